Background: an optimization exercise with open tools, aiming at small area and a short achievable clock period. Do not read the settings as production practice.
Only simulation tests tie the RTL to the original design; equivalence was not proved.
Runs are listed by start time; runs that overlapped did not see each other's results, and the first one shown may already differ from the original design.
Not every run is shown, and edits may drop behaviour that the tests do not exercise.
Power and IR drop assume default switching activity.

==> design.v <==
module rbc_ring_calc (
    input  wire        clk,
    input  wire        rst,
    input  wire        in_valid,
    output wire        in_ready,
    input  wire [31:0] in_cmd,        
    input  wire [31:0] in_arg0,       
    input  wire [31:0] in_arg1,       
    input  wire [31:0] in_arg2,       
    input  wire        in_bound,      
    input  wire        in_grant,      
    input  wire        in_role,       
    input  wire [3:0]  in_kind,       
    input  wire [31:0] in_slots,      
    input  wire [31:0] in_base,       
    input  wire [31:0] in_grant_wr,   
    input  wire [31:0] in_grant_n,    
    input  wire [31:0] in_rd,
    input  wire [31:0] in_wr,
    output reg         out_valid,
    input  wire        out_ready,
    output reg  [3:0]  out_err,       
    output reg  [31:0] out_info,      
    output reg  [31:0] out_res0,      
    output reg  [31:0] out_res1,
    output reg  [31:0] out_res2,
    output reg  [31:0] out_first,     
    output reg  [31:0] out_second,    
    output reg  [31:0] out_addr0,
    output reg  [31:0] out_addr1,
    output reg  [31:0] out_addr2,
    output reg         out_store,     
    output reg  [31:0] out_store_val  
);
    localparam [7:0] OPC_NOP    = 8'h00;
    localparam [7:0] OPC_BIND   = 8'h01;
    localparam [7:0] OPC_SIZE   = 8'h02;
    localparam [7:0] OPC_EMPTY  = 8'h03;
    localparam [7:0] OPC_FULL   = 8'h04;
    localparam [7:0] OPC_CAP    = 8'h05;
    localparam [7:0] OPC_AVRD   = 8'h06;
    localparam [7:0] OPC_AVWR   = 8'h07;
    localparam [7:0] OPC_PUSH   = 8'h10;
    localparam [7:0] OPC_POP    = 8'h11;
    localparam [7:0] OPC_ACQ    = 8'h12;
    localparam [7:0] OPC_COMMIT = 8'h13;
    localparam [3:0] E_NONE          = 4'd0;
    localparam [3:0] E_ILLEGAL_CMD   = 4'd1;
    localparam [3:0] E_NOT_BOUND     = 4'd2;
    localparam [3:0] E_ROLE          = 4'd3;
    localparam [3:0] E_ALIGN         = 4'd5;
    localparam [3:0] E_BUS           = 4'd6;
    localparam [3:0] E_TYPE_MISMATCH = 4'd7;
    localparam [3:0] E_SIZE_OVERFLOW = 4'd9;
    localparam [3:0] E_INDEX_RANGE   = 4'd10;
    localparam [3:0] E_GRANT_PENDING = 4'd11;
    localparam [3:0] E_NO_GRANT      = 4'd12;
    localparam [3:0] E_COMMIT_RANGE  = 4'd13;
    localparam ROLE_PRODUCER = 1'b0;
    localparam ROLE_CONSUMER = 1'b1;
    localparam [36:0] MEM_SIZE = 37'h1_0000_0000;
    function [1:0] esize_log2(input [3:0] kind);
        case (kind)
            4'd0, 4'd1, 4'd2:       esize_log2 = 2'd0;
            4'd3, 4'd4:             esize_log2 = 2'd1;
            4'd5, 4'd6, 4'd7:       esize_log2 = 2'd2;
            default:                esize_log2 = 2'd3;
        endcase
    endfunction
    wire [7:0] opc      = in_cmd[31:24];
    wire [3:0] c_kind   = in_cmd[23:20];
    wire [1:0] c_proto  = in_cmd[19:18];
    wire       c_role   = in_cmd[17];
    wire       c_init   = in_cmd[16];
    wire       c_dflt   = in_cmd[16];
    wire [1:0]  size_e      = esize_log2(c_kind);
    wire [32:0] size_slots  = {1'b0, in_arg0} + 33'd1;
    wire [35:0] size_bytes  = ({3'b0, size_slots} << size_e) + 36'd8;
    wire        size_ovf    = (size_slots > 33'h0_8000_0000) ||
                              (size_bytes > 36'h0_FFFF_FFFF);
    wire [1:0]  bind_e      = esize_log2(c_kind);
    wire [32:0] bind_end    = {1'b0, in_arg0} + {1'b0, in_arg1};
    wire [32:0] bind_minsz  = 33'd8 + (33'd1 << bind_e);
    wire [31:0] bind_body   = in_arg1 - 32'd8;
    wire        bind_rem    = (bind_e == 2'd0) ? 1'b0 :
                              (bind_e == 2'd1) ? bind_body[0] :
                              (bind_e == 2'd2) ? (bind_body[1:0] != 2'd0) :
                                                 (bind_body[2:0] != 3'd0);
    wire [31:0] bind_s      = bind_body >> bind_e;
    wire        bind_badsz  = ({1'b0, in_arg1} < bind_minsz) || bind_rem;
    wire [1:0]  ring_e      = esize_log2(in_kind);
    wire        rd_bad      = (in_rd >= in_slots);
    wire        wr_bad      = (in_wr >= in_slots);
    wire [32:0] wr_plus_s   = {1'b0, in_wr} + {1'b0, in_slots};
    wire [32:0] avr_sum     = wr_plus_s - {1'b0, in_rd};
    wire [31:0] avail_read  = (avr_sum >= {1'b0, in_slots}) ?
                              avr_sum[31:0] - in_slots : avr_sum[31:0];
    wire [31:0] capacity    = in_slots - 32'd1;
    wire [31:0] avail_write = capacity - avail_read;
    wire [32:0] wr_plus_1   = {1'b0, in_wr} + 33'd1;
    wire [32:0] wr_next     = (wr_plus_1 >= {1'b0, in_slots}) ?
                              wr_plus_1 - {1'b0, in_slots} : wr_plus_1;
    wire        is_empty    = (in_wr == in_rd);
    wire        is_full     = (wr_next[31:0] == in_rd);
    wire        is_pop      = (opc == OPC_POP);
    wire [32:0] off_len     = {1'b0, in_arg2} + {1'b0, in_arg1};
    wire [36:0] buf_end     = {4'b0, in_arg0} + ({4'b0, off_len} << ring_e);
    wire        buf_bus     = (buf_end > MEM_SIZE);
    wire        buf_align   = (ring_e == 2'd0) ? 1'b0 :
                              (ring_e == 2'd1) ? in_arg0[0] :
                              (ring_e == 2'd2) ? (in_arg0[1:0] != 2'd0) :
                                                 (in_arg0[2:0] != 3'd0);
    wire [31:0] xfer_avail  = is_pop ? avail_read : avail_write;
    wire [31:0] xfer_req    = (opc == OPC_ACQ) ? in_arg0 : in_arg1;
    wire [31:0] xfer_n      = (xfer_req < xfer_avail) ? xfer_req : xfer_avail;
    wire [31:0] xfer_start  = is_pop ? in_rd : in_wr;
    wire [31:0] to_end      = in_slots - xfer_start;
    wire [31:0] xfer_first  = (to_end < xfer_n) ? to_end : xfer_n;
    wire [31:0] xfer_second = xfer_n - xfer_first;
    wire [32:0] adv_sum     = {1'b0, xfer_start} + {1'b0, xfer_n};
    wire [32:0] adv_idx     = (adv_sum >= {1'b0, in_slots}) ?
                              adv_sum - {1'b0, in_slots} : adv_sum;
    wire [31:0] slot0_addr  = in_base + 32'd8;
    wire [31:0] slot_addr   = slot0_addr + (xfer_start << ring_e);
    wire [31:0] buf_addr0   = in_arg0 + (in_arg2 << ring_e);
    wire [31:0] buf_addr1   = in_arg0 + ((in_arg2 + xfer_first) << ring_e);
    wire [31:0] commit_c    = c_dflt ? in_grant_n : in_arg0;
    wire [32:0] commit_sum  = {1'b0, in_grant_wr} + {1'b0, commit_c};
    wire [32:0] commit_idx  = (commit_sum >= {1'b0, in_slots}) ?
                              commit_sum - {1'b0, in_slots} : commit_sum;
    reg [3:0]  n_err;
    reg [31:0] n_info;
    reg [31:0] n_res0, n_res1, n_res2;
    reg [31:0] n_first, n_second;
    reg [31:0] n_addr0, n_addr1, n_addr2;
    reg        n_store;
    reg [31:0] n_store_val;
    always @(*) begin
        n_err       = E_NONE;
        n_info      = 32'd0;
        n_res0      = 32'd0;
        n_res1      = 32'd0;
        n_res2      = 32'd0;
        n_first     = 32'd0;
        n_second    = 32'd0;
        n_addr0     = 32'd0;
        n_addr1     = 32'd0;
        n_addr2     = 32'd0;
        n_store     = 1'b0;
        n_store_val = 32'd0;
        case (opc)
            OPC_NOP: begin
                if (in_cmd[23:0] != 24'd0) begin
                    n_err  = E_ILLEGAL_CMD;
                    n_info = in_cmd;
                end
            end
            OPC_BIND: begin
                if (in_cmd[15:0] != 16'd0 || c_proto == 2'd3) begin
                    n_err  = E_ILLEGAL_CMD;
                    n_info = in_cmd;
                end else if (in_grant) begin
                    n_err  = E_GRANT_PENDING;
                end else if (c_kind >= 4'd11) begin
                    n_err  = E_TYPE_MISMATCH;
                    n_info = {28'd0, c_kind};
                end else if (in_arg0[2:0] != 3'd0) begin
                    n_err  = E_ALIGN;
                    n_info = in_arg0;
                end else if ({4'b0, bind_end} > MEM_SIZE) begin
                    n_err  = E_BUS;
                    n_info = in_arg0;
                end else if (bind_badsz) begin
                    n_err  = E_TYPE_MISMATCH;
                    n_info = in_arg1;
                end else if (bind_s > 32'h8000_0000) begin
                    n_err  = E_SIZE_OVERFLOW;
                    n_info = in_arg1;
                end else if (c_proto == 2'd1 && c_kind != 4'd7) begin
                    n_err  = E_TYPE_MISMATCH;
                    n_info = {28'd0, c_kind};
                end else if (c_proto == 2'd2 && c_kind != 4'd1) begin
                    n_err  = E_TYPE_MISMATCH;
                    n_info = {28'd0, c_kind};
                end else begin
                    n_res0      = bind_s - 32'd1;
                    n_res1      = bind_s;
                    n_res2      = {21'd0, c_role, c_proto,
                                   4'd1 << bind_e, c_kind};
                    n_store     = c_init;
                    n_store_val = 32'd0;
                end
            end
            OPC_SIZE: begin
                if (in_cmd[19:0] != 20'd0) begin
                    n_err  = E_ILLEGAL_CMD;
                    n_info = in_cmd;
                end else if (c_kind >= 4'd11) begin
                    n_err  = E_TYPE_MISMATCH;
                    n_info = {28'd0, c_kind};
                end else if (size_ovf) begin
                    n_err  = E_SIZE_OVERFLOW;
                    n_info = in_arg0;
                end else begin
                    n_res0 = size_bytes[31:0];
                end
            end
            OPC_EMPTY, OPC_FULL, OPC_CAP, OPC_AVRD, OPC_AVWR: begin
                if (in_cmd[23:0] != 24'd0) begin
                    n_err  = E_ILLEGAL_CMD;
                    n_info = in_cmd;
                end else if (!in_bound) begin
                    n_err  = E_NOT_BOUND;
                end else if (opc == OPC_CAP) begin
                    n_res0 = capacity;
                end else if (rd_bad) begin
                    n_err  = E_INDEX_RANGE;
                    n_info = in_rd;
                end else if (wr_bad) begin
                    n_err  = E_INDEX_RANGE;
                    n_info = in_wr;
                end else begin
                    case (opc)
                        OPC_EMPTY: n_res0 = {31'd0, is_empty};
                        OPC_FULL:  n_res0 = {31'd0, is_full};
                        OPC_AVRD:  n_res0 = avail_read;
                        default:   n_res0 = avail_write;
                    endcase
                end
            end
            OPC_PUSH, OPC_POP: begin
                if (in_cmd[23:0] != 24'd0) begin
                    n_err  = E_ILLEGAL_CMD;
                    n_info = in_cmd;
                end else if (!in_bound) begin
                    n_err  = E_NOT_BOUND;
                end else if (in_role != (is_pop ? ROLE_CONSUMER : ROLE_PRODUCER)) begin
                    n_err  = E_ROLE;
                    n_info = {31'd0, in_role};
                end else if (!is_pop && in_grant) begin
                    n_err  = E_GRANT_PENDING;
                end else if (buf_align) begin
                    n_err  = E_ALIGN;
                    n_info = in_arg0;
                end else if (buf_bus) begin
                    n_err  = E_BUS;
                    n_info = in_arg0;
                end else if (rd_bad) begin
                    n_err  = E_INDEX_RANGE;
                    n_info = in_rd;
                end else if (wr_bad) begin
                    n_err  = E_INDEX_RANGE;
                    n_info = in_wr;
                end else begin
                    n_res0      = xfer_n;
                    n_first     = xfer_first;
                    n_second    = xfer_second;
                    n_addr0     = slot_addr;
                    n_addr1     = buf_addr0;
                    n_addr2     = buf_addr1;
                    n_store     = is_pop ? !is_empty : !is_full;
                    n_store_val = n_store ? adv_idx[31:0] : 32'd0;
                end
            end
            OPC_ACQ: begin
                if (in_cmd[23:0] != 24'd0) begin
                    n_err  = E_ILLEGAL_CMD;
                    n_info = in_cmd;
                end else if (!in_bound) begin
                    n_err  = E_NOT_BOUND;
                end else if (in_role != ROLE_PRODUCER) begin
                    n_err  = E_ROLE;
                    n_info = {31'd0, in_role};
                end else if (in_grant) begin
                    n_err  = E_GRANT_PENDING;
                end else if (rd_bad) begin
                    n_err  = E_INDEX_RANGE;
                    n_info = in_rd;
                end else if (wr_bad) begin
                    n_err  = E_INDEX_RANGE;
                    n_info = in_wr;
                end else begin
                    n_res0   = xfer_n;
                    n_res1   = in_wr;
                    n_first  = xfer_first;
                    n_second = xfer_second;
                    n_addr0  = slot_addr;
                    n_addr1  = slot0_addr;
                end
            end
            OPC_COMMIT: begin
                if (in_cmd[23:17] != 7'd0 || in_cmd[15:0] != 16'd0) begin
                    n_err  = E_ILLEGAL_CMD;
                    n_info = in_cmd;
                end else if (!in_bound) begin
                    n_err  = E_NOT_BOUND;
                end else if (in_role != ROLE_PRODUCER) begin
                    n_err  = E_ROLE;
                    n_info = {31'd0, in_role};
                end else if (!in_grant) begin
                    n_err  = E_NO_GRANT;
                end else if (commit_c > in_grant_n) begin
                    n_err  = E_COMMIT_RANGE;
                    n_info = commit_c;
                end else begin
                    n_res0      = commit_c;
                    n_store     = 1'b1;
                    n_store_val = commit_idx[31:0];
                end
            end
            default: begin
                n_err  = E_ILLEGAL_CMD;
                n_info = in_cmd;
            end
        endcase
    end
    assign in_ready = !out_valid || out_ready;
    always @(posedge clk) begin
        if (rst) begin
            out_valid <= 1'b0;
        end else if (in_ready) begin
            out_valid <= in_valid;
        end
    end
    always @(posedge clk) begin
        if (in_valid && in_ready) begin
            out_err       <= n_err;
            out_info      <= n_info;
            out_res0      <= n_res0;
            out_res1      <= n_res1;
            out_res2      <= n_res2;
            out_first     <= n_first;
            out_second    <= n_second;
            out_addr0     <= n_addr0;
            out_addr1     <= n_addr1;
            out_addr2     <= n_addr2;
            out_store     <= n_store;
            out_store_val <= n_store_val;
        end
    end
endmodule
==> run.sh <==
#!/bin/bash
# synth_recipe.tcl (not shown) runs the flow's synth.tcl, then flattens the netlist and writes it again
# the make line also repeats each setting of config.mk as NAME=value (left out here)
make -C /OpenROAD-flow-scripts/flow DESIGN_CONFIG=/design/flow/config.mk WORK_HOME=/design/flow/orfs CLKGATE_MAP_FILE= SYNTH_SCRIPT=/design/flow/synth_recipe.tcl finish
==> config.mk <==
export PLATFORM = sky130hd
export DESIGN_NAME = rbc_ring_calc
export DESIGN_NICKNAME = rbc_ring_calc
export VERILOG_FILES = /design/flow/design.v
export SDC_FILE = /design/flow/constraint.sdc
export NUM_CORES = 4
export LEC_CHECK = 0
export CAP_MARGIN = 20
export CORE_MARGIN = 2
export CORE_UTILIZATION = 40
export SLEW_MARGIN = 20
==> constraint.sdc <==
create_clock -name core_clock -period 30.0 [get_ports {clk}]
set_input_delay 6.0000 -clock core_clock [delete_from_list [all_inputs] [get_ports {clk}]]
set_output_delay 6.0000 -clock core_clock [all_outputs]
set_load 0.01 [all_outputs]
==> metrics.csv, run 1 <==
stage,metric,value,unit
min_path,hp-class,flip-flop to flip-flop,
placement,hpwl,280000,um
worst_setup_path,critical-path-top-delay-family,compound AO/OA/AOI/OAI gates,
cts,cts-root-buf,clkbuf_16,
floorplan,die_h,390,um
yosys,synth-seq-cells,305,
floorplan,core,148000,um2
yosys,ys_seq_area_share,15.4,%
cts,cts_resized,0,
cts,postCtsSetupRepairBufs,0,
yosys,synthesis.instances,7994,
worst_setup_path,critPathLaunchType,primary input,
timing,hold_viol,0,
flow_run,drv_cap,0,
global_route,gr-usage-all-layers,43.0,%
yosys,syn_area,59500,um2
yosys,ys.flop_type,edfxtp_1,
routing,dr.pass1.iters,10,
routing,routedWlPerCell,32.2,um
timing,max_slew_margin,13.5,%
cts,hold_buffers,0,
timing,tns,0,ns
final_layout,layout_commonest_cell,nor2_1,
placement,globalplace.congestion,1.10,
worst_setup_path,crit_required,30.39,ns
global_route,overflow,0,
routing,drt_wl_total,340000,um
worst_setup_path,crit_cells,103,
floorplan,initial_core_util,40.3,%
yosys,synth.avg_cell_area,7.44,um2
floorplan,dieWidth,390,um
final_layout,final_cell_mix,"796 x nor2_1, 701 x nand2_1, 700 x ha_1",
worst_setup_path,r2r_cells,4,
cts,clock_path_buffers,3,
timing,drv_slew,0,
routing,antenna_left,0,
global_route,grt_max_degree,81,
worst_setup_path,cp_common_cell,a21o_1,
yosys,synth-edff-count,304,
cts,clkLatencyLatePin,0.67,ns
yosys,ys_top_cells_by_area,"edfxtp_1 15%, ha_1 15%, xnor2_1 6.2%, a21oi_1 5.8%, nor2_1 5.0%",
status,status,no timing/DRC/antenna violations,
floorplan,die-area,152000,um2
worst_setup_path,cp-end-kind,flip-flop,
global_route,grt_pass1_wl,468000,um
routing,first_iter_violations,9309,
worst_setup_path,path_max_fanout,19,
timing,fin_crit,28.41,ns
final_layout,drive_above_1_share,5.48,%
cts,cts_tree,built,
worst_setup_path,critPathArrivalTime,28.81,ns
routing,drc,0,
yosys,yosys_warnings,1,
yosys,synth_top_area_share,15.3,%
cts,clock_sinks,305,
yosys,async_flop_share,0,%
worst_setup_path,cp.buffers_inverters,6,
cts,clk_pin_slew,0.06,ns
worst_setup_path,crit_type,primary input to flip-flop,
timing,rsz0062_at_grt,false,
final_layout,syn_to_final_growth,18.4,%
yosys,synth.distinct_cells,104,
timing,fin_crit_sh,94.7,%
worst_setup_path,cpMaxStageDelayCell,clkdlybuf4s50_1,
floorplan,num_rows,141,
timing,setup_viol,0,
final_layout,nNetsFinal,9674,
timing,worst_pin_slew,1.28,ns
cts,cts_inserted_buffers,38,
placement,port_buffers,636,
worst_setup_path,cp_slowest_stage_delay,0.70,ns
yosys,synth_top_cell_by_area,edfxtp_1,
routing,vias,68300,
timing,final.setup_skew,0.0444,ns
floorplan,pin_count,658,
global_route,antenna_found_initial,34,
timing,fmaxAchievable,35.2,MHz
cts,htreeDepth,2,
routing,vias_per_cell,6.46,
min_path,min_path_cells,2,
global_route,grt_pass1_vias,63300,
==> worst min-delay path: cells and delay by family, from the launching register on <==
kind,cells,cell delay (ns)
AOI/OAI and AO/OA,1,0.08
DFF,1,0.31
and+or+nand+nor,1,0.11
==> through the flow <==
stage	area [um2]	setup WS, ns	cells	utilization, %	hold WS [ns]
after detailed placement	69000	1.06	10500	46.8	0.530
after floorplan	59500	3.46	8014	-	0.593
after global routing	70400	0.0793	10600	47.7	0.566
final	70400	1.59	10600	47.7	0.537
after global placement	69000	1.30	10500	46.7	0.515
after CTS	70300	1.58	10600	47.6	0.541
==> final cells by class <==
cell class	instances	area [um2]
diodes	14	35.0
clock buffers	42	966
clock inverters	27	309
fillers	14800	77300
inverters	551	2070
multi-input cells	6801	47100
flip-flops and latches	305	9150
well taps	1930	2410
repair buffers	898	8330
==> kinds of logic (layout without fill, tap and decap cells) <==
group | count (synthesis) | in the layout | share of synthesized area, %
other | 1 | 35 | 0.00631
flip-flops | 305 | 305 | 15.4
adder cells (fa/ha/maj) | 751 | 751 | 16.4
multiplexers | 324 | 324 | 5.54
AND/OR/NAND/NOR | 2576 | 2576 | 20.3
XOR/XNOR | 610 | 610 | 9.01
buffers and inverters | 908 | 1518 | 5.93
AO/OA/AOI/OAI | 2519 | 2519 | 27.5
==> cell usage after synthesis (81+ instances only) <==
cell type  instances
a21oi_1          688
a21o_1           230
mux2i_1          293
and3_1           104
xor2_1           185
inv_1            548
nand2_1          704
a31oi_1          111
nand2b_1         104
o21bai_1          81
clkbuf_1         271
nor2b_1           82
edfxtp_1         304
ha_1             700
xnor2_1          424
nand3_1          202
o21ai_0          545
nor3_1           180
nor2_1           800
nand4_1           96
o21a_1           108
==> layer usage <==
| layer | track usage (%) | vias to the layer above | wire length (um) |
|---|---|---|---|
| li1 | - | 30500 | - |
| met1 | 55.0 | 32500 | 134000 |
| met2 | 61.3 | 4252 | 135000 |
| met3 | 11.5 | 953 | 40100 |
| met4 | 32.5 | 12 | 30700 |
| met5 | 0 | - | 90 |
==> path summary, 6_finish.rpt <==
kind	start	to	slack [ns]
worst max-delay path	in_wr[0]	out_addr2[31]	1.59
worst min register to register	out_valid	out_valid	0.54
worst max register to register	out_valid	out_res2[4]	26.75
worst min-delay path	out_valid	out_valid	0.54
Power of run 1 is not shown: the default activity estimate is doubtful for this run.
==> run 2: changes to the inputs <==
==> design.v (replaced) <==
module rbc_ring_calc (
    input  wire        clk,
    input  wire        rst,
    input  wire        in_valid,
    output wire        in_ready,
    input  wire [31:0] in_cmd,        
    input  wire [31:0] in_arg0,       
    input  wire [31:0] in_arg1,       
    input  wire [31:0] in_arg2,       
    input  wire        in_bound,      
    input  wire        in_grant,      
    input  wire        in_role,       
    input  wire [3:0]  in_kind,       
    input  wire [31:0] in_slots,      
    input  wire [31:0] in_base,       
    input  wire [31:0] in_grant_wr,   
    input  wire [31:0] in_grant_n,    
    input  wire [31:0] in_rd,
    input  wire [31:0] in_wr,
    output reg         out_valid,
    input  wire        out_ready,
    output wire [3:0]  out_err,       
    output wire [31:0] out_info,      
    output wire [31:0] out_res0,      
    output wire [31:0] out_res1,
    output wire [31:0] out_res2,
    output wire [31:0] out_first,     
    output wire [31:0] out_second,    
    output wire [31:0] out_addr0,
    output wire [31:0] out_addr1,
    output wire [31:0] out_addr2,
    output wire        out_store,     
    output wire [31:0] out_store_val  
);
    localparam [3:0] E_NONE          = 4'd0;
    localparam [3:0] E_ILLEGAL_CMD   = 4'd1;
    localparam [3:0] E_NOT_BOUND     = 4'd2;
    localparam [3:0] E_ROLE          = 4'd3;
    localparam [3:0] E_ALIGN         = 4'd5;
    localparam [3:0] E_BUS           = 4'd6;
    localparam [3:0] E_TYPE_MISMATCH = 4'd7;
    localparam [3:0] E_SIZE_OVERFLOW = 4'd9;
    localparam [3:0] E_INDEX_RANGE   = 4'd10;
    localparam [3:0] E_GRANT_PENDING = 4'd11;
    localparam [3:0] E_NO_GRANT      = 4'd12;
    localparam [3:0] E_COMMIT_RANGE  = 4'd13;
    function [1:0] esize_log2(input [3:0] kind);
        case (kind)
            4'd0, 4'd1, 4'd2:       esize_log2 = 2'd0;
            4'd3, 4'd4:             esize_log2 = 2'd1;
            4'd5, 4'd6, 4'd7:       esize_log2 = 2'd2;
            default:                esize_log2 = 2'd3;
        endcase
    endfunction
    wire [7:0] opc      = in_cmd[31:24];
    wire [3:0] c_kind   = in_cmd[23:20];
    wire [1:0] c_proto  = in_cmd[19:18];
    wire       c_role   = in_cmd[17];
    wire       c_init   = in_cmd[16];
    wire       c_dflt   = in_cmd[16];
    wire op_nop    = (opc == 8'h00);
    wire op_bind   = (opc == 8'h01);
    wire op_size   = (opc == 8'h02);
    wire op_empty  = (opc == 8'h03);
    wire op_full   = (opc == 8'h04);
    wire op_cap    = (opc == 8'h05);
    wire op_avrd   = (opc == 8'h06);
    wire op_avwr   = (opc == 8'h07);
    wire op_push   = (opc == 8'h10);
    wire op_pop    = (opc == 8'h11);
    wire op_acq    = (opc == 8'h12);
    wire op_commit = (opc == 8'h13);
    wire op_query  = op_empty | op_full | op_cap | op_avrd | op_avwr;
    wire op_pp     = op_push | op_pop;
    wire z23 = (in_cmd[23:0] == 24'd0);
    wire z15 = (in_cmd[15:0] == 16'd0);
    wire legal = ((op_nop | op_query | op_pp | op_acq) & z23) |
                 (op_bind & z15 & (c_proto != 2'd3)) |
                 (op_size & (in_cmd[19:0] == 20'd0)) |
                 (op_commit & (in_cmd[23:17] == 7'd0) & z15);
    wire [1:0] re = esize_log2(in_kind);    
    wire [1:0] ce = esize_log2(c_kind);     
    wire [32:0] d1      = {1'b0, in_wr} - {1'b0, in_rd};
    wire        wr_lt   = d1[32];                        
    wire        use_w   = ~(op_empty | op_avrd | op_pop);
    wire [31:0] avail   = (d1[31:0] ^ {32{use_w}}) +
                          ((wr_lt ^ use_w) ? in_slots : 32'd0);
    wire        av_zero = (avail == 32'd0);              
    wire        rd_bad  = (in_rd >= in_slots);
    wire        wr_bad  = (in_wr >= in_slots);
    wire [31:0] req      = op_acq ? in_arg0 : in_arg1;
    wire        req_lt   = (req < avail);
    wire [31:0] commit_c = c_dflt ? in_grant_n : in_arg0;
    wire [31:0] pa  = op_commit ? in_grant_wr : (op_pop ? in_rd : in_wr);
    wire [31:0] pb  = op_commit ? commit_c : req;
    wire [32:0] psum = {1'b0, pa} + {1'b0, pb};
    wire [33:0] tsum = {1'b0, psum} - {2'b0, in_slots};
    wire        t_neg   = tsum[33];
    wire [31:0] mod_req = t_neg ? psum[31:0] : tsum[31:0];
    wire [31:0] sec_req = t_neg ? 32'd0 : tsum[31:0];
    wire [31:0] rd_m1   = in_rd - 32'd1;
    wire [31:0] s_m1    = in_slots - 32'd1;
    wire        rd_zero = (in_rd == 32'd0);
    wire [31:0] adv_av  = op_pop ? in_wr : (rd_zero ? s_m1 : rd_m1);
    wire [31:0] sec_av  = op_pop ? (wr_lt ? in_wr : 32'd0) :
                                   ((~wr_lt & ~rd_zero) ? rd_m1 : 32'd0);
    wire [31:0] xfer_n   = req_lt ? req : avail;
    wire [31:0] xfer_sec = req_lt ? sec_req : sec_av;
    wire [31:0] xfer_adv = req_lt ? mod_req : adv_av;
    wire [31:0] slot_addr = in_base + 32'd8 + (pa << re);
    wire [1:0]  sh   = op_size ? ce : (op_pp ? re : 2'd0);
    wire [31:0] a0   = op_acq ? in_base : (op_size ? 32'd8 : in_arg0);
    wire [31:0] a2   = op_pp ? in_arg2 : (op_acq ? 32'd8 : {31'd0, op_size});
    wire [31:0] ls   = op_size ? in_arg0 : in_arg1;
    wire [35:0] wsum = {4'd0, a0} + ({4'd0, a2} << sh);
    wire [36:0] zsum = {1'd0, wsum} + ({5'd0, ls} << sh);
    wire        z_hi = (zsum[36:32] != 5'd0);
    wire        z_bus = z_hi & ~((zsum[36:32] == 5'd1) & (zsum[31:0] == 32'd0));
    wire        buf_align = (re == 2'd0) ? 1'b0 :
                            (re == 2'd1) ? in_arg0[0] :
                            (re == 2'd2) ? (in_arg0[1:0] != 2'd0) :
                                           (in_arg0[2:0] != 3'd0);
    wire [31:0] bind_body = in_arg1 - 32'd8;
    wire [31:0] bind_s    = bind_body >> ce;
    wire        bind_rem  = (ce == 2'd0) ? 1'b0 :
                            (ce == 2'd1) ? bind_body[0] :
                            (ce == 2'd2) ? (bind_body[1:0] != 2'd0) :
                                           (bind_body[2:0] != 3'd0);
    wire        bind_small = (in_arg1 < ({28'd0, 4'd8} + (32'd1 << ce)));
    wire        bind_ovf  = (in_arg1 > 32'h8000_0008);    
    wire        bind_badk = (c_kind >= 4'd11);
    wire [3:0]  bind_esz  = 4'd1 << ce;
    reg [3:0]  n_err;
    reg [31:0] n_info;
    always @(*) begin
        n_err  = E_NONE;
        n_info = 32'd0;
        if (!legal) begin
            n_err  = E_ILLEGAL_CMD;
            n_info = in_cmd;
        end else if (op_bind) begin
            if (in_grant) begin
                n_err  = E_GRANT_PENDING;
            end else if (bind_badk) begin
                n_err  = E_TYPE_MISMATCH;
                n_info = {28'd0, c_kind};
            end else if (in_arg0[2:0] != 3'd0) begin
                n_err  = E_ALIGN;
                n_info = in_arg0;
            end else if (z_bus) begin
                n_err  = E_BUS;
                n_info = in_arg0;
            end else if (bind_small | bind_rem) begin
                n_err  = E_TYPE_MISMATCH;
                n_info = in_arg1;
            end else if (bind_ovf & (ce == 2'd0)) begin
                n_err  = E_SIZE_OVERFLOW;
                n_info = in_arg1;
            end else if ((c_proto == 2'd1 && c_kind != 4'd7) ||
                         (c_proto == 2'd2 && c_kind != 4'd1)) begin
                n_err  = E_TYPE_MISMATCH;
                n_info = {28'd0, c_kind};
            end
        end else if (op_size) begin
            if (bind_badk) begin
                n_err  = E_TYPE_MISMATCH;
                n_info = {28'd0, c_kind};
            end else if (in_arg0[31] | z_hi) begin
                n_err  = E_SIZE_OVERFLOW;
                n_info = in_arg0;
            end
        end else if (op_nop) begin
        end else if (!in_bound) begin
            n_err  = E_NOT_BOUND;
        end else if (op_query) begin
            if (op_cap) begin
            end else if (rd_bad) begin
                n_err  = E_INDEX_RANGE;
                n_info = in_rd;
            end else if (wr_bad) begin
                n_err  = E_INDEX_RANGE;
                n_info = in_wr;
            end
        end else if (in_role != op_pop) begin
            n_err  = E_ROLE;
            n_info = {31'd0, in_role};
        end else if (op_commit) begin
            if (!in_grant) begin
                n_err  = E_NO_GRANT;
            end else if (!c_dflt && (in_arg0 > in_grant_n)) begin
                n_err  = E_COMMIT_RANGE;
                n_info = in_arg0;
            end
        end else if (!op_pop && in_grant) begin
            n_err  = E_GRANT_PENDING;
        end else if (op_pp && buf_align) begin
            n_err  = E_ALIGN;
            n_info = in_arg0;
        end else if (op_pp && z_bus) begin
            n_err  = E_BUS;
            n_info = in_arg0;
        end else if (rd_bad) begin
            n_err  = E_INDEX_RANGE;
            n_info = in_rd;
        end else if (wr_bad) begin
            n_err  = E_INDEX_RANGE;
            n_info = in_wr;
        end
    end
    wire ok = (n_err == E_NONE);
    reg [31:0] n_x0;      
    reg [31:0] n_x1;      
    reg [31:0] n_x4;      
    reg        n_store;
    always @(*) begin
        n_x0    = 32'd0;
        n_x1    = 32'd0;
        n_x4    = 32'd0;
        n_store = 1'b0;
        if (op_bind) begin
            n_x0    = bind_s - 32'd1;
            n_x1    = {21'd0, c_role, c_proto, bind_esz, c_kind};
            n_x4    = bind_s;
            n_store = c_init;
        end else if (op_size) begin
            n_x0    = zsum[31:0];
        end else if (op_cap) begin
            n_x0    = s_m1;
        end else if (op_empty | op_full) begin
            n_x0    = {31'd0, av_zero};
        end else if (op_avrd | op_avwr) begin
            n_x0    = avail;
        end else if (op_commit) begin
            n_x0    = commit_c;
            n_x4    = mod_req;
            n_store = 1'b1;
        end else if (op_acq) begin
            n_x0    = xfer_n;
            n_x1    = xfer_sec;
            n_x4    = in_wr;
        end else if (op_pp) begin
            n_x0    = xfer_n;
            n_x1    = xfer_sec;
            n_x4    = xfer_adv;
            n_store = ~av_zero;
        end
        if (!ok) begin
            n_x0    = n_info;
            n_store = 1'b0;
        end
    end
    assign in_ready = !out_valid || out_ready;
    reg [3:0]  r_err;
    reg [31:0] x0, x1, x2, x3, x4;
    reg        r_store;
    reg        k_pp;       
    reg        k_acq;      
    reg        k_bind;     
    reg [1:0]  r_e;        
    always @(posedge clk) begin
        if (rst) begin
            out_valid <= 1'b0;
        end else if (in_ready) begin
            out_valid <= in_valid;
        end
    end
    always @(posedge clk) begin
        if (in_ready) begin
            r_err   <= n_err;
            x0      <= n_x0;
            x1      <= n_x1;
            x2      <= slot_addr;
            x3      <= wsum[31:0];
            x4      <= n_x4;
            r_store <= n_store;
            k_pp    <= ok & op_pp;
            k_acq   <= ok & op_acq;
            k_bind  <= ok & op_bind;
            r_e     <= re;
        end
    end
    wire        is_err  = (r_err != E_NONE);
    wire        k_xfer  = k_pp | k_acq;
    wire [31:0] first   = x0 - x1;
    wire [31:0] addr2   = x3 + (first << r_e);
    assign out_err       = r_err;
    assign out_info      = is_err ? x0 : 32'd0;
    assign out_res0      = is_err ? 32'd0 : x0;
    assign out_res1      = (k_bind | k_acq) ? x4 : 32'd0;
    assign out_res2      = k_bind ? {21'd0, x1[10:0]} : 32'd0;
    assign out_first     = k_xfer ? first : 32'd0;
    assign out_second    = k_xfer ? x1 : 32'd0;
    assign out_addr0     = k_xfer ? x2 : 32'd0;
    assign out_addr1     = k_xfer ? x3 : 32'd0;
    assign out_addr2     = k_pp ? addr2 : 32'd0;
    assign out_store     = r_store;
    assign out_store_val = (r_store & ~k_bind) ? x4 : 32'd0;
endmodule
==> run 2 against run 1 <==
Die area down 32%. Highest routed layer unchanged. Non-clock buffer count is 162 lower. Routed wire length shrank 25%. Largest cell class unchanged. Synthesized cell count shrank 30%. Critical endpoint is now x0[13]. Synthesized area shrank 32%. Critical path depth decreased by 68. Clock skew shrank 0.026 ns. Maximum frequency is 61% higher. Setup slack better by 11 ns. Count of clock-buffer cells in the layout shrank 25.
==> metrics.csv, run 2 <==
stage,metric,value,unit,change
status,status,no timing/DRC/antenna violations,,unchanged
global_route,gr-usage-all-layers,47.1,%,was 43.0%
min_path,min_path_cells,2,,unchanged
yosys,ys_top_cells_by_area,"ha_1 14%, edfxtp_1 13%, nor2_1 5.5%, xnor2_1 5.5%, mux2i_1 5.3%",,"was edfxtp_1 15%, ha_1 15%, xnor2_1 6.2%, a21oi_1 5.8%, nor2_1 5.0%"
power,pwr_density_cell,40.6,nW/um2,
yosys,synth_simple_gate_area_share,24.7,%,was 20.3%
yosys,syn_area,40600,um2,was 59500 um2
yosys,synth.distinct_cells,105,,was 104
power,leakagePower,20.7,nW,
global_route,overflow,0,,unchanged
yosys,synth_compound_area_share,26.9,%,was 27.5%
cts,cts_inserted_buffers,17,,was 38
routing,dr.pass1.iters,9,,was 10
yosys,synth-edff-count,170,,was 304
yosys,synth_top_area_share,13.8,%,was 15.3%
timing,drv_slew,0,,unchanged
yosys,synth_adder_area_share,14.3,%,was 16.4%
yosys,ys.flop_type,edfxtp_1,,unchanged
worst_setup_path,crit_required,30.39,ns,about the same
cts,clock_path_buffers,2,,was 3
floorplan,die_h,322,um,was 390 um
cts,clk_pin_slew,0.08,ns,was 0.06 ns
cts,cts_tree,built,,unchanged
final_layout,final_util,48.8,%,was 47.7%
floorplan,die-area,104000,um2,was 152000 um2
cts,clkLatencyLatePin,0.54,ns,was 0.67 ns
yosys,yosysMostFrequentCell,nor2_1,,unchanged
min_path,hold_path.startpoint,out_valid,,unchanged
routing,drc,0,,unchanged
worst_setup_path,reg2reg_to,x2[6],,was out_res2[4]
timing,worst_pin_slew,1.39,ns,was 1.28 ns
routing,routedWlPerCell,34.2,um,was 32.2 um
final_layout,nNetsFinal,6850,,was 9674
cts,cts_resized,0,,unchanged
power,peakVddDrop,50.7,uV,
floorplan,num_rows,116,,was 141
min_path,whs_endpoint,out_valid,,unchanged
yosys,yosys_warnings,1,,unchanged
routing,vias,49400,,was 68300
floorplan,initial_core_util,40.4,%,was 40.3%
yosys,synth_top_cell_by_area,ha_1,,was edfxtp_1
timing,final.setup_skew,0.0188,ns,was 0.0444 ns
cts,cts-root-buf,clkbuf_16,,unchanged
timing,setup_viol,0,,unchanged
timing,fin_crit_sh,58.9,%,was 94.7%
worst_setup_path,cpMaxStageDelayCell,clkdlybuf4s50_1,,unchanged
cts,hold_buffers,0,,unchanged
yosys,synth.avg_cell_area,7.22,um2,was 7.44 um2
worst_setup_path,critPathLaunchType,primary input,,unchanged
worst_setup_path,reg2reg_from,out_valid,,unchanged
global_route,grt_pass1_wl,343000,um,was 468000 um
final_layout,final_cell_mix,"635 x clkdlybuf4s50_1, 590 x nor2_1, 510 x nand2_1",,"was 796 x nor2_1, 701 x nand2_1, 700 x ha_1"
placement,port_buffers,636,,unchanged
yosys,async_flop_share,0,%,unchanged
timing,hold_viol,0,,unchanged
flow_run,drv_cap,0,,unchanged
worst_setup_path,r2r_cells,2,,was 4
worst_setup_path,cp_slowest_stage_delay,0.92,ns,was 0.70 ns
floorplan,dieWidth,322,um,was 390 um
global_route,grt_max_degree,125,,was 81
routing,vias_per_cell,6.64,,was 6.46
worst_setup_path,cp-end-kind,flip-flop,,unchanged
routing,drt_wl_total,255000,um,was 340000 um
cts,htreeDepth,4,,was 2
yosys,synth_comb_area_leader,compound AO/OA/AOI/OAI gates,,unchanged
power,total_power,1.99,mW,
worst_setup_path,path_max_fanout,52,,was 19
yosys,synthMuxAreaShare,7.44,%,was 5.54%
floorplan,core,100000,um2,was 148000 um2
cts,postCtsSetupRepairBufs,0,,unchanged
final_layout,drive_above_1_share,4.54,%,was 5.48%
worst_setup_path,crit_type,primary input to flip-flop,,unchanged
yosys,synthTopCellsByCount,"596 x nor2_1, 510 x nand2_1, 447 x ha_1",,"was 800 x nor2_1, 704 x nand2_1, 700 x ha_1"
final_layout,layout_commonest_cell,clkdlybuf4s50_1,,was nor2_1
routing,first_iter_violations,8137,,was 9309
yosys,synth-seq-cells,171,,was 305
floorplan,pin_count,658,,unchanged
global_route,grt_pass1_vias,44300,,was 63300
placement,globalplace.congestion,1.14,,was 1.10
yosys,ys_seq_area_share,12.6,%,was 15.4%
routing,antenna_left,0,,unchanged
worst_setup_path,rrSetupSlack,27.79,ns,was 26.75 ns
timing,fmaxAchievable,56.6,MHz,was 35.2 MHz
timing,fin_crit,17.67,ns,was 28.41 ns
min_path,hp-class,flip-flop to flip-flop,,unchanged
final_layout,syn_to_final_growth,20.7,%,was 18.4%
global_route,antenna_found_initial,21,,was 34
timing,tns,0,ns,unchanged
placement,hpwl,211000,um,was 280000 um
cts,clock_sinks,171,,was 305
timing,max_slew_margin,6.98,%,was 13.5%
yosys,synthesis.instances,5615,,was 7994
yosys,synth_xor_area_share,7.77,%,was 9.01%
timing,rsz0062_at_grt,false,,unchanged
worst_setup_path,critPathArrivalTime,18.06,ns,was 28.81 ns
run 2: changes by cell type in the layout (fill, tap and decap cells not counted), sizes merged, moves of 101 or more:
cell    before  now
a21o       230  121
a21oi      690  429
and2        54  155
buf        263  101
edfxtp     304  170
ha         700  447
inv        554  310
nand2      704  511
nor2       801  596
nor2b       82  185
o21ai      556  291
xnor2      424  254
run 2: report_power, final:
group          switching [mW]  leakage, nW  internal, mW  total (mW)
clock network           0.125        0.313         0.141       0.266
registers              0.0247         1.86         0.300       0.325
logic                   0.897         18.5         0.500        1.40
total                    1.05         20.7         0.941        1.99
run 2: layout make-up:
cell class	instances	area [um2]
antenna	11	27.5
clock buffer	17	425
clock inverter	15	206
fill	10200	51300
inverter	304	1140
multi-input combinational	4833	33200
sequential	171	5120
tap	1357	1700
timing repair buffer	736	7140
run 2: worst max-delay path: cells and delay by family:
family                   cells  cell delay (ns)
AO/OA/AOI/OAI               15             4.07
AND/OR/NAND/NOR             14             4.97
adder cells (fa/ha/maj)      2             0.86
buffers and inverters        3             1.47
XOR/XNOR                     1             0.60
run 2: per-stage QoR:
step                      cells  cell area, um2  setup WS (ns)  hold WS, ns
after floorplan            5635           40600          13.83         4.10
after global routing       7435           49000          11.69         1.34
after detailed placement   7399           48200          12.30         1.25
after global placement     7398           48200          11.53         1.22
final                      7444           49000          12.33         1.25
after CTS                  7431           48900          12.81         1.26
run 2: per-layer routing:
| metal | part of all wire, % | GRT usage [%] | vias to the layer above |
|---|---|---|---|
| met5 | 0.050 | 0 | - |
| met4 | 10 | 37.6 | 20 |
| met3 | 12 | 13.1 | 932 |
| met2 | 40 | 68.7 | 3676 |
| met1 | 37 | 58.0 | 23300 |
| li1 | - | - | 21500 |
run 2: cell families after synthesis:
family                   after synthesis
XOR/XNOR                             360
multiplexers                         272
buffers and inverters                631
AND/OR/NAND/NOR                     2080
other                                  1
adder cells (fa/ha/maj)              460
AO/OA/AOI/OAI                       1640
flip-flops                           171
run 2: worst max path at each step:
stage / startpoint / slack [ns] / endpoint
2_1_floorplan: out_ready / 13.83 / in_ready
3_3_place_gp: in_cmd[26] / 11.53 / x0[13]
3_5_place_dp: in_rd[2] / 12.30 / x4[15]
4_1_cts: in_rd[2] / 12.81 / x4[15]
5_1_grt: in_rd[2] / 11.69 / x0[15]
6_report: in_cmd[25] / 12.33 / x0[13]
==> run 3: changes to the inputs <==
--- a/design.v
+++ b/design.v
@@ -78,54 +78,88 @@
                  (op_bind & z15 & (c_proto != 2'd3)) |
                  (op_size & (in_cmd[19:0] == 20'd0)) |
                  (op_commit & (in_cmd[23:17] == 7'd0) & z15);
+    wire ob4 = opc[4], ob2 = opc[2], ob1 = opc[1], ob0 = opc[0];
     wire [1:0] re = esize_log2(in_kind);    
     wire [1:0] ce = esize_log2(c_kind);     
-    wire [32:0] d1      = {1'b0, in_wr} - {1'b0, in_rd};
-    wire        wr_lt   = d1[32];                        
-    wire        use_w   = ~(op_empty | op_avrd | op_pop);
-    wire [31:0] avail   = (d1[31:0] ^ {32{use_w}}) +
-                          ((wr_lt ^ use_w) ? in_slots : 32'd0);
+    wire        use_w = ob4 ? ~ob0 : (ob2 & ~(ob1 & ~ob0));    
+    wire [31:0] iy    = use_w ? in_wr : in_rd;     
+    wire        x_rd  = ob4 ? ~ob0 : (ob2 & ~(ob1 ^ ob0));     
+    wire [31:0] ix    = x_rd ? in_rd : in_wr;      
+    wire [31:0] av0;
+    wire        av0_c;
+    rbc_add #(32) u_av0 (.a(ix), .b(~iy), .ci(~use_w), .s(av0), .co(av0_c));
+    wire [31:0] cs_s = ix ^ ~iy ^ in_slots;
+    wire [31:0] cs_c = (ix & ~iy) | (ix & in_slots) | (~iy & in_slots);
+    wire [31:0] av1;
+    rbc_add #(32) u_av1 (.a(cs_s), .b({cs_c[30:0], ~use_w}), .ci(1'b0), .s(av1), .co());
+    wire [31:0] avail   = av0_c ? av0 : av1;
     wire        av_zero = (avail == 32'd0);              
-    wire        rd_bad  = (in_rd >= in_slots);
-    wire        wr_bad  = (in_wr >= in_slots);
-    wire [31:0] req      = op_acq ? in_arg0 : in_arg1;
-    wire        req_lt   = (req < avail);
-    wire [31:0] commit_c = c_dflt ? in_grant_n : in_arg0;
-    wire [31:0] pa  = op_commit ? in_grant_wr : (op_pop ? in_rd : in_wr);
-    wire [31:0] pb  = op_commit ? commit_c : req;
-    wire [32:0] psum = {1'b0, pa} + {1'b0, pb};
-    wire [33:0] tsum = {1'b0, psum} - {2'b0, in_slots};
-    wire        t_neg   = tsum[33];
-    wire [31:0] mod_req = t_neg ? psum[31:0] : tsum[31:0];
-    wire [31:0] sec_req = t_neg ? 32'd0 : tsum[31:0];
-    wire [31:0] rd_m1   = in_rd - 32'd1;
-    wire [31:0] s_m1    = in_slots - 32'd1;
+    wire rd_ok, wr_ok;                                   
+    rbc_add #(32) u_rdc (.a(in_slots), .b(~in_rd), .ci(1'b0), .s(), .co(rd_ok));
+    rbc_add #(32) u_wrc (.a(in_slots), .b(~in_wr), .ci(1'b0), .s(), .co(wr_ok));
+    wire rd_bad = ~rd_ok;
+    wire wr_bad = ~wr_ok;
+    wire        req_a0   = ob1 & ~(ob0 & c_dflt);          
+    wire        req_gn   = ob1 & ob0 & c_dflt;             
+    wire [31:0] req      = req_a0 ? in_arg0 : (req_gn ? in_grant_n : in_arg1);
+    wire        req_ge;
+    rbc_add #(32) u_req (.a(req), .b(~avail), .ci(1'b1), .s(), .co(req_ge));
+    wire        req_lt   = ~req_ge;
+    wire        commit_ok;                               
+    rbc_add #(32) u_cmt (.a(in_grant_n), .b(~in_arg0), .ci(1'b1), .s(), .co(commit_ok));
+    wire [31:0] bind_nsh = in_arg1 >> ce;
+    wire [31:0] bind_neg = ~(32'd8 >> ce);
+    wire [31:0] pa = ~ob4 ? bind_nsh : ((ob1 & ob0) ? in_grant_wr : iy);
+    wire [31:0] pb = ~ob4 ? bind_neg : req;
+    wire [31:0] so = ~ob4 ? 32'hFFFF_FFFF : in_slots;
+    wire [31:0] ps;
+    wire        pc;
+    rbc_add #(32) u_p (.a(pa), .b(pb), .ci(1'b0), .s(ps), .co(pc));
+    wire [32:0] tc_s = {1'b1, pa ^ pb ^ ~so};
+    wire [32:0] tc_c = {(pa & pb) | (pa & ~so) | (pb & ~so), 1'b1};
+    wire [32:0] ts;
+    wire        t_co;
+    rbc_add #(33) u_t (.a(tc_s), .b(tc_c), .ci(1'b0), .s(ts), .co(t_co));
+    wire        t_ge = ~ts[32];                          
+    wire [31:0] mod_req = t_ge ? ts[31:0] : ps;
+    wire [31:0] sec_req = t_ge ? ts[31:0] : 32'd0;
     wire        rd_zero = (in_rd == 32'd0);
-    wire [31:0] adv_av  = op_pop ? in_wr : (rd_zero ? s_m1 : rd_m1);
-    wire [31:0] sec_av  = op_pop ? (wr_lt ? in_wr : 32'd0) :
-                                   ((~wr_lt & ~rd_zero) ? rd_m1 : 32'd0);
-    wire [31:0] xfer_n   = req_lt ? req : avail;
+    wire [31:0] dm_in   = op_pop ? in_wr : (rd_zero ? in_slots : in_rd);
+    wire [31:0] dm_or;
+    rbc_por #(32) u_dmo (.a(dm_in), .o(dm_or));
+    wire [31:0] adv_av  = dm_in ^ ({32{~op_pop}} & ~{dm_or[30:0], 1'b0});
+    wire        sec_on  = ~av0_c & (op_pop | ~rd_zero);
+    wire [31:0] sec_av  = sec_on ? adv_av : 32'd0;
     wire [31:0] xfer_sec = req_lt ? sec_req : sec_av;
-    wire [31:0] xfer_adv = req_lt ? mod_req : adv_av;
-    wire [31:0] slot_addr = in_base + 32'd8 + (pa << re);
-    wire [1:0]  sh   = op_size ? ce : (op_pp ? re : 2'd0);
-    wire [31:0] a0   = op_acq ? in_base : (op_size ? 32'd8 : in_arg0);
-    wire [31:0] a2   = op_pp ? in_arg2 : (op_acq ? 32'd8 : {31'd0, op_size});
-    wire [31:0] ls   = op_size ? in_arg0 : in_arg1;
-    wire [35:0] wsum = {4'd0, a0} + ({4'd0, a2} << sh);
-    wire [36:0] zsum = {1'd0, wsum} + ({5'd0, ls} << sh);
+    wire [31:0] slot_off = iy << re;
+    wire [28:0] slot_hi;
+    rbc_add #(29) u_slot (.a(in_base[31:3]), .b(slot_off[31:3]), .ci(1'b1), .s(slot_hi), .co());
+    wire [31:0] slot_addr = {slot_hi, slot_off[2:0]};
+    wire [1:0]  sh   = ob4 ? (ob1 ? 2'd0 : re) : (ob1 ? ce : 2'd0);
+    wire [31:0] a0   = ob1 ? (ob4 ? in_base : 32'd8) : in_arg0;
+    wire [31:0] a2   = ob4 ? (ob1 ? 32'd8 : in_arg2) : {31'd0, ob1};
+    wire [31:0] ls   = (~ob4 & ob1) ? in_arg0 : in_arg1;
+    wire [35:0] wsh  = {4'd0, a2} << sh;
+    wire [34:0] lsh  = {3'd0, ls} << sh;
+    wire [35:0] wsum;
+    rbc_add #(36) u_w (.a({4'd0, a0}), .b(wsh), .ci(1'b0), .s(wsum), .co());
+    wire [36:0] zc_a = {5'd0, a0};
+    wire [36:0] zc_b = {1'b0, wsh};
+    wire [36:0] zc_l = {2'd0, lsh};
+    wire [36:0] zc_s = zc_a ^ zc_b ^ zc_l;
+    wire [36:0] zc_c = (zc_a & zc_b) | (zc_a & zc_l) | (zc_b & zc_l);
+    wire [36:0] zsum;
+    rbc_add #(37) u_z (.a(zc_s), .b({zc_c[35:0], 1'b0}), .ci(1'b0), .s(zsum), .co());
     wire        z_hi = (zsum[36:32] != 5'd0);
     wire        z_bus = z_hi & ~((zsum[36:32] == 5'd1) & (zsum[31:0] == 32'd0));
     wire        buf_align = (re == 2'd0) ? 1'b0 :
                             (re == 2'd1) ? in_arg0[0] :
                             (re == 2'd2) ? (in_arg0[1:0] != 2'd0) :
                                            (in_arg0[2:0] != 3'd0);
-    wire [31:0] bind_body = in_arg1 - 32'd8;
-    wire [31:0] bind_s    = bind_body >> ce;
     wire        bind_rem  = (ce == 2'd0) ? 1'b0 :
-                            (ce == 2'd1) ? bind_body[0] :
-                            (ce == 2'd2) ? (bind_body[1:0] != 2'd0) :
-                                           (bind_body[2:0] != 3'd0);
+                            (ce == 2'd1) ? in_arg1[0] :
+                            (ce == 2'd2) ? (in_arg1[1:0] != 2'd0) :
+                                           (in_arg1[2:0] != 3'd0);
     wire        bind_small = (in_arg1 < ({28'd0, 4'd8} + (32'd1 << ce)));
     wire        bind_ovf  = (in_arg1 > 32'h8000_0008);    
     wire        bind_badk = (c_kind >= 4'd11);
@@ -187,7 +221,7 @@
         end else if (op_commit) begin
             if (!in_grant) begin
                 n_err  = E_NO_GRANT;
-            end else if (!c_dflt && (in_arg0 > in_grant_n)) begin
+            end else if (!c_dflt && !commit_ok) begin
                 n_err  = E_COMMIT_RANGE;
                 n_info = in_arg0;
             end
@@ -208,47 +242,26 @@
         end
     end
     wire ok = (n_err == E_NONE);
-    reg [31:0] n_x0;      
-    reg [31:0] n_x1;      
-    reg [31:0] n_x4;      
-    reg        n_store;
+    wire [31:0] xfer_n = ((req_lt & (op_pp | op_acq)) | op_commit) ? req : avail;
+    reg  [31:0] n_x0;
     always @(*) begin
-        n_x0    = 32'd0;
-        n_x1    = 32'd0;
-        n_x4    = 32'd0;
-        n_store = 1'b0;
-        if (op_bind) begin
-            n_x0    = bind_s - 32'd1;
-            n_x1    = {21'd0, c_role, c_proto, bind_esz, c_kind};
-            n_x4    = bind_s;
-            n_store = c_init;
-        end else if (op_size) begin
-            n_x0    = zsum[31:0];
-        end else if (op_cap) begin
-            n_x0    = s_m1;
-        end else if (op_empty | op_full) begin
-            n_x0    = {31'd0, av_zero};
-        end else if (op_avrd | op_avwr) begin
-            n_x0    = avail;
-        end else if (op_commit) begin
-            n_x0    = commit_c;
-            n_x4    = mod_req;
-            n_store = 1'b1;
-        end else if (op_acq) begin
-            n_x0    = xfer_n;
-            n_x1    = xfer_sec;
-            n_x4    = in_wr;
-        end else if (op_pp) begin
-            n_x0    = xfer_n;
-            n_x1    = xfer_sec;
-            n_x4    = xfer_adv;
-            n_store = ~av_zero;
-        end
-        if (!ok) begin
-            n_x0    = n_info;
-            n_store = 1'b0;
-        end
+        if (!ok)
+            n_x0 = n_info;
+        else if (op_bind)
+            n_x0 = ps;
+        else if (op_size)
+            n_x0 = zsum[31:0];
+        else if (op_empty | op_full)
+            n_x0 = {31'd0, av_zero};
+        else if (op_nop)
+            n_x0 = 32'd0;
+        else
+            n_x0 = xfer_n;
     end
+    wire [31:0] n_x1 = ob4 ? xfer_sec : {21'd0, c_role, c_proto, bind_esz, c_kind};
+    wire [31:0] n_x4 = (ob1 & ~ob0 & ob4) ? in_wr :
+                       ((req_lt | ~ob4 | ob1) ? mod_req : adv_av);
+    wire        n_store = ok & (op_bind ? c_init : (op_commit | (op_pp & ~av_zero)));
     assign in_ready = !out_valid || out_ready;
     reg [3:0]  r_err;
     reg [31:0] x0, x1, x2, x3, x4;
@@ -281,8 +294,10 @@
     end
     wire        is_err  = (r_err != E_NONE);
     wire        k_xfer  = k_pp | k_acq;
-    wire [31:0] first   = x0 - x1;
-    wire [31:0] addr2   = x3 + (first << r_e);
+    wire [31:0] first;
+    wire [31:0] addr2;
+    rbc_add #(32) u_first (.a(x0), .b(~x1), .ci(1'b1), .s(first), .co());
+    rbc_add #(32) u_addr2 (.a(x3), .b(first << r_e), .ci(1'b0), .s(addr2), .co());
     assign out_err       = r_err;
     assign out_info      = is_err ? x0 : 32'd0;
     assign out_res0      = is_err ? 32'd0 : x0;
@@ -296,3 +311,49 @@
     assign out_store     = r_store;
     assign out_store_val = (r_store & ~k_bind) ? x4 : 32'd0;
 endmodule
+module rbc_add #(parameter W = 32) (
+    input  wire [W-1:0] a,
+    input  wire [W-1:0] b,
+    input  wire         ci,
+    output wire [W-1:0] s,
+    output wire         co
+);
+    localparam integer DS = (W > 32) ? 16 : (W > 16) ? 8 : (W > 8) ? 4 : (W > 4) ? 2 : 1;
+    reg [W-1:0] g, p, G, P;
+    integer i, d;
+    always @(*) begin
+        g = a & b;
+        p = a ^ b;
+        G = g;
+        P = p;
+        G[0] = g[0] | (p[0] & ci);
+        for (d = 1; d < W; d = d * 2)
+            for (i = 2 * d - 1; i < W; i = i + 2 * d) begin
+                G[i] = G[i] | (P[i] & G[i - d]);
+                P[i] = P[i] & P[i - d];
+            end
+        for (d = DS; d >= 1; d = d / 2)
+            for (i = 3 * d - 1; i < W; i = i + 2 * d) begin
+                G[i] = G[i] | (P[i] & G[i - d]);
+                P[i] = P[i] & P[i - d];
+            end
+    end
+    assign s  = p ^ {G[W-2:0], ci};
+    assign co = G[W-1];
+endmodule
+module rbc_por #(parameter W = 32) (
+    input  wire [W-1:0] a,
+    output reg  [W-1:0] o
+);
+    localparam integer DS = (W > 32) ? 16 : (W > 16) ? 8 : (W > 8) ? 4 : (W > 4) ? 2 : 1;
+    integer i, d;
+    always @(*) begin
+        o = a;
+        for (d = 1; d < W; d = d * 2)
+            for (i = 2 * d - 1; i < W; i = i + 2 * d)
+                o[i] = o[i] | o[i - d];
+        for (d = DS; d >= 1; d = d / 2)
+            for (i = 3 * d - 1; i < W; i = i + 2 * d)
+                o[i] = o[i] | o[i - d];
+    end
+endmodule
--- a/config.mk
+++ b/config.mk
@@ -7,5 +7,5 @@
 export LEC_CHECK = 0
 export CAP_MARGIN = 20
 export CORE_MARGIN = 2
-export CORE_UTILIZATION = 40
+export CORE_UTILIZATION = 60
 export SLEW_MARGIN = 20
==> run 3 against run 2 <==
Critical path type unchanged. Sequential share of layout area is 0.86 points higher. Highest routed layer unchanged. Critical endpoint is now x0[24]. Routed wire length is 24% lower. Maximum frequency is 6.5% higher. Clock skew is 0.0086 ns higher. Clock power is 9.0% lower. Flip-flop and latch count stayed put. Final area is 7.6% lower. Largest cell class unchanged. Die area is 38% lower.
==> metrics.csv, run 3 <==
stage,metric,value,unit,change
yosys,ys.flop_type,edfxtp_1,,unchanged
worst_setup_path,reg2reg_from,out_valid,,unchanged
yosys,async_flop_share,0,%,unchanged
floorplan,dieWidth,254,um,was 322 um
timing,fin_crit_sh,55.3,%,was 58.9%
cts,clkLatencyLatePin,0.52,ns,was 0.54 ns
yosys,synth.distinct_cells,104,,was 105
worst_setup_path,cp-end-kind,flip-flop,,unchanged
final_layout,postLayoutCellArea,45300,um2,was 49000 um2
placement,hpwl,160000,um,was 211000 um
yosys,syn_area,37600,um2,was 40600 um2
cts,cts_tree,built,,unchanged
floorplan,pin_count,658,,unchanged
final_layout,nNetsFinal,6248,,was 6850
cts,postCtsSetupRepairBufs,0,,unchanged
floorplan,num_rows,91,,was 116
timing,worst_pin_slew,1.33,ns,was 1.39 ns
worst_setup_path,reg2reg_to,x1[11],,was x2[6]
final_layout,syn_to_final_growth,20.4,%,was 20.7%
placement,port_buffers,636,,unchanged
final_layout,num-fill-cells,4743,,was 10200
yosys,yosysMostFrequentCell,nand2_1,,was nor2_1
floorplan,die_h,254,um,was 322 um
global_route,antenna_found_initial,20,,was 21
cts,clk_pin_slew,0.08,ns,about the same
final_layout,final_util,73.2,%,was 48.8%
timing,fmaxAchievable,60.3,MHz,was 56.6 MHz
cts,cts_resized,0,,unchanged
yosys,synth-edff-count,170,,unchanged
min_path,min_path_cells,2,,unchanged
final_layout,layout_commonest_cell,clkdlybuf4s50_1,,unchanged
timing,tns,0,ns,unchanged
placement,globalplace.congestion,1.19,,was 1.14
worst_setup_path,cpMaxStageDelayCell,fa_1,,was clkdlybuf4s50_1
yosys,yosys_warnings,7,,was 1
global_route,grt_pass1_vias,40400,,was 44300
worst_setup_path,rrSetupSlack,26.98,ns,was 27.79 ns
routing,dr.pass1.iters,16,,was 9
min_path,hp-class,flip-flop to flip-flop,,unchanged
timing,fin_crit,16.59,ns,was 17.67 ns
floorplan,initial_core_util,60.8,%,was 40.4%
timing,hold_viol,0,,unchanged
floorplan,die-area,64700,um2,was 104000 um2
routing,antenna_left,0,,unchanged
timing,drv_slew,0,,unchanged
yosys,synth-seq-cells,171,,unchanged
yosys,ys_seq_area_share,13.6,%,was 12.6%
cts,hold_buffers,0,,unchanged
worst_setup_path,cp_common_cell,buf_4,,
placement,place_area,44600,um2,was 48200 um2
cts,clock_path_buffers,2,,unchanged
yosys,synth.avg_cell_area,7.85,um2,was 7.22 um2
placement,dp_slack,12.88,ns,was 12.30 ns
worst_setup_path,cp_slowest_stage_delay,0.60,ns,was 0.92 ns
cts,cts_inserted_buffers,17,,unchanged
yosys,synthTopCellsByCount,"557 x nand2_1, 528 x inv_1, 403 x ha_1",,"was 596 x nor2_1, 510 x nand2_1, 447 x ha_1"
worst_setup_path,r2r_cells,3,,was 2
cts,htreeDepth,4,,unchanged
routing,vias,43200,,was 49400
yosys,synth_top_cell_by_area,edfxtp_1,,was ha_1
cts,cts-root-buf,clkbuf_16,,unchanged
worst_setup_path,critPathArrivalTime,16.83,ns,was 18.06 ns
timing,final.setup_skew,0.0274,ns,was 0.0188 ns
routing,first_iter_violations,8245,,was 8137
final_layout,drive_above_1_share,3.90,%,was 4.54%
min_path,whs_endpoint,out_valid,,unchanged
routing,routedWlPerCell,31.6,um,was 34.2 um
floorplan,core,61800,um2,was 100000 um2
min_path,hold_path.startpoint,out_valid,,unchanged
final_layout,multi_input_area,29600,um2,was 33200 um2
yosys,ys_top_cells_by_area,"edfxtp_1 14%, ha_1 13%, fa_1 13%, nand2_1 5.6%, inv_1 5.3%",,"was ha_1 14%, edfxtp_1 13%, nor2_1 5.5%, xnor2_1 5.5%, mux2i_1 5.3%"
global_route,grt_max_degree,70,,was 125
power,peakVddDrop,47.0,uV,was 50.7 uV
flow_run,drv_cap,0,,unchanged
timing,layout_setup_ws,13.41,ns,was 12.33 ns
yosys,synth_top_area_share,13.6,%,was 13.8%
status,status,no timing/DRC/antenna violations,,unchanged
global_route,overflow,0,,unchanged
routing,drc,0,,unchanged
timing,setup_viol,0,,unchanged
worst_setup_path,crit_required,30.24,ns,was 30.39 ns
timing,max_slew_margin,11.6,%,was 6.98%
cts,clock_sinks,171,,unchanged
routing,drt_wl_total,194000,um,was 255000 um
power,pwr_density_cell,62.4,nW/um2,was 40.6 nW/um2
final_layout,area.sequential,5120,um2,unchanged
yosys,synthesis.instances,4789,,was 5615
routing,vias_per_cell,7.03,,was 6.64
global_route,grt_pass1_wl,271000,um,was 343000 um
worst_setup_path,critPathLaunchType,primary input,,unchanged
final_layout,final_cell_mix,"635 x clkdlybuf4s50_1, 557 x nand2_1, 527 x inv_1",,"was 635 x clkdlybuf4s50_1, 590 x nor2_1, 510 x nand2_1"
timing,rsz0062_at_grt,false,,unchanged
power,leakagePower,20.5,nW,was 20.7 nW
worst_setup_path,crit_type,primary input to flip-flop,,unchanged
worst_setup_path,path_max_fanout,52,,unchanged
global_route,gr-usage-all-layers,58.6,%,was 47.1%
-- run 3: kinds of logic (layout without fill, tap and decap cells) --
kind of cell / Yosys count / after routing / share of synthesized area (%)
AO/OA/AOI/OAI: 1237 / 1237 / 20.9
buffers and inverters: 785 / 1264 / 8.23
multiplexers: 235 / 235 / 7.31
XOR/XNOR: 167 / 167 / 3.91
other: 1 / 38 / 0.00998
AND/OR/NAND/NOR: 1551 / 1551 / 19.8
flip-flops: 171 / 171 / 13.6
adder cells (fa/ha/maj): 642 / 642 / 26.1
-- run 3: worst max-delay path by stage --
stage / end / start / depth (start not counted)
after global placement: x1[9] / in_cmd[25] / 38
after CTS: x1[1] / in_cmd[25] / 38
after floorplan: in_ready / out_ready / 1
after global routing: x0[24] / in_cmd[25] / 37
after detailed placement: x1[17] / in_cmd[25] / 38
final: x0[24] / in_cmd[25] / 37
-- run 3: where the power goes --
group	switching (mW)	internal (mW)
Combinational	1.35	0.813
Clock	0.130	0.113
Sequential	0.0662	0.358
Total	1.54	1.28
-- run 3: stage by stage --
step | hold slack, ns | std cells | total power, mW
after floorplan | 4.10 | 4809 | 1.62
after global placement | 1.13 | 6092 | 2.37
after detailed placement | 1.18 | 6093 | 2.42
after CTS | 1.21 | 6125 | 2.67
after global routing | 1.27 | 6131 | 2.91
final | 1.24 | 6142 | 2.83
-- run 3: final cells by class --
type	instances	area share (%)
Multi-Input combinational cell	3853	65.4
Antenna cell	17	0.0940
Clock inverter	15	0.376
Clock buffer	17	0.940
Sequential cell	171	11.3
Inverter	532	4.41
Tap cell	837	2.31
Timing Repair Buffer	700	15.2
-- run 3: metal layers --
metal | up-vias | wire length [um] | GRT usage, %
li1 | 17700 | - | -
met1 | 19700 | 60800 | 65.4
met2 | 4453 | 73900 | 79.3
met3 | 1343 | 36000 | 32.5
met4 | 26 | 22600 | 51.4
met5 | - | 563 | 3.91
-- run 3: critical path: cells and delay by family --
family,cells,cell delay [ns]
compound gates,14,3.67
xor+xnor,1,0.26
fa+ha+maj,3,1.33
buf+inv,9,3.09
simple gates,10,2.40
==> run 4: changes to the inputs <==
--- a/design.v
+++ b/design.v
@@ -94,19 +94,17 @@
     rbc_add #(32) u_av1 (.a(cs_s), .b({cs_c[30:0], ~use_w}), .ci(1'b0), .s(av1), .co());
     wire [31:0] avail   = av0_c ? av0 : av1;
     wire        av_zero = (avail == 32'd0);              
-    wire rd_ok, wr_ok;                                   
-    rbc_add #(32) u_rdc (.a(in_slots), .b(~in_rd), .ci(1'b0), .s(), .co(rd_ok));
-    rbc_add #(32) u_wrc (.a(in_slots), .b(~in_wr), .ci(1'b0), .s(), .co(wr_ok));
-    wire rd_bad = ~rd_ok;
-    wire wr_bad = ~wr_ok;
+    wire rd_bad, wr_bad;                                 
+    rbc_ge #(32) u_rdc (.a(in_rd), .b(in_slots), .ge(rd_bad));
+    rbc_ge #(32) u_wrc (.a(in_wr), .b(in_slots), .ge(wr_bad));
     wire        req_a0   = ob1 & ~(ob0 & c_dflt);          
     wire        req_gn   = ob1 & ob0 & c_dflt;             
     wire [31:0] req      = req_a0 ? in_arg0 : (req_gn ? in_grant_n : in_arg1);
     wire        req_ge;
-    rbc_add #(32) u_req (.a(req), .b(~avail), .ci(1'b1), .s(), .co(req_ge));
+    rbc_ge #(32) u_req (.a(req), .b(avail), .ge(req_ge));
     wire        req_lt   = ~req_ge;
     wire        commit_ok;                               
-    rbc_add #(32) u_cmt (.a(in_grant_n), .b(~in_arg0), .ci(1'b1), .s(), .co(commit_ok));
+    rbc_ge #(32) u_cmt (.a(in_grant_n), .b(in_arg0), .ge(commit_ok));
     wire [31:0] bind_nsh = in_arg1 >> ce;
     wire [31:0] bind_neg = ~(32'd8 >> ce);
     wire [31:0] pa = ~ob4 ? bind_nsh : ((ob1 & ob0) ? in_grant_wr : iy);
@@ -262,7 +260,8 @@
     wire [31:0] n_x4 = (ob1 & ~ob0 & ob4) ? in_wr :
                        ((req_lt | ~ob4 | ob1) ? mod_req : adv_av);
     wire        n_store = ok & (op_bind ? c_init : (op_commit | (op_pp & ~av_zero)));
-    assign in_ready = !out_valid || out_ready;
+    assign in_ready = out_ready;
+    wire   load     = out_ready | ~out_valid;
     reg [3:0]  r_err;
     reg [31:0] x0, x1, x2, x3, x4;
     reg        r_store;
@@ -273,12 +272,12 @@
     always @(posedge clk) begin
         if (rst) begin
             out_valid <= 1'b0;
-        end else if (in_ready) begin
-            out_valid <= in_valid;
+        end else if (load) begin
+            out_valid <= in_valid & out_ready;
         end
     end
     always @(posedge clk) begin
-        if (in_ready) begin
+        if (load) begin
             r_err   <= n_err;
             x0      <= n_x0;
             x1      <= n_x1;
@@ -357,3 +356,28 @@
                 o[i] = o[i] | o[i - d];
     end
 endmodule
+module rbc_ge #(parameter W = 32) (
+    input  wire [W-1:0] a,
+    input  wire [W-1:0] b,
+    output wire         ge
+);
+    localparam integer DS = (W > 32) ? 16 : (W > 16) ? 8 : (W > 8) ? 4 : (W > 4) ? 2 : 1;
+    reg [W-1:0] G, T;
+    integer i, d;
+    always @(*) begin
+        G = a & ~b;              
+        T = a | ~b;              
+        G[0] = T[0];             
+        for (d = 1; d < W; d = d * 2)
+            for (i = 2 * d - 1; i < W; i = i + 2 * d) begin
+                G[i] = G[i] | (T[i] & G[i - d]);
+                T[i] = T[i] & T[i - d];
+            end
+        for (d = DS; d >= 1; d = d / 2)
+            for (i = 3 * d - 1; i < W; i = i + 2 * d) begin
+                G[i] = G[i] | (T[i] & G[i - d]);
+                T[i] = T[i] & T[i - d];
+            end
+    end
+    assign ge = G[W-1];
+endmodule
==> flow/run.sh (new file) <==
#!/bin/bash
set -euo pipefail
export BUFFER_PORTS_ARGS="-buffer_cell sky130_fd_sc_hd__buf_1"
export SETUP_SLACK_MARGIN=16
bash standard.sh > standard_flow.log 2>&1
==> standard.sh (new file) <==
#!/bin/bash
# synth_recipe.tcl (not shown) runs the flow's synth.tcl, then flattens the netlist and writes it again
# the make line also repeats each setting of config.mk as NAME=value (left out here)
make -C /OpenROAD-flow-scripts/flow DESIGN_CONFIG=/design/flow/config.mk WORK_HOME=/design/flow/orfs CLKGATE_MAP_FILE= SYNTH_SCRIPT=/design/flow/synth_recipe.tcl "${@:-finish}"
--- a/config.mk
+++ b/config.mk
@@ -5,7 +5,8 @@
 export SDC_FILE = /design/flow/constraint.sdc
 export NUM_CORES = 4
 export LEC_CHECK = 0
+export ABC_AREA = 1
 export CAP_MARGIN = 20
 export CORE_MARGIN = 2
-export CORE_UTILIZATION = 60
+export CORE_UTILIZATION = 50
 export SLEW_MARGIN = 20
removed: run.sh
==> run 4 against run 3 <==
Non-clock buffer count up 9. Count of clock-buffer cells in the layout is the same. Flip-flop and latch count did not move. Critical path type unchanged. First-iteration DRC count fell by 11%. Combinational power is 5% lower.
==> metrics.csv, run 4 <==
stage,metric,value,unit,change
yosys,async_flop_share,0,%,unchanged
min_path,hp-class,flip-flop to flip-flop,,unchanged
yosys,synth.distinct_cells,66,,was 104
routing,dr.pass1.iters,12,,was 16
timing,fin_crit_sh,46.2,%,was 55.3%
yosys,synthTopCellsByCount,"1451 x nand2_1, 1021 x inv_1, 585 x nor2_1",,"was 557 x nand2_1, 528 x inv_1, 403 x ha_1"
worst_setup_path,cpMaxStageDelayCell,fa_1,,unchanged
floorplan,die-area,77100,um2,was 64700 um2
cts,clock_sinks,171,,unchanged
power,peakVddDrop,40.8,uV,was 47.0 uV
worst_setup_path,critPathArrivalTime,14.10,ns,was 16.83 ns
worst_setup_path,critPathLaunchType,primary input,,unchanged
yosys,ys_seq_area_share,13.7,%,was 13.6%
routing,vias,46500,,was 43200
worst_setup_path,cp_common_cell,nand2_1,,was buf_4
yosys,ys_top_cells_by_area,"nand2_1 15%, edfxtp_1 14%, fa_1 13%, inv_1 10%, ha_1 9.3%",,"was edfxtp_1 14%, ha_1 13%, fa_1 13%, nand2_1 5.6%, inv_1 5.3%"
worst_setup_path,crit_required,30.25,ns,was 30.24 ns
worst_setup_path,cp_slowest_stage_delay,0.62,ns,was 0.60 ns
cts,clkLatencyLatePin,0.55,ns,was 0.52 ns
floorplan,dieWidth,278,um,was 254 um
yosys,synth-edff-count,170,,unchanged
timing,rsz0062_at_grt,true,,was false
cts,clk_pin_slew,0.09,ns,was 0.08 ns
yosys,synth_top_cell_by_area,nand2_1,,was edfxtp_1
placement,globalplace.congestion,1.15,,was 1.19
global_route,overflow,0,,unchanged
timing,drv_slew,0,,unchanged
global_route,grt_pass1_vias,42800,,was 40400
yosys,synth.avg_cell_area,6.30,um2,was 7.85 um2
timing,hold_viol,0,,unchanged
timing,max_slew_margin,11.1,%,was 11.6%
worst_setup_path,critical-path-top-delay-family,compound AO/OA/AOI/OAI gates,,unchanged
timing,fmaxAchievable,72.2,MHz,was 60.3 MHz
yosys,synth-seq-cells,171,,unchanged
floorplan,core,74300,um2,was 61800 um2
routing,first_iter_violations,7367,,was 8245
timing,fin_crit,13.85,ns,was 16.59 ns
final_layout,syn_to_final_growth,11.4,%,was 20.4%
global_route,antenna_found_initial,19,,was 20
timing,tns,0,ns,unchanged
global_route,grt_pass1_wl,295000,um,was 271000 um
routing,antenna_left,0,,unchanged
cts,htreeDepth,4,,unchanged
cts,clock_path_buffers,2,,unchanged
routing,routedWlPerCell,28.9,um,was 31.6 um
yosys,yosysMostFrequentCell,nand2_1,,unchanged
timing,setup_viol,0,,unchanged
cts,cts-root-buf,clkbuf_16,,unchanged
final_layout,nNetsFinal,7263,,was 6248
floorplan,initial_core_util,50.4,%,was 60.8%
yosys,synthesis.instances,5938,,was 4789
status,status,no timing/DRC/antenna violations,,unchanged
placement,hpwl,178000,um,was 160000 um
routing,vias_per_cell,6.27,,was 7.03
final_layout,layout_commonest_cell,nand2_1,,was clkdlybuf4s50_1
timing,worst_pin_slew,1.32,ns,was 1.33 ns
final_layout,postLayoutCellArea,41700,um2,was 45300 um2
routing,drt_wl_total,214000,um,was 194000 um
cts,cts_tree,built,,unchanged
floorplan,num_rows,100,,was 91
yosys,synth_top_area_share,14.5,%,was 13.6%
yosys,ys.flop_type,edfxtp_1,,unchanged
global_route,gr-usage-all-layers,53.4,%,was 58.6%
floorplan,die_h,278,um,was 254 um
power,pwr_density_cell,65.5,nW/um2,was 62.4 nW/um2
placement,port_buffers,636,,unchanged
yosys,syn_area,37400,um2,was 37600 um2
final_layout,drive_above_1_share,4.08,%,was 3.90%
routing,drc,0,,unchanged
worst_setup_path,path_max_fanout,44,,was 52
flow_run,drv_cap,0,,unchanged
cts,cts_inserted_buffers,17,,unchanged
timing,final.setup_skew,0.0205,ns,was 0.0274 ns
power,leakagePower,20.2,nW,was 20.5 nW
placement,place_area,40400,um2,was 44600 um2
worst_setup_path,cp.buffers_inverters,6,,was 9
floorplan,pin_count,658,,unchanged
yosys,yosys_warnings,8,,was 7
final_layout,final_cell_mix,"1442 x nand2_1, 1019 x inv_1, 632 x buf_1",,"was 635 x clkdlybuf4s50_1, 557 x nand2_1, 527 x inv_1"
worst_setup_path,cp-end-kind,flip-flop,,unchanged
worst_setup_path,crit_type,primary input to flip-flop,,unchanged
global_route,grt_max_degree,85,,was 70
[run 4: cell count changes in the layout (fill, tap and decap cells not counted), moves of 164 or more]
cell and change:
buf_1 +632, clkdlybuf4s50_1 -635, inv_1 +492, mux2i_1 -192
nand2_1 +885, nand3_1 +194, nor2_1 +238, nor2b_1 -164
o21ai_0 +282
[run 4: timing repair]
action / CTS / global route
endpoints found under the setup margin: 104 / 102
pin swaps: 1 / 6
setup buffers: 2 / 3
hold buffers: 0 / 0
cloned: 2 / 7
gates resized for setup: 42 / 80
[run 4: power by group]
group	leakage (nW)	total (mW)	switching [mW]	internal, mW
sequential	1.85	0.405	0.0453	0.360
combinational	18.1	2.06	1.44	0.623
clock	0.303	0.265	0.150	0.115
[run 4: worst min-delay path: stages (launching register included)]
cell and delay (ns):
dfxtp_1 0.35, nand2_4 0.55, a21oi_1 0.12
[run 4: metal layers]
layer / vias to the layer above / wire, um / track usage [%]
li1: 20100 / - / -
met1: 21400 / 71000 / 61.0
met2: 3949 / 87700 / 79.6
met3: 1120 / 29900 / 16.7
met4: 12 / 25600 / 49.6
met5: - / 138 / 0.250
[run 4: cell families (layout without fill, tap and decap cells)]
group | count (synthesis) | count (layout) | synth area share (%)
fa+ha+maj | 518 | 518 | 22.1
other cells | 1 | 40 | 0.0100
mux | 6 | 6 | 0.160
buf+inv | 1323 | 1789 | 13.9
compound gates | 1289 | 1289 | 19.6
flops | 171 | 171 | 13.7
simple gates | 2479 | 2482 | 27.0
xor+xnor | 151 | 151 | 3.53
[run 4: through the flow]
step | utilization [%] | hold WS [ns] | cells | power (mW) | worst slack, ns
after global routing | 56.1 | 1.13 | 7399 | 2.85 | 15.94
after CTS | 55.5 | 1.09 | 7385 | 2.58 | 16.01
after detailed placement | 54.4 | 1.08 | 7349 | 2.30 | 13.14
after floorplan | - | 3.98 | 5958 | 1.61 | 17.07
final | 56.1 | 1.06 | 7415 | 2.73 | 16.15
after global placement | 54.4 | 1.04 | 7349 | 2.26 | 13.40
[run 4: area by class of cell]
cell class | instances | area (um2)
well taps | 969 | 1210
flip-flops and latches | 171 | 5120
diodes | 19 | 47.5
inverters | 1048 | 4030
clock inverters | 15 | 206
repair buffers | 709 | 3170
multi-input cells | 4467 | 27500
fillers | 7484 | 32600
clock buffers | 17 | 425
[run 4: final timing paths]
kind              startpoint   endpoint  slack, ns  cells past startpoint
setup / recovery  in_cmd[25]     x1[23]      16.15                     29
setup reg to reg   out_valid     x2[12]      27.71                      2
hold / removal     out_valid  out_valid       1.06                      2
hold reg to reg    out_valid  out_valid       1.06                      2
==> run 5: changes to the inputs <==
--- a/design.v
+++ b/design.v
@@ -83,16 +83,13 @@
     wire [1:0] ce = esize_log2(c_kind);     
     wire        use_w = ob4 ? ~ob0 : (ob2 & ~(ob1 & ~ob0));    
     wire [31:0] iy    = use_w ? in_wr : in_rd;     
-    wire        x_rd  = ob4 ? ~ob0 : (ob2 & ~(ob1 ^ ob0));     
-    wire [31:0] ix    = x_rd ? in_rd : in_wr;      
-    wire [31:0] av0;
-    wire        av0_c;
-    rbc_add #(32) u_av0 (.a(ix), .b(~iy), .ci(~use_w), .s(av0), .co(av0_c));
-    wire [31:0] cs_s = ix ^ ~iy ^ in_slots;
-    wire [31:0] cs_c = (ix & ~iy) | (ix & in_slots) | (~iy & in_slots);
-    wire [31:0] av1;
-    rbc_add #(32) u_av1 (.a(cs_s), .b({cs_c[30:0], ~use_w}), .ci(1'b0), .s(av1), .co());
-    wire [31:0] avail   = av0_c ? av0 : av1;
+    wire [31:0] d1;
+    wire        av0_c;                               
+    rbc_add #(32) u_d1 (.a(in_wr), .b(~in_rd), .ci(1'b1), .s(d1), .co(av0_c));
+    wire        add_s = op_cap | (av0_c ^ ~use_w);
+    wire [31:0] av_a  = (d1 ^ {32{use_w}}) | {32{op_cap}};
+    wire [31:0] avail;
+    rbc_add #(32) u_av (.a(av_a), .b(in_slots & {32{add_s}}), .ci(1'b0), .s(avail), .co());
     wire        av_zero = (avail == 32'd0);              
     wire rd_bad, wr_bad;                                 
     rbc_ge #(32) u_rdc (.a(in_rd), .b(in_slots), .ge(rd_bad));
@@ -126,7 +123,7 @@
     wire [31:0] dm_or;
     rbc_por #(32) u_dmo (.a(dm_in), .o(dm_or));
     wire [31:0] adv_av  = dm_in ^ ({32{~op_pop}} & ~{dm_or[30:0], 1'b0});
-    wire        sec_on  = ~av0_c & (op_pop | ~rd_zero);
+    wire        sec_on  = (op_pop ? ~av0_c : av0_c) & (op_pop | ~rd_zero);
     wire [31:0] sec_av  = sec_on ? adv_av : 32'd0;
     wire [31:0] xfer_sec = req_lt ? sec_req : sec_av;
     wire [31:0] slot_off = iy << re;
==> flow/run.sh (replaced) <==
#!/bin/bash
set -euo pipefail
export BUFFER_PORTS_ARGS="-buffer_cell sky130_fd_sc_hd__buf_1"
export SETUP_SLACK_MARGIN=17.6
bash standard.sh > standard_flow.log 2>&1
==> run 5 against run 4 <==
Sequential share of layout area shrank 0.85 points. Critical path depth decreased by 1. Highest routed layer unchanged. Utilization increased by 5.0 points. Combinational power down 5%. Now fails the layout checks on capacitance limit, slew limit. Total power down 3.9%. Routed wire length grew 5.7%. Clock power about the same. Die area decreased by 0.65%. Setup slack improved by 1.3 ns. Synthesized cell count increased by 1.5%. Clock skew is 0.0040 ns higher.
==> metrics.csv, run 5 <==
stage,metric,value,unit,change
final_layout,postLayoutCellArea,44800,um2,was 41700 um2
final_layout,area.sequential,5120,um2,unchanged
worst_setup_path,reg2reg_to,x2[29],,was x2[12]
cts,cts_tree,built,,unchanged
final_layout,num-fill-cells,7386,,was 7484
final_layout,nNetsFinal,7444,,was 7263
global_route,gr-usage-all-layers,55.6,%,was 53.4%
yosys,synth-edff-count,170,,unchanged
final_layout,final_util,61.1,%,was 56.1%
worst_setup_path,reg2reg_from,out_valid,,unchanged
floorplan,initial_core_util,50.7,%,was 50.4%
min_path,hold_path.startpoint,out_valid,,unchanged
power,leakagePower,21.7,nW,was 20.2 nW
yosys,synth_top_cell_by_area,nand2_1,,unchanged
cts,cts_inserted_buffers,17,,unchanged
yosys,ys_top_cells_by_area,"nand2_1 17%, edfxtp_1 14%, fa_1 11%, ha_1 9.3%, inv_1 8.8%",,"was nand2_1 15%, edfxtp_1 14%, fa_1 13%, inv_1 10%, ha_1 9.3%"
yosys,yosys_warnings,8,,unchanged
min_path,hp-class,flip-flop to flip-flop,,unchanged
floorplan,core,73300,um2,was 74300 um2
worst_setup_path,startpoint,in_cmd[23],,was in_cmd[25]
final_layout,fin_cells,7621,,was 7415
timing,max_slew_margin,-18.6,%,was 11.1%
routing,first_iter_violations,8877,,was 7367
min_path,whs_endpoint,out_valid,,unchanged
final_layout,multi_input_area,29300,um2,was 27500 um2
power,power.net_switching,1.51,mW,was 1.63 mW
placement,port_buffers,636,,unchanged
timing,final.setup_skew,0.0245,ns,was 0.0205 ns
yosys,yosysMostFrequentCell,nand2_1,,unchanged
yosys,synth-seq-cells,171,,unchanged
power,internal_power,1.12,mW,was 1.10 mW
floorplan,num_rows,99,,was 100
final_layout,final_cell_mix,"1579 x nand2_1, 839 x inv_1, 604 x buf_1",,"was 1442 x nand2_1, 1019 x inv_1, 632 x buf_1"
status,status,failed layout checks,,was no timing/DRC/antenna violations
power,pwr-share-seq,15.6,%,was 14.8%
yosys,ys_seq_area_share,13.8,%,was 13.7%
routing,antenna_left,0,,unchanged
yosys,synthTopCellsByCount,"1651 x nand2_1, 871 x inv_1, 613 x nor2_1",,"was 1451 x nand2_1, 1021 x inv_1, 585 x nor2_1"
routing,dr.pass1.iters,13,,was 12
worst_setup_path,critPathLaunchType,primary input,,unchanged
placement,place_area,40100,um2,was 40400 um2
final_layout,layout_commonest_cell,nand2_1,,unchanged
timing,setup_viol,0,,unchanged
timing,tns,0,ns,unchanged
power,clockPowerShare,10.0,%,was 9.7%
timing,rsz0062_at_grt,true,,unchanged
worst_setup_path,crit_type,primary input to flip-flop,,unchanged
cts,clk_pin_slew,0.09,ns,about the same
yosys,syn_area,37200,um2,was 37400 um2
timing,drv_slew,5,,was 0
power,peakVddDrop,36.9,uV,was 40.8 uV
global_route,antenna_found_initial,18,,was 19
cts,clkLatencyLatePin,0.54,ns,was 0.55 ns
worst_setup_path,critical-path-top-delay-family,compound AO/OA/AOI/OAI gates,,unchanged
worst_setup_path,path_max_fanout,46,,was 44
flow_run,drv_cap,1,,was 0
routing,drt_wl_total,227000,um,was 214000 um
timing,worst_pin_slew,1.78,ns,was 1.32 ns
timing,fin_crit_sh,41.7,%,was 46.2%
min_path,min_path_cells,2,,unchanged
worst_setup_path,cpMaxStageDelayCell,a21oi_1,,was fa_1
timing,fmaxAchievable,79.9,MHz,was 72.2 MHz
yosys,synth.avg_cell_area,6.17,um2,was 6.30 um2
placement,dp_slack,14.37,ns,was 13.14 ns
floorplan,die-area,76600,um2,was 77100 um2
cts,cts-root-buf,clkbuf_16,,unchanged
placement,dp_cells,7413,,was 7349
timing,fin_crit,12.52,ns,was 13.85 ns
routing,vias_per_cell,6.44,,was 6.27
floorplan,die_h,277,um,was 278 um
worst_setup_path,crit_required,30.30,ns,was 30.25 ns
global_route,overflow,0,,unchanged
worst_setup_path,critPathArrivalTime,12.82,ns,was 14.10 ns
timing,hold_viol,0,,unchanged
worst_setup_path,cp.buffers_inverters,8,,was 6
routing,drc,0,,unchanged
placement,globalplace.congestion,1.22,,was 1.15
global_route,grt_pass1_wl,306000,um,was 295000 um
routing,routedWlPerCell,29.7,um,was 28.9 um
power,sw_frac_of_total,57.5,%,was 59.8%
final_layout,drive_above_1_share,11.4,%,was 4.08%
cts,clock_sinks,171,,unchanged
power,p_comb_share,74.4,%,was 75.5%
placement,hpwl,175000,um,was 178000 um
yosys,synth_top_area_share,16.7,%,was 14.5%
timing,layout_setup_ws,17.48,ns,was 16.15 ns
yosys,synthesis.instances,6028,,was 5938
floorplan,dieWidth,277,um,was 278 um
worst_setup_path,cp_slowest_stage_delay,0.78,ns,was 0.62 ns
global_route,grt_pass1_vias,43400,,was 42800
cts,hold_buffers,0,,unchanged
floorplan,pin_count,658,,unchanged
routing,vias,49100,,was 46500
worst_setup_path,r2r_cells,2,,unchanged
worst_setup_path,cp-end-kind,flip-flop,,unchanged
cts,htreeDepth,4,,unchanged
status,so_faults,"capacitance limit, slew limit",,
power,pwr_density_cell,58.6,nW/um2,was 65.5 nW/um2
global_route,grt_max_degree,79,,was 85
yosys,ys.flop_type,edfxtp_1,,unchanged
worst_setup_path,rrSetupSlack,27.58,ns,was 27.71 ns
final_layout,syn_to_final_growth,20.6,%,was 11.4%
yosys,synth.distinct_cells,63,,was 66
yosys,async_flop_share,0,%,unchanged
cts,clock_path_buffers,2,,unchanged
-- run 5: per-layer routing --
| metal | GRT usage [%] | wire (um) |
|---|---|---|
| met1 | 65.0 | 75500 |
| met2 | 75.9 | 85500 |
| met3 | 26.4 | 38700 |
| met4 | 47.1 | 26100 |
| met5 | 2.38 | 686 |
-- run 5: cell type report --
| type | count | share of cell area, % |
|---|---|---|
| Multi-Input combinational cell | 4683 | 65.3 |
| Sequential cell | 171 | 11.4 |
| Timing Repair Buffer | 858 | 11.4 |
| Inverter | 898 | 7.67 |
| Tap cell | 959 | 2.68 |
| Clock buffer | 17 | 0.949 |
| Clock inverter | 15 | 0.472 |
| Antenna cell | 19 | 0.106 |
| Timing Repair inverter | 1 | 0.0112 |
-- run 5: power by group through the flow --
stage               logic, mW  registers, mW  clock network, mW
floorplan                1.03          0.376                  0
global placement         1.58          0.408                  0
detailed placement       1.60          0.408                  0
CTS                      1.69          0.403              0.258
global route             2.04          0.411              0.266
finish                   1.95          0.409              0.262
-- run 5: worst max path at each step --
| stage | to | cells past startpoint | slack (ns) |
|---|---|---|---|
| CTS | x0[30] | 48 | 17.60 |
| global placement | x0[29] | 44 | 14.34 |
| global route | x0[23] | 54 | 17.44 |
| detailed placement | x0[29] | 47 | 14.37 |
| finish | x4[9] | 28 | 17.48 |
| floorplan | x4[26] | 55 | 17.65 |
-- run 5: worst min-delay path: stages, from the launching register on --
cell and delay (ns):
dfxtp_1 0.35, nand2_4 0.71, a21oi_1 0.12
-- run 5: cells by family after synthesis --
logic type	Yosys count	share of synthesized area (%)
AND/OR/NAND/NOR	2859	31.7
buffers and inverters	1200	12.8
AO/OA/AOI/OAI	1154	17.4
adder cells (fa/ha/maj)	483	20.4
flip-flops	171	13.8
XOR/XNOR	141	3.32
multiplexers	19	0.511
other	1	0.0101
-- run 5: through the flow --
| step | power (mW) | hold slack, ns |
|---|---|---|
| global placement | 1.99 | 1.16 |
| floorplan | 1.41 | 3.98 |
| CTS | 2.36 | 1.20 |
| finish | 2.63 | 1.22 |
| detailed placement | 2.01 | 1.19 |
| global route | 2.72 | 1.25 |
-- run 5: timing repair --
action | 4_1_cts | 5_1_grt
gates resized for setup | 238 | 353
setup buffers | 36 | 78
cloned | 22 | 15
endpoints found under the setup margin | 110 | 109
pin swaps | 34 | 135
endpoints found under the hold margin | 0 | 0
==> run 6: changes to the inputs <==
--- a/design.v
+++ b/design.v
@@ -128,7 +128,7 @@
     wire [31:0] xfer_sec = req_lt ? sec_req : sec_av;
     wire [31:0] slot_off = iy << re;
     wire [28:0] slot_hi;
-    rbc_add #(29) u_slot (.a(in_base[31:3]), .b(slot_off[31:3]), .ci(1'b1), .s(slot_hi), .co());
+    rbc_addb #(29) u_slot (.a(in_base[31:3]), .b(slot_off[31:3]), .ci(1'b1), .s(slot_hi), .co());
     wire [31:0] slot_addr = {slot_hi, slot_off[2:0]};
     wire [1:0]  sh   = ob4 ? (ob1 ? 2'd0 : re) : (ob1 ? ce : 2'd0);
     wire [31:0] a0   = ob1 ? (ob4 ? in_base : 32'd8) : in_arg0;
@@ -137,7 +137,7 @@
     wire [35:0] wsh  = {4'd0, a2} << sh;
     wire [34:0] lsh  = {3'd0, ls} << sh;
     wire [35:0] wsum;
-    rbc_add #(36) u_w (.a({4'd0, a0}), .b(wsh), .ci(1'b0), .s(wsum), .co());
+    rbc_addb #(36) u_w (.a({4'd0, a0}), .b(wsh), .ci(1'b0), .s(wsum), .co());
     wire [36:0] zc_a = {5'd0, a0};
     wire [36:0] zc_b = {1'b0, wsh};
     wire [36:0] zc_l = {2'd0, lsh};
@@ -378,3 +378,46 @@
     end
     assign ge = G[W-1];
 endmodule
+module rbc_addb #(parameter W = 32) (
+    input  wire [W-1:0] a,
+    input  wire [W-1:0] b,
+    input  wire         ci,
+    output wire [W-1:0] s,
+    output wire         co
+);
+    localparam integer NB = (W + 3) / 4;
+    localparam integer WP = NB * 4;
+    localparam integer DS = (NB > 32) ? 16 : (NB > 16) ? 8 : (NB > 8) ? 4 : (NB > 4) ? 2 : 1;
+    wire [WP-1:0] ax = {{(WP-W){1'b0}}, a};
+    wire [WP-1:0] bx = {{(WP-W){1'b0}}, b};
+    reg  [WP-1:0] g, p, c;
+    reg  [NB-1:0] BG, BP;
+    integer i, k, d;
+    always @(*) begin
+        g = ax & bx;
+        p = ax ^ bx;
+        for (k = 0; k < NB; k = k + 1) begin
+            BG[k] = g[4*k+3] | (p[4*k+3] & (g[4*k+2] | (p[4*k+2] & (g[4*k+1] | (p[4*k+1] & g[4*k])))));
+            BP[k] = p[4*k+3] & p[4*k+2] & p[4*k+1] & p[4*k];
+        end
+        BG[0] = BG[0] | (BP[0] & ci);
+        for (d = 1; d < NB; d = d * 2)
+            for (i = 2 * d - 1; i < NB; i = i + 2 * d) begin
+                BG[i] = BG[i] | (BP[i] & BG[i - d]);
+                BP[i] = BP[i] & BP[i - d];
+            end
+        for (d = DS; d >= 1; d = d / 2)
+            for (i = 3 * d - 1; i < NB; i = i + 2 * d) begin
+                BG[i] = BG[i] | (BP[i] & BG[i - d]);
+                BP[i] = BP[i] & BP[i - d];
+            end
+        for (k = 0; k < NB; k = k + 1) begin
+            c[4*k]   = (k == 0) ? ci : BG[(k == 0) ? 0 : k - 1];
+            c[4*k+1] = g[4*k]   | (p[4*k]   & c[4*k]);
+            c[4*k+2] = g[4*k+1] | (p[4*k+1] & c[4*k+1]);
+            c[4*k+3] = g[4*k+2] | (p[4*k+2] & c[4*k+2]);
+        end
+    end
+    assign s  = p[W-1:0] ^ c[W-1:0];
+    assign co = (W == WP) ? BG[NB-1] : c[W];
+endmodule
==> run 6 against run 5 <==
The run now finishes clean. First-iteration DRC count shrank 15%. Setup slack improved by 0.17 ns. Synthesized area fell by 0.41%. Maximum frequency grew 1.4%. Via count decreased by 4.6%. Total power about the same. Global-route usage decreased by 3.1 points. Critical path depth grew 17. Flip-flop and latch count stayed put. Sequential share of layout area rose by 0.16 points. Hold slack worse by 0.062 ns.
==> metrics.csv, run 6 <==
stage,metric,value,unit,change
status,status,no timing/DRC/antenna violations,,was failed layout checks
placement,place_area,40000,um2,was 40100 um2
timing,tns,0,ns,unchanged
timing,fin_crit_sh,41.2,%,was 41.7%
timing,fin_crit,12.36,ns,was 12.52 ns
worst_setup_path,cpMaxStageDelayCell,o211ai_1,,was a21oi_1
yosys,synth-edff-count,170,,unchanged
cts,clkLatencyLatePin,0.52,ns,was 0.54 ns
yosys,synth_top_cell_by_area,nand2_1,,unchanged
placement,hpwl,168000,um,was 175000 um
routing,route.met2.wl,83000,um,was 85500 um
routing,dr.pass1.iters,10,,was 13
worst_setup_path,path_max_fanout,8,,was 46
global_route,grt_pass1_wl,289000,um,was 306000 um
flow_run,drv_cap,0,,was 1
yosys,ys_seq_area_share,13.8,%,about the same
global_route,gr-usage-all-layers,52.5,%,was 55.6%
worst_setup_path,critPathArrivalTime,12.62,ns,was 12.82 ns
timing,setup_viol,0,,unchanged
routing,vias_per_cell,6.16,,was 6.44
final_layout,num-fill-cells,7117,,was 7386
routing,top_layer_used,met5,,unchanged
global_route,overflow,0,,unchanged
floorplan,die_h,276,um,was 277 um
routing,drc,0,,unchanged
timing,fmaxAchievable,80.9,MHz,was 79.9 MHz
timing,final.setup_skew,0.0128,ns,was 0.0245 ns
placement,dp_slack,14.56,ns,was 14.37 ns
routing,drt_wl_total,211000,um,was 227000 um
floorplan,die-area,76300,um2,was 76600 um2
cts,clk_pin_slew,0.10,ns,was 0.09 ns
final_layout,final_cell_mix,"1578 x nand2_1, 972 x inv_1, 603 x buf_1",,"was 1579 x nand2_1, 839 x inv_1, 604 x buf_1"
timing,hold_slack,1.16,ns,was 1.22 ns
yosys,synth_top_area_share,16.8,%,was 16.7%
routing,wl_met3,33100,um,was 38700 um
global_route,grt_max_degree,77,,was 79
worst_setup_path,crit_type,primary input to flip-flop,,unchanged
cts,clock_sinks,171,,unchanged
power,peakVddDrop,41.1,uV,was 36.9 uV
routing,routedWlPerCell,27.7,um,was 29.7 um
yosys,synthTopCellsByCount,"1653 x nand2_1, 1002 x inv_1, 613 x nor2_1",,"was 1651 x nand2_1, 871 x inv_1, 613 x nor2_1"
final_layout,nNetsFinal,7425,,was 7444
yosys,synthesis.instances,6015,,was 6028
floorplan,dieWidth,276,um,was 277 um
yosys,synth-seq-cells,171,,unchanged
power,power.net_switching,1.49,mW,was 1.51 mW
power,p_comb_share,74.8,%,was 74.4%
worst_setup_path,critPathLaunchType,primary input,,unchanged
floorplan,core,73100,um2,was 73300 um2
yosys,synth.distinct_cells,63,,unchanged
worst_setup_path,cp_common_cell,nand2_1,,
power,clockPowerShare,10.0,%,about the same
routing,antenna_left,0,,unchanged
routing,first_iter_violations,7538,,was 8877
worst_setup_path,cp-end-kind,flip-flop,,unchanged
yosys,ys_top_cells_by_area,"nand2_1 17%, edfxtp_1 14%, fa_1 12%, inv_1 10%, ha_1 9.3%",,"was nand2_1 17%, edfxtp_1 14%, fa_1 11%, ha_1 9.3%, inv_1 8.8%"
yosys,synth.avg_cell_area,6.16,um2,was 6.17 um2
cts,cts_inserted_buffers,17,,unchanged
power,sw_frac_of_total,56.9,%,was 57.5%
final_layout,multi_input_area,28800,um2,was 29300 um2
floorplan,initial_core_util,50.7,%,about the same
floorplan,num_rows,99,,unchanged
power,leakagePower,21.7,nW,about the same
yosys,async_flop_share,0,%,unchanged
global_route,antenna_found_initial,31,,was 18
yosys,yosysMostFrequentCell,nand2_1,,unchanged
final_layout,postLayoutCellArea,44200,um2,was 44800 um2
final_layout,syn_to_final_growth,19.3,%,was 20.6%
floorplan,pin_count,658,,unchanged
worst_setup_path,crit_required,30.27,ns,was 30.30 ns
timing,hold_viol,0,,unchanged
yosys,yosys_warnings,8,,unchanged
cts,cts-root-buf,clkbuf_16,,unchanged
timing,max_slew_margin,10.4,%,was -18.6%
routing,vias,46800,,was 49100
final_layout,drive_above_1_share,10.5,%,was 11.4%
timing,worst_pin_slew,1.33,ns,was 1.78 ns
power,pwr_density_cell,59.4,nW/um2,was 58.6 nW/um2
min_path,hp-class,flip-flop to flip-flop,,unchanged
cts,clock_path_buffers,2,,unchanged
power,pwr-share-seq,15.2,%,was 15.6%
global_route,grt_pass1_vias,41800,,was 43400
yosys,ys.flop_type,edfxtp_1,,unchanged
timing,drv_slew,0,,was 5
power,internal_power,1.13,mW,was 1.12 mW
placement,port_buffers,636,,unchanged
final_layout,layout_commonest_cell,nand2_1,,unchanged
worst_setup_path,cp_slowest_stage_delay,0.58,ns,was 0.78 ns
cts,htreeDepth,4,,unchanged
placement,globalplace.congestion,1.16,,was 1.22
routing,route.layer.met1.wl,72400,um,was 75500 um
timing,rsz0062_at_grt,true,,unchanged
yosys,syn_area,37000,um2,was 37200 um2
timing,layout_setup_ws,17.64,ns,was 17.48 ns
cts,cts_tree,built,,unchanged
final_layout,area.sequential,5120,um2,unchanged
run 6: cell types whose count changed after synthesis, moves of 14 or more:
| cell | before | now |
|---|---|---|
| o221ai_1 | 7 | 28 |
| o21ai_0 | 543 | 508 |
| nand3_1 | 361 | 323 |
| buf_2 | 41 | 23 |
| inv_1 | 871 | 1002 |
| nand4_1 | 77 | 53 |
| o22ai_1 | 68 | 85 |
| a21oi_1 | 242 | 216 |
| o211ai_1 | 29 | 57 |
| fa_1 | 207 | 221 |
run 6: what timing repair did:
action / CTS / global route
setup endpoints to repair: 122 / 115
hold endpoints to repair: 0 / 0
pin swaps: 31 / 111
gates resized for setup: 223 / 353
cloned: 20 / 9
setup buffers: 35 / 68
hold buffers: 0 / 0
run 6: cell type report:
cell class | count | area share (%)
sequential | 171 | 11.6
antenna | 28 | 0.159
tap | 959 | 2.71
clock inverter | 15 | 0.484
inverter | 1023 | 8.85
clock buffer | 17 | 0.963
timing repair buffer | 811 | 9.89
multi-input combinational | 4570 | 65.3
timing repair inverter | 5 | 0.0849
run 6: worst max-delay path: cells and delay by family:
kind / cells / cell delay, ns
compound gates: 7 / 1.49
xor+xnor: 1 / 0.34
fa+ha+maj: 4 / 1.37
buf+inv: 4 / 0.54
simple gates: 29 / 2.82
run 6: path summary, 6_finish.rpt:
check | from | endpoint | slack [ns] | cells past startpoint
setup / recovery | in_wr[11] | x4[25] | 17.64 | 45
hold reg to reg | out_valid | out_valid | 1.16 | 2
setup reg to reg | out_valid | x2[17] | 26.93 | 3
hold / removal | out_valid | out_valid | 1.16 | 2
run 6: power groups by stage:
stage	clock, mW	sequential [mW]	combinational, mW
2_1_floorplan	0	0.376	1.05
3_3_place_gp	0	0.399	1.63
3_5_place_dp	0	0.399	1.65
4_1_cts	0.259	0.394	1.75
5_1_grt	0.267	0.402	2.07
6_report	0.262	0.398	1.96
run 6: per-layer routing:
metal	up-vias	global-route usage, %
met2	3900	74.3
met1	21400	62.3
met4	12	42.6
met3	977	21.5
li1	20500	-
met5	-	0
run 6: stage by stage:
step	instances	util (%)	total power, mW
2_1_floorplan	6035	-	1.42
3_3_place_gp	7405	54.7	2.02
3_5_place_dp	7405	54.7	2.05
4_1_cts	7492	57.7	2.40
5_1_grt	7586	60.4	2.74
6_report	7599	60.5	2.62
run 6: cell families (layout without fill, tap and decap cells):
group / after synthesis / count (layout) / synth area share, %
DFF: 171 / 171 / 13.8
buffers and inverters: 1302 / 1871 / 13.7
AOI/OAI and AO/OA: 1119 / 1120 / 17.3
xor gates and xnor gates: 127 / 127 / 3.00
other: 1 / 49 / 0.0101
adders and majority gates: 495 / 495 / 21.2
and+or+nand+nor: 2793 / 2800 / 30.8
muxes: 7 / 7 / 0.193
==> run 7: changes to the inputs <==
==> flow/run.sh (replaced) <==
#!/bin/bash
set -euo pipefail
export BUFFER_PORTS_ARGS="-buffer_cell sky130_fd_sc_hd__buf_1"
export SETUP_SLACK_MARGIN=17.5
bash standard.sh > standard_flow.log 2>&1
--- a/config.mk
+++ b/config.mk
@@ -8,5 +8,5 @@
 export ABC_AREA = 1
 export CAP_MARGIN = 20
 export CORE_MARGIN = 2
-export CORE_UTILIZATION = 50
+export CORE_UTILIZATION = 40
 export SLEW_MARGIN = 20
==> run 7 against run 6 <==
Now fails the layout checks on capacitance limit, slew limit. Final cell count grew 2.9%. Flip-flop and latch count is the same. Final area grew 0.82%. Register-to-register slack gained 0.77 ns. Sequential power is essentially flat. Setup slack gained 0.034 ns. First-iteration DRC count shrank 15%. Synthesized cell count is the same. Die area grew 25%. Utilization shrank 12 points. Critical endpoint is now x0[31]. Highest routed layer unchanged.
==> metrics.csv, run 7 <==
stage,metric,value,unit,change
worst_setup_path,cpMaxStageDelayCell,fa_2,,was o211ai_1
routing,dr.pass1.iters,7,,was 10
power,total_power,2.62,mW,about the same
global_route,grt_pass1_vias,40700,,was 41800
worst_setup_path,reg2reg_to,x3[27],,was x2[17]
floorplan,die_h,308,um,was 276 um
timing,setup_viol,0,,unchanged
yosys,syn_area,37000,um2,unchanged
routing,drc,0,,unchanged
timing,fin_crit_sh,41.1,%,was 41.2%
yosys,synth_top_cell_by_area,nand2_1,,unchanged
timing,hold_slack,1.19,ns,was 1.16 ns
cts,clk_pin_slew,0.09,ns,was 0.10 ns
final_layout,drive_above_1_share,10.3,%,was 10.5%
placement,hpwl,186000,um,was 168000 um
flow_run,drv_cap,1,,was 0
routing,top_layer_used,met5,,unchanged
power,power.net_switching,1.49,mW,about the same
yosys,yosysMostFrequentCell,nand2_1,,unchanged
timing,rsz0062_at_grt,false,,was true
status,so_faults,"capacitance limit, slew limit",,
routing,antenna_left,0,,unchanged
status,status,failed layout checks,,was no timing/DRC/antenna violations
power,peakVddDrop,51.3,uV,was 41.1 uV
placement,globalplace.congestion,1.06,,was 1.16
timing,fmaxAchievable,81.2,MHz,was 80.9 MHz
yosys,synth.distinct_cells,63,,unchanged
global_route,antenna_found_initial,21,,was 31
yosys,synthesis.instances,6015,,unchanged
routing,route.met2.wl,94200,um,was 83000 um
yosys,async_flop_share,0,%,unchanged
yosys,synth_top_area_share,16.8,%,unchanged
final_layout,syn_to_final_growth,20.3,%,was 19.3%
yosys,synth.avg_cell_area,6.16,um2,unchanged
routing,first_iter_violations,6409,,was 7538
routing,wl_met3,27400,um,was 33100 um
power,p_comb_share,75.0,%,was 74.8%
floorplan,dieWidth,308,um,was 276 um
placement,port_buffers,636,,unchanged
timing,fin_crit,12.32,ns,was 12.36 ns
final_layout,layout_commonest_cell,nand2_1,,unchanged
global_route,grt_pass1_wl,305000,um,was 289000 um
power,sw_frac_of_total,56.9,%,about the same
worst_setup_path,cp-endpoint,x0[31],,was x4[25]
routing,vias_per_cell,5.86,,was 6.16
floorplan,initial_core_util,40.4,%,was 50.7%
worst_setup_path,r2r_cells,2,,was 3
cts,htreeDepth,4,,unchanged
global_route,gr-usage-all-layers,45.9,%,was 52.5%
worst_setup_path,critPathLaunchType,primary input,,unchanged
min_path,hp-class,flip-flop to flip-flop,,unchanged
floorplan,die-area,95000,um2,was 76300 um2
yosys,ys_top_cells_by_area,"nand2_1 17%, edfxtp_1 14%, fa_1 12%, inv_1 10%, ha_1 9.3%",,unchanged
timing,hold_viol,0,,unchanged
yosys,yosys_warnings,8,,unchanged
power,pwr-share-seq,15.2,%,about the same
timing,worst_pin_slew,1.54,ns,was 1.33 ns
timing,max_slew_margin,-2.63,%,was 10.4%
worst_setup_path,cp_slowest_stage_delay,0.57,ns,was 0.58 ns
worst_setup_path,cp-end-kind,flip-flop,,unchanged
yosys,synth-edff-count,170,,unchanged
routing,drt_wl_total,228000,um,was 211000 um
routing,route.layer.met1.wl,87600,um,was 72400 um
power,pwr_density_cell,58.8,nW/um2,was 59.4 nW/um2
power,clockPowerShare,9.8,%,was 10.0%
timing,tns,0,ns,unchanged
global_route,grt_max_degree,79,,was 77
worst_setup_path,startpoint,in_cmd[25],,was in_wr[11]
final_layout,final_cell_mix,"1586 x nand2_1, 982 x inv_1, 605 x buf_1",,"was 1578 x nand2_1, 972 x inv_1, 603 x buf_1"
cts,clkLatencyLatePin,0.56,ns,was 0.52 ns
cts,cts-root-buf,clkbuf_16,,unchanged
power,internal_power,1.13,mW,about the same
floorplan,core,91700,um2,was 73100 um2
timing,drv_slew,21,,was 0
floorplan,num_rows,111,,was 99
worst_setup_path,path_max_fanout,24,,was 8
yosys,ys_seq_area_share,13.8,%,unchanged
floorplan,pin_count,658,,unchanged
cts,cts_inserted_buffers,17,,unchanged
cts,clock_path_buffers,2,,unchanged
cts,clock_sinks,171,,unchanged
worst_setup_path,reg2reg_from,out_valid,,unchanged
final_layout,nNetsFinal,7429,,was 7425
worst_setup_path,rrSetupSlack,27.70,ns,was 26.93 ns
cts,cts_tree,built,,unchanged
worst_setup_path,crit_type,primary input to flip-flop,,unchanged
timing,final.setup_skew,0.0281,ns,was 0.0128 ns
worst_setup_path,cp_common_cell,nand2_1,,unchanged
routing,vias,45800,,was 46800
yosys,synth-seq-cells,171,,unchanged
power,leakagePower,21.8,nW,was 21.7 nW
yosys,synthTopCellsByCount,"1653 x nand2_1, 1002 x inv_1, 613 x nor2_1",,unchanged
yosys,ys.flop_type,edfxtp_1,,unchanged
routing,routedWlPerCell,29.2,um,was 27.7 um
worst_setup_path,critPathArrivalTime,12.74,ns,was 12.62 ns
global_route,overflow,0,,unchanged
worst_setup_path,crit_required,30.42,ns,was 30.27 ns
==> run 7: timing repair <==
item	in CTS	in global routing
hold buffers	0	0
resized for setup	215	333
pin swaps	14	67
setup endpoints to repair	127	114
setup buffers	30	50
gates cloned	14	22
==> run 7: power groups by stage <==
stage	Sequential [mW]	Combinational, mW	Clock (mW)
final	0.398	1.96	0.257
after global routing	0.403	2.09	0.264
after CTS	0.396	1.77	0.258
after detailed placement	0.400	1.69	0
after global placement	0.400	1.69	0
after floorplan	0.376	1.05	0
==> run 7: per-stage QoR <==
step,utilization [%],std cells,cell area [um2],setup WS (ns)
finish,48.6,7819,44600,17.68
global route,48.6,7807,44500,17.43
CTS,46.3,7729,42400,17.50
detailed placement,44.1,7653,40400,14.33
global placement,44.1,7653,40400,14.54
floorplan,-,6035,37100,17.51
==> run 7: worst min-delay path by stage <==
stage	slack, ns	startpoint	cells after the start	end
floorplan	3.98	out_valid	2	out_valid
global placement	1.15	out_valid	2	out_valid
detailed placement	1.16	out_valid	2	out_valid
CTS	1.17	out_valid	2	out_valid
global route	1.25	out_valid	2	out_valid
finish	1.19	out_valid	2	out_valid
==> run 7: area by class of cell <==
type	count	area, um2
inverters	1023	3900
fillers	9826	47100
clock buffers	17	425
well taps	1186	1480
diodes	17	42.5
repair inverters	1	5.00
clock inverters	15	201
flip-flops and latches	171	5120
multi-input cells	4572	28800
repair buffers	817	4590
==> run 7: kinds of logic after synthesis <==
logic type | share of synthesized area, %
muxes | 0.193
buffers and inverters | 13.7
adders and majority gates | 21.2
and+or+nand+nor | 30.8
xor gates and xnor gates | 3.00
DFF | 13.8
AOI/OAI and AO/OA | 17.3
other | 0.0101
==> run 7: worst max-delay path: cells and delay by family <==
kind | cells | cell delay, ns
compound gates | 6 | 1.22
fa+ha+maj | 3 | 1.21
simple gates | 31 | 2.87
buf+inv | 9 | 1.36
==> run 7: metal layers <==
metal	up-vias	global-route usage [%]
li1	20400	-
met4	10	31.1
met1	21600	58.4
met5	-	0
met3	616	12.4
met2	3085	67.5
==> run 8: changes to the inputs <==
==> flow/run.sh (replaced) <==
#!/bin/bash
set -euo pipefail
export BUFFER_PORTS_ARGS="-buffer_cell sky130_fd_sc_hd__buf_1"
export SETUP_SLACK_MARGIN=17.6
export SKIP_GATE_CLONING=1
bash standard.sh > standard_flow.log 2>&1
--- a/config.mk
+++ b/config.mk
@@ -8,5 +8,5 @@
 export ABC_AREA = 1
 export CAP_MARGIN = 20
 export CORE_MARGIN = 2
-export CORE_UTILIZATION = 40
+export CORE_UTILIZATION = 50
 export SLEW_MARGIN = 20
==> run 8 against run 7 <==
The run now finishes clean. Maximum frequency shrank 1.6%. Critical path depth is 1 lower. Clock skew decreased by 0.015 ns. Count of clock-buffer cells in the layout unchanged. First-iteration DRC count is 28% higher. Largest cell class unchanged.
==> metrics.csv, run 8 <==
stage,metric,value,unit,change
cts,clock_sinks,171,,unchanged
cts,clk_pin_slew,0.10,ns,was 0.09 ns
timing,tns,0,ns,unchanged
power,pwr_density_cell,60.0,nW/um2,was 58.8 nW/um2
final_layout,multi_input_area,28800,um2,about the same
final_layout,nNetsFinal,7439,,was 7429
power,sw_frac_of_total,56.9,%,about the same
routing,dr.pass1.iters,11,,was 7
timing,setup_viol,0,,unchanged
routing,vias_per_cell,6.22,,was 5.86
yosys,synth-seq-cells,171,,unchanged
worst_setup_path,cp-endpoint,x4[13],,was x0[31]
global_route,gr-usage-all-layers,52.3,%,was 45.9%
power,power.net_switching,1.51,mW,was 1.49 mW
final_layout,num-fill-cells,7065,,was 9826
power,leakagePower,21.7,nW,was 21.8 nW
routing,first_iter_violations,8226,,was 6409
timing,final.setup_skew,0.0134,ns,was 0.0281 ns
global_route,grt_max_degree,77,,was 79
placement,port_buffers,636,,unchanged
worst_setup_path,cp.buffers_inverters,9,,unchanged
timing,rsz0062_at_grt,true,,was false
placement,globalplace.congestion,1.16,,was 1.06
floorplan,dieWidth,276,um,was 308 um
final_layout,syn_to_final_growth,19.8,%,was 20.3%
cts,cts_tree,built,,unchanged
yosys,synth.avg_cell_area,6.16,um2,unchanged
yosys,synth_top_cell_by_area,nand2_1,,unchanged
status,status,no timing/DRC/antenna violations,,was failed layout checks
timing,max_slew_margin,13.4,%,was -2.63%
cts,cts_inserted_buffers,17,,unchanged
worst_setup_path,crit_required,30.28,ns,was 30.42 ns
timing,fin_crit,12.52,ns,was 12.32 ns
floorplan,core,73100,um2,was 91700 um2
yosys,synth.distinct_cells,63,,unchanged
worst_setup_path,reg2reg_to,x2[21],,was x3[27]
power,internal_power,1.15,mW,was 1.13 mW
worst_setup_path,critPathArrivalTime,12.80,ns,was 12.74 ns
placement,hpwl,168000,um,was 186000 um
global_route,grt_pass1_vias,41500,,was 40700
yosys,ys_top_cells_by_area,"nand2_1 17%, edfxtp_1 14%, fa_1 12%, inv_1 10%, ha_1 9.3%",,unchanged
worst_setup_path,rrSetupSlack,26.92,ns,was 27.70 ns
worst_setup_path,path_max_fanout,6,,was 24
yosys,synthesis.instances,6015,,unchanged
cts,clock_path_buffers,2,,unchanged
cts,cts-root-buf,clkbuf_16,,unchanged
worst_setup_path,crit_type,primary input to flip-flop,,unchanged
yosys,ys.flop_type,edfxtp_1,,unchanged
timing,fin_crit_sh,41.7,%,was 41.1%
routing,routedWlPerCell,28.0,um,was 29.2 um
global_route,antenna_found_initial,25,,was 21
yosys,synth-edff-count,170,,unchanged
yosys,yosys_warnings,8,,unchanged
global_route,grt_pass1_wl,288000,um,was 305000 um
timing,hold_viol,0,,unchanged
timing,worst_pin_slew,1.29,ns,was 1.54 ns
final_layout,final_cell_mix,"1592 x nand2_1, 968 x inv_1, 587 x buf_1",,"was 1586 x nand2_1, 982 x inv_1, 605 x buf_1"
final_layout,drive_above_1_share,11.0,%,was 10.3%
cts,clkLatencyLatePin,0.53,ns,was 0.56 ns
worst_setup_path,reg2reg_from,out_valid,,unchanged
global_route,overflow,0,,unchanged
routing,drt_wl_total,213000,um,was 228000 um
floorplan,num_rows,99,,was 111
power,pwr-share-seq,15.0,%,was 15.2%
power,p_comb_share,75.1,%,was 75.0%
power,peakVddDrop,41.2,uV,was 51.3 uV
yosys,syn_area,37000,um2,unchanged
floorplan,pin_count,658,,unchanged
final_layout,layout_commonest_cell,nand2_1,,unchanged
routing,antenna_left,0,,unchanged
worst_setup_path,critical-path-top-delay-family,simple AND/OR/NAND/NOR gates,,unchanged
yosys,async_flop_share,0,%,unchanged
floorplan,die-area,76300,um2,was 95000 um2
min_path,hp-class,flip-flop to flip-flop,,unchanged
worst_setup_path,startpoint,in_rd[6],,was in_cmd[25]
worst_setup_path,crit_cells,48,,was 49
floorplan,die_h,276,um,was 308 um
flow_run,drv_cap,0,,was 1
yosys,synthTopCellsByCount,"1653 x nand2_1, 1002 x inv_1, 613 x nor2_1",,unchanged
cts,htreeDepth,4,,unchanged
timing,drv_slew,0,,was 21
routing,vias,47300,,was 45800
yosys,yosysMostFrequentCell,nand2_1,,unchanged
yosys,synth_top_area_share,16.8,%,unchanged
final_layout,area.sequential,5120,um2,unchanged
worst_setup_path,cp-end-kind,flip-flop,,unchanged
timing,fmaxAchievable,79.8,MHz,was 81.2 MHz
worst_setup_path,r2r_cells,3,,was 2
routing,drc,0,,unchanged
yosys,ys_seq_area_share,13.8,%,unchanged
final_layout,final_util,60.7,%,was 48.6%
floorplan,initial_core_util,50.7,%,was 40.4%
power,clockPowerShare,9.9,%,was 9.8%
worst_setup_path,cpMaxStageDelayCell,fa_1,,was fa_2
worst_setup_path,cp_slowest_stage_delay,0.46,ns,was 0.57 ns
worst_setup_path,critPathLaunchType,primary input,,unchanged
[run 8: cell counts after synthesis]
Identical to the previous run, type by type.
[run 8: kinds of logic (layout without fill, tap and decap cells)]
| logic type | count (synthesis) | after routing | synth area share, % |
|---|---|---|---|
| muxes | 7 | 7 | 0.193 |
| DFF | 171 | 171 | 13.8 |
| xor gates and xnor gates | 127 | 127 | 3.00 |
| other | 1 | 40 | 0.0101 |
| adders and majority gates | 495 | 495 | 21.2 |
| buffers and inverters | 1302 | 1893 | 13.7 |
| and+or+nand+nor | 2793 | 2793 | 30.8 |
| AOI/OAI and AO/OA | 1119 | 1119 | 17.3 |
[run 8: how the worst min path moves through the flow]
stage	start	endpoint	slack, ns	cells after the start
floorplan	out_valid	out_valid	3.98	2
global placement	out_valid	out_valid	1.11	2
detailed placement	out_valid	out_valid	1.16	2
CTS	out_valid	out_valid	1.18	2
global route	out_valid	out_valid	1.26	2
finish	out_valid	out_valid	1.15	2
[run 8: through the flow]
step / cell area (um2) / setup WS [ns] / hold WS [ns] / total power, mW / std cells
floorplan: 37100 / 17.62 / 3.98 / 1.42 / 6035
global placement: 40000 / 14.77 / 1.11 / 2.02 / 7405
detailed placement: 40000 / 14.56 / 1.16 / 2.05 / 7405
CTS: 41900 / 17.60 / 1.18 / 2.39 / 7483
global route: 44300 / 17.26 / 1.26 / 2.77 / 7597
finish: 44400 / 17.48 / 1.15 / 2.66 / 7604
[run 8: worst min-delay path: cells and delay by family (launching register included)]
family	cells	cell delay [ns]
AO/OA/AOI/OAI	1	0.13
flip-flops	1	0.34
AND/OR/NAND/NOR	1	0.64
[run 8: repair_timing]
| action | CTS | global route |
|---|---|---|
| endpoints found under the setup margin | 122 | 114 |
| resized for setup | 203 | 413 |
| endpoints found under the hold margin | 0 | 0 |
| cloned | 0 | 0 |
| hold buffers | 0 | 0 |
| setup buffers | 46 | 101 |
| pin swaps | 18 | 117 |
[run 8: routing by layer]
metal | share of wire (%) | vias up | wire length, um | GRT usage [%]
met5 | 0.050 | - | 107 | 0.250
met4 | 10 | 14 | 22000 | 39.2
met3 | 16 | 1053 | 34300 | 19.5
met2 | 39 | 4212 | 83800 | 75.3
met1 | 34 | 21500 | 72700 | 63.5
li1 | - | 20500 | - | -
[run 8: layout make-up]
| class | instances | share of cell area (%) |
|---|---|---|
| Timing Repair Buffer | 838 | 10.4 |
| Tap cell | 959 | 2.71 |
| Multi-Input combinational cell | 4562 | 65.0 |
| Inverter | 1023 | 8.84 |
| Antenna cell | 19 | 0.107 |
| Sequential cell | 171 | 11.6 |
| Clock inverter | 15 | 0.482 |
| Clock buffer | 17 | 0.959 |
[run 8: power groups by stage]
stage	Clock [mW]	Sequential (mW)	Combinational [mW]
after detailed placement	0	0.399	1.65
after CTS	0.259	0.394	1.74
final	0.263	0.398	2.00
after global placement	0	0.399	1.63
after global routing	0.266	0.402	2.10
after floorplan	0	0.376	1.05
==> run 9: changes to the inputs <==
--- a/config.mk
+++ b/config.mk
@@ -6,7 +6,7 @@
 export NUM_CORES = 4
 export LEC_CHECK = 0
 export ABC_AREA = 1
-export CAP_MARGIN = 20
+export CAP_MARGIN = 40
 export CORE_MARGIN = 2
 export CORE_UTILIZATION = 50
-export SLEW_MARGIN = 20
+export SLEW_MARGIN = 40
==> run 9 against run 8 <==
Still clean. Combinational power about the same. First-iteration DRC count fell by 9.7%. Via count fell by 1.3%. Critical path depth decreased by 5. Critical endpoint is now x4[24]. Largest power group unchanged.
==> metrics.csv, run 9 <==
stage,metric,value,unit,change
yosys,synth-edff-count,170,,unchanged
final_layout,nNetsFinal,7414,,was 7439
cts,cts_inserted_buffers,17,,unchanged
power,clockPowerShare,10.1,%,was 9.9%
floorplan,core,73100,um2,unchanged
yosys,syn_area,37000,um2,unchanged
floorplan,dieWidth,276,um,unchanged
power,pwr_density_cell,59.8,nW/um2,was 60.0 nW/um2
worst_setup_path,critPathLaunchType,primary input,,unchanged
power,pwr-share-seq,15.1,%,was 15.0%
global_route,grt_pass1_wl,287000,um,was 288000 um
worst_setup_path,reg2reg_from,out_valid,,unchanged
routing,first_iter_violations,7430,,was 8226
routing,drt_wl_total,211000,um,was 213000 um
yosys,synthTopCellsByCount,"1653 x nand2_1, 1002 x inv_1, 613 x nor2_1",,unchanged
power,internal_power,1.13,mW,was 1.15 mW
timing,fin_crit,12.46,ns,was 12.52 ns
power,leakagePower,21.5,nW,was 21.7 nW
timing,layout_setup_ws,17.54,ns,was 17.48 ns
worst_setup_path,cp_common_cell,nand2_2,,
timing,hold_viol,0,,unchanged
yosys,synth.avg_cell_area,6.16,um2,unchanged
power,sw_frac_of_total,56.9,%,about the same
yosys,synth.distinct_cells,63,,unchanged
placement,place_area,40200,um2,was 40000 um2
final_layout,num-fill-cells,7155,,was 7065
yosys,ys.flop_type,edfxtp_1,,unchanged
global_route,gr-usage-all-layers,52.1,%,was 52.3%
placement,port_buffers,636,,unchanged
min_path,hp-class,flip-flop to flip-flop,,unchanged
timing,worst_pin_slew,1.04,ns,was 1.29 ns
yosys,synthesis.instances,6015,,unchanged
global_route,grt_max_degree,77,,unchanged
worst_setup_path,startpoint,in_wr[7],,was in_rd[6]
flow_run,drv_cap,0,,unchanged
timing,fin_crit_sh,41.5,%,was 41.7%
routing,vias,46700,,was 47300
worst_setup_path,cpMaxStageDelayCell,o211ai_1,,was fa_1
cts,clkLatencyLatePin,0.52,ns,was 0.53 ns
status,status,no timing/DRC/antenna violations,,unchanged
timing,fmaxAchievable,80.3,MHz,was 79.8 MHz
yosys,ys_seq_area_share,13.8,%,unchanged
yosys,yosysMostFrequentCell,nand2_1,,unchanged
power,total_power,2.63,mW,was 2.66 mW
worst_setup_path,crit_required,30.26,ns,was 30.28 ns
routing,routedWlPerCell,27.8,um,was 28.0 um
timing,final.setup_skew,0.0130,ns,was 0.0134 ns
routing,antenna_left,0,,unchanged
routing,vias_per_cell,6.16,,was 6.22
final_layout,fin_cells,7578,,was 7604
global_route,antenna_found_initial,26,,was 25
power,p_comb_share,74.8,%,was 75.1%
worst_setup_path,cp_slowest_stage_delay,0.56,ns,was 0.46 ns
final_layout,final_util,60.1,%,was 60.7%
cts,clock_sinks,171,,unchanged
min_path,hold_path.startpoint,out_valid,,unchanged
timing,setup_viol,0,,unchanged
floorplan,die_h,276,um,unchanged
cts,cts-root-buf,clkbuf_16,,unchanged
timing,tns,0,ns,unchanged
worst_setup_path,path_max_fanout,7,,was 6
routing,dr.pass1.iters,10,,was 11
timing,hold_slack,0.925,ns,was 1.15 ns
global_route,grt_pass1_vias,41000,,was 41500
final_layout,final_cell_mix,"1606 x nand2_1, 973 x inv_1, 598 x buf_1",,"was 1592 x nand2_1, 968 x inv_1, 587 x buf_1"
cts,cts_tree,built,,unchanged
worst_setup_path,critPathArrivalTime,12.72,ns,was 12.80 ns
final_layout,area.sequential,5120,um2,unchanged
cts,clk_pin_slew,0.10,ns,about the same
yosys,synth_top_area_share,16.8,%,unchanged
final_layout,multi_input_area,28600,um2,was 28800 um2
placement,dp_slack,14.64,ns,was 14.56 ns
placement,hpwl,168000,um,about the same
floorplan,initial_core_util,50.7,%,unchanged
routing,drc,0,,unchanged
power,peakVddDrop,43.8,uV,was 41.2 uV
floorplan,num_rows,99,,unchanged
global_route,overflow,0,,unchanged
final_layout,layout_commonest_cell,nand2_1,,unchanged
yosys,synth-seq-cells,171,,unchanged
final_layout,syn_to_final_growth,18.6,%,was 19.8%
cts,htreeDepth,4,,unchanged
cts,clock_path_buffers,2,,unchanged
yosys,async_flop_share,0,%,unchanged
placement,dp_cells,7412,,was 7405
floorplan,pin_count,658,,unchanged
cts,hold_buffers,0,,unchanged
worst_setup_path,crit_type,primary input to flip-flop,,unchanged
timing,max_slew_margin,30.0,%,was 13.4%
final_layout,postLayoutCellArea,43900,um2,was 44400 um2
power,power.net_switching,1.50,mW,was 1.51 mW
placement,globalplace.congestion,1.16,,unchanged
timing,drv_slew,0,,unchanged
timing,rsz0062_at_grt,true,,unchanged
yosys,ys_top_cells_by_area,"nand2_1 17%, edfxtp_1 14%, fa_1 12%, inv_1 10%, ha_1 9.3%",,unchanged
worst_setup_path,cp-end-kind,flip-flop,,unchanged
floorplan,die-area,76300,um2,unchanged
final_layout,drive_above_1_share,10.0,%,was 11.0%
yosys,yosys_warnings,8,,unchanged
yosys,synth_top_cell_by_area,nand2_1,,unchanged
==> run 9: cell counts after synthesis <==
No cell type changed its count.
==> run 9: final timing paths <==
check                                  to  slack, ns  depth (start not counted)
worst max-delay path               x4[24]      17.54                         43
worst min-delay path            out_valid       0.92                          2
worst max register to register      x2[5]      27.33                          4
worst min register to register  out_valid       0.92                          2
==> run 9: metal layers <==
layer  wire [um]  track usage [%]  vias to the layer above
met5          34                0                        -
met4       21200             39.6                        6
met3       33300             20.1                      981
met2       83400             74.5                     3928
met1       72600             63.2                    21300
li1            -                -                    20400
==> run 9: what timing repair did <==
action	in CTS	in global routing
pin swaps	19	68
setup buffers	37	78
endpoints found under the setup margin	122	112
resized for setup	214	311
==> run 9: logic make-up after synthesis <==
logic type	count (synthesis)	synth area share (%)
and+or+nand+nor	2793	30.8
buffers and inverters	1302	13.7
AOI/OAI and AO/OA	1119	17.3
adders and majority gates	495	21.2
DFF	171	13.8
xor gates and xnor gates	127	3.00
muxes	7	0.193
other	1	0.0101
==> run 9: critical path: cells and delay by family <==
family	cells	cell delay (ns)
AND/OR/NAND/NOR	21	1.98
AO/OA/AOI/OAI	9	1.73
adder cells (fa/ha/maj)	4	1.35
buffers and inverters	8	1.22
XOR/XNOR	1	0.39
==> run 9: cell type report <==
type	instances	area share [%]
clock inverters	15	0.476
inverters	1023	8.91
repair buffers	813	10.0
well taps	959	2.73
multi-input cells	4562	65.1
flip-flops and latches	171	11.7
clock buffers	17	0.969
diodes	18	0.103
==> run 9: power groups by stage <==
| stage | combinational (mW) | sequential (mW) | clock, mW |
|---|---|---|---|
| after global placement | 1.63 | 0.399 | 0 |
| final | 1.97 | 0.398 | 0.264 |
| after floorplan | 1.05 | 0.376 | 0 |
| after detailed placement | 1.65 | 0.398 | 0 |
| after CTS | 1.74 | 0.393 | 0.261 |
| after global routing | 2.07 | 0.401 | 0.269 |

port drivers added, routing unchanged:
In the flow no input, the clock included, has a driving cell. The finished layouts below were timed again as built, in two steps.
Step 1, drivers: a clkbuf_16 drives clk and a buf_2 each remaining input, both assumed.
Step 2 adds t to the input delays and takes it off the output delays; t is the mean of the earliest and latest rising clock arrival at the registers after step 1. Input paths then give back, and output paths get back, about the clock's delay inside the block.
a / b / c = ideal / step 1 / step 2; a / b = the first two.
run | t, ns | setup slack, ns | clock arrival spread, ns | worst slew at a driven data input, ns
run 1 | 0.732 | 1.586 / 1.648 / 0.916 | 0.048 / 0.048 | 0.13
run 2 | 0.607 | 12.329 / 12.331 / 11.723 | 0.025 / 0.025 | 0.15
run 3 | 0.577 | 13.409 / 13.451 / 12.875 | 0.032 / 0.033 | 0.17
run 4 | 0.613 | 16.148 / 16.193 / 15.581 | 0.037 / 0.037 | 0.16
run 5 | 0.607 | 17.477 / 17.425 / 16.818 | 0.030 / 0.030 | 0.16
run 6 | 0.593 | 17.644 / 17.694 / 17.101 | 0.022 / 0.022 | 0.15
run 7 | 0.619 | 17.679 / 17.531 / 16.911 | 0.039 / 0.039 | 0.22
run 8 | 0.597 | 17.476 / 17.524 / 16.927 | 0.023 / 0.023 | 0.14
run 9 | 0.592 | 17.540 / 17.583 / 16.991 | 0.026 / 0.026 | 0.15
The setup slack of run 7, which loses most, moves by -0.148 ns with the drivers and by -0.768 ns with both steps.
